This design comes from an exercise in tuning for small area, a short achievable clock period and few clock cycles on the open sky130 flow, not from production work. Only simulation tests tie the RTL to the original design; equivalence was not proved. Order is by start time. A run may have started before the one above it ended, and the first run may already hold edits. Some runs may be left out. An edit can pass the tests and still lose a function that they never use. Power and IR drop assume default switching activity.

==> config.mk <==
export PLATFORM = sky130hd
export DESIGN_NAME = cfw128
export DESIGN_NICKNAME = cfw128
export VERILOG_FILES = /design/flow/design.v
export SDC_FILE = /design/flow/constraint.sdc
export NUM_CORES = 8
export LEC_CHECK = 0
export CAP_MARGIN = 30
export CORE_MARGIN = 2
export CORE_UTILIZATION = 40
export SLEW_MARGIN = 20
==> constraint.sdc <==
create_clock -name core_clock -period 28.0 [get_ports {clk}]
set_input_delay 5.6000 -clock core_clock [delete_from_list [all_inputs] [get_ports {clk}]]
set_output_delay 5.6000 -clock core_clock [all_outputs]
set_load 0.01 [all_outputs]
==> design.v <==
module cfw128 (
    input  wire        clk,
    input  wire        rst,       
    input  wire        req,
    input  wire        we,
    input  wire [31:0] addr,
    input  wire [63:0] wdata,
    output wire        ack,
    output wire        err,
    output reg  [63:0] rdata
);
    localparam [4:0] KMAX = 5'd4;    
    localparam [4:0] LMAX = 5'd4;    
    localparam [7:0] OP_NOP = 8'h00, OP_ADD = 8'h01, OP_MUL = 8'h02,
                     OP_RTZ = 8'h03, OP_STEP = 8'h04, OP_VERIFY = 8'h05;
    localparam [3:0] ERR_NONE = 4'd0, ERR_ILLEGAL = 4'd1, ERR_OPERAND = 4'd2,
                     ERR_NOTABLE = 4'd3;
    localparam [2:0] RK_NONE = 3'd0, RK_COMPLETE = 3'd1, RK_OVERFLOW = 3'd2,
                     RK_WRAP = 3'd3, RK_EMPTY = 3'd4;
    localparam [1:0] PH_IDLE = 2'd0, PH_OUTER = 2'd1, PH_INNER = 2'd2, PH_SKIP = 2'd3;
    reg [63:0]  opnd;
    reg [127:0] acc;
    reg [7:0]   tzcnt;
    reg [4:0]   kcfg;
    reg [4:0]   skcfg;
    reg         st_valid, sk_valid;
    reg [63:0]  start_r, end_r;
    reg [63:0]  result;
    reg [63:0]  cursor;
    reg [63:0]  prev;
    reg         ovf;
    reg [3:0]   errc;
    reg [2:0]   rkind;
    reg [1:0]   phase;
    reg [63:0]  st_mem [0:15];   
    reg [7:0]   sk_mem [0:15];
    wire busy = (phase != PH_IDLE);
    function [7:0] ctz128(input [127:0] v);
        reg [127:0] low;
        integer i;
        begin
            low = v & (~v + 128'd1);      
            ctz128 = 8'd0;
            for (i = 0; i < 128; i = i + 1)
                if (low[i]) ctz128 = ctz128 | i[7:0];
            if (v == 128'd0) ctz128 = 8'd128;
        end
    endfunction
    function [3:0] mod9(input [63:0] n);
        reg [9:0] s1;
        reg [6:0] s2;
        reg [6:0] s3;
        reg [6:0] r;
        integer i;
        begin
            s1 = 10'd0;
            for (i = 0; i < 10; i = i + 1)
                s1 = s1 + {4'd0, n[6*i +: 6]};
            s1 = s1 + {6'd0, n[63:60]};
            s2 = {1'b0, s1[5:0]} + {3'd0, s1[9:6]};
            s3 = {1'b0, s2[5:0]} + {6'd0, s2[6]};
            r = s3 % 7'd9;
            mod9 = r[3:0];
        end
    endfunction
    assign ack = req & ~rst;
    wire misaligned = (addr[2:0] != 3'd0);
    assign err = ack & misaligned;
    wire acc_ok  = ack & ~misaligned;
    wire wr      = acc_ok & we & ~busy;    
    wire in_reg  = (addr[31:12] == 20'd0);
    wire [8:0] reg_idx = addr[11:3];
    wire in_st   = (addr[31:23] == 9'b0000_0001_0) && (addr[22:7] == 16'd0);
    wire in_sk   = addr[31] && (addr[30:7] == 24'd0);
    wire [3:0] tab_idx = addr[6:3];
    wire wr_cmd  = wr && in_reg && (reg_idx == 9'h00);
    wire [3:0]  st_mask = (kcfg <= 5'd1) ? 4'b0001 : ((4'd1 << kcfg[2:0]) - 4'd1);
    wire [3:0]  st_idx  = acc[3:0] & st_mask;
    wire [63:0] st_ent  = st_mem[st_idx];
    wire [31:0] st_mult = st_ent[31:0];
    wire [31:0] st_off  = st_ent[63:32];
    wire [127:0] fs_shifted = acc >> kcfg;
    wire [7:0]  opc     = wdata[7:0];
    wire        cmd_mul = (opc == OP_MUL);
    wire        cmd_rtz = (opc == OP_RTZ);
    wire        use_mul_cmd = wr_cmd && cmd_mul;
    wire [127:0] mul_a = use_mul_cmd ? acc : fs_shifted;
    wire [31:0]  mul_b = use_mul_cmd ? opnd[31:0] : st_mult;
    wire [159:0] prod  = mul_a * mul_b;
    wire         prod_ovf = (prod[159:128] != 32'd0);
    wire [128:0] fs_sum = {1'b0, prod[127:0]} + {97'd0, st_off};
    wire         fs_ovf = prod_ovf | fs_sum[128];
    wire [127:0] rtz_in  = (wr_cmd && cmd_rtz) ? acc : fs_sum[127:0];
    wire [7:0]   rtz_cnt = ctz128(rtz_in);
    wire [127:0] rtz_val = (rtz_in == 128'd0) ? 128'd0 : (rtz_in >> rtz_cnt[6:0]);
    wire [128:0] add_sum = {1'b0, acc} + {65'd0, opnd};
    wire         acc_below = (acc < {64'd0, cursor});
    wire [7:0]   sk_e      = sk_mem[(cursor[5:2]) & ((4'd1 << skcfg[2:0]) - 4'd1)];
    wire [63:0]  skip_next = cursor + {56'd0, sk_e};
    wire [3:0]   skip_r9   = mod9(skip_next);
    wire         skip_forbidden = (skip_r9 == 4'd2) || (skip_r9 == 4'd4) ||
                                  (skip_r9 == 4'd5) || (skip_r9 == 4'd8);
    always @(*) begin
        rdata = 64'd0;
        if (acc_ok && !we) begin
            if (in_reg) begin
                case (reg_idx)
                    9'h01: rdata = {53'd0, rkind, errc, 2'b00, ovf, busy};
                    9'h02: rdata = opnd;
                    9'h03: rdata = acc[63:0];
                    9'h04: rdata = acc[127:64];
                    9'h05: rdata = {56'd0, tzcnt};
                    9'h06: rdata = {59'd0, kcfg};
                    9'h07: rdata = {59'd0, skcfg};
                    9'h08: rdata = {62'd0, sk_valid, st_valid};
                    9'h09: rdata = start_r;
                    9'h0a: rdata = end_r;
                    9'h0b: rdata = result;
                    9'h0c: rdata = cursor;
                    default: rdata = 64'd0;
                endcase
            end else if (in_st) begin
                rdata = st_mem[tab_idx];
            end else if (in_sk) begin
                rdata = {56'd0, sk_mem[tab_idx]};
            end
        end
    end
    always @(posedge clk) begin
        if (!rst && wr && in_st)
            st_mem[tab_idx] <= wdata;
        if (!rst && wr && in_sk)
            sk_mem[tab_idx] <= wdata[7:0];
    end
    always @(posedge clk) begin
        if (rst) begin
            opnd     <= 64'd0;
            acc      <= 128'd0;
            tzcnt    <= 8'd0;
            kcfg     <= 5'd0;
            skcfg    <= 5'd0;
            st_valid <= 1'b0;
            sk_valid <= 1'b0;
            start_r  <= 64'd0;
            end_r    <= 64'd0;
            result   <= 64'd0;
            cursor   <= 64'd0;
            prev     <= 64'd0;
            ovf      <= 1'b0;
            errc     <= ERR_NONE;
            rkind    <= RK_NONE;
            phase    <= PH_IDLE;
        end else if (busy) begin
            case (phase)
                PH_OUTER: begin
                    if (cursor > end_r) begin
                        result <= end_r;
                        rkind  <= RK_COMPLETE;
                        phase  <= PH_IDLE;
                    end else begin
                        acc   <= {64'd0, cursor};
                        phase <= PH_INNER;
                    end
                end
                PH_INNER: begin
                    if (acc_below) begin
                        prev  <= cursor;
                        phase <= PH_SKIP;
                    end else if (fs_ovf) begin
                        result <= cursor - 64'd1;
                        rkind  <= RK_OVERFLOW;
                        ovf    <= 1'b1;
                        phase  <= PH_IDLE;
                    end else begin
                        acc   <= rtz_val;
                        tzcnt <= rtz_cnt;
                    end
                end
                PH_SKIP: begin
                    if (skip_next < prev) begin
                        result <= prev;
                        rkind  <= RK_WRAP;
                        phase  <= PH_IDLE;
                    end else begin
                        cursor <= skip_next;
                        if (!skip_forbidden)
                            phase <= PH_OUTER;
                    end
                end
                default: phase <= PH_IDLE;
            endcase
        end else if (wr && in_reg) begin
            case (reg_idx)
                9'h00: begin  
                    if (wdata[63:8] != 56'd0) begin
                        errc <= ERR_ILLEGAL;
                        ovf  <= 1'b0;
                    end else begin
                        case (opc)
                            OP_NOP: begin
                                errc <= ERR_NONE;
                                ovf  <= 1'b0;
                            end
                            OP_ADD: begin
                                errc <= ERR_NONE;
                                ovf  <= add_sum[128];
                                if (!add_sum[128])
                                    acc <= add_sum[127:0];
                            end
                            OP_MUL: begin
                                if (opnd[63:32] != 32'd0) begin
                                    errc <= ERR_OPERAND;
                                    ovf  <= 1'b0;
                                end else begin
                                    errc <= ERR_NONE;
                                    ovf  <= prod_ovf;
                                    if (!prod_ovf)
                                        acc <= prod[127:0];
                                end
                            end
                            OP_RTZ: begin
                                errc  <= ERR_NONE;
                                ovf   <= 1'b0;
                                acc   <= rtz_val;
                                tzcnt <= rtz_cnt;
                            end
                            OP_STEP: begin
                                if (!st_valid) begin
                                    errc <= ERR_NOTABLE;
                                    ovf  <= 1'b0;
                                end else begin
                                    errc <= ERR_NONE;
                                    ovf  <= fs_ovf;
                                    if (!fs_ovf) begin
                                        acc   <= rtz_val;
                                        tzcnt <= rtz_cnt;
                                    end
                                end
                            end
                            OP_VERIFY: begin
                                errc <= ERR_NONE;
                                ovf  <= 1'b0;
                                if (!st_valid || !sk_valid) begin
                                    result <= 64'd0;
                                    rkind  <= RK_EMPTY;
                                end else begin
                                    cursor <= start_r | 64'd3;
                                    rkind  <= RK_NONE;
                                    phase  <= PH_OUTER;
                                end
                            end
                            default: begin
                                errc <= ERR_ILLEGAL;
                                ovf  <= 1'b0;
                            end
                        endcase
                    end
                end
                9'h02: opnd    <= wdata;
                9'h03: acc[63:0]   <= wdata;
                9'h04: acc[127:64] <= wdata;
                9'h06: kcfg  <= (wdata > {59'd0, KMAX}) ? KMAX : wdata[4:0];
                9'h07: skcfg <= (wdata > {59'd0, LMAX}) ? LMAX : wdata[4:0];
                9'h08: begin
                    st_valid <= wdata[0];
                    sk_valid <= wdata[1];
                end
                9'h09: start_r <= wdata;
                9'h0a: end_r   <= wdata;
                default: ;
            endcase
        end
    end
endmodule
==> run.sh <==
#!/bin/bash
# synth_recipe.tcl (not shown) runs the flow's synth.tcl, then flattens the netlist and writes it again
# the make line also repeats each setting of config.mk as NAME=value (left out here)
make -C /OpenROAD-flow-scripts/flow DESIGN_CONFIG=/design/flow/config.mk WORK_HOME=/design/flow/orfs CLKGATE_MAP_FILE= SYNTH_SCRIPT=/design/flow/synth_recipe.tcl finish
==> flow_summary.ini, run 1 <==
[clock_network]
clk_latency_ns = 0.94
cts_buffers = 180
path_clk_slew_ns = 0.06
cts_tree = built
cts_num_sinks = 1692
cts-root-buf = clkbuf_16
h-tree-depth = 4
cts_hold_buf = 0
post-cts-setup-buffers = 0
cts-resized-gates = 0
clock_path_buffers = 4

[floorplan]
initial_core_util_pct = 40.1
rows = 290
coreArea_um2 = 623000
die-area_um2 = 631000
die_h_um = 795
ios = 166
die_x_um = 795

[global_route]
grt_max_degree = 141
grt_pass1_wl_um = 2000000
grt_pass1_vias = 235119
grt_usage_pct = 45.7
overflow = 0
grt_antenna_before_repair = 242

[timing]
relSlewSlack_pct = 6.15
rsz0062_at_grt = false
final_hold_viol_count = 0
worst_clock_skew_ns = 0.121
post-route-period-util_pct = 96.3
tightest_slew_ns = 1.41
min_period_ns = 26.97
finalSetupViolations = 0
hold_ws_ns = 0.455
fmax_ghz = 0.0371
slew_violations = 0

[synth]
syn-num-nets = 32059
synth.distinct_cells = 135
synth_top_area_share_pct = 30.7
ys.flop_type = edfxtp_1
yosys_warnings = 1
yosysSeqAreaShare_pct = 18.2
async_reset_ff_share_pct = 0
yosysTopAreaCell = fa_1
syn_inst = 27443
synth-seq-cells = 1692
syn_area_per_cell_um2 = 9.11
synthTopCellsByArea = fa_1, edfxtp_1, mux4_2, nor2_1, inv_1
synth_edf_count = 1152
syn-cell-area_um2 = 250000

[critical_path]
critPathBufInv = 18
r2r_cells = 60
critical_path_class = primary input to flip-flop
required_ns = 28.73
critPathMaxStageDelay_ns = 1.05
endpoint_kind = flip-flop
crit-reg2reg-launch = kcfg[4]
crit_family = simple AND/OR/NAND/NOR gates
reg2reg_slack_ns = 4.40
crit_path_max_fanout = 39
r2r_end = acc[38]
start_kind = primary input
crit_top_cell = buf_4
path_depth = 59
crit_slowest_cell = nor3_4
arrival_ns = 27.70

[final_layout]
layout-drive-gt1-share_pct = 16.4
fillerInstances = 60539
finalNetCount = 33050
seqCellArea_um2 = 45400
multi_input_area_um2 = 186000
final_common_cell = nor2_1
area_growth_pct = 14.4
most-common-layout-cells = nor2_1, fa_1, inv_1, buf_4, nand2_1

[route]
first_iter_violations = 30956
vias = 235997
final_antenna_net_count = 0
totalWireLength_um = 1460000
firstDrtPassIters = 11
routedWlPerCell_um = 39.5
viasPerCell = 6.36
drc = 0

[placed_design]
place.gp.congestion = 1.15
port_buffers = 165
dp_hpwl_um = 1180000

[min_path]
worstHoldStart = result[53]
min_to = result[53]
hold_class = flip-flop to flip-flop
hold_depth = 2

[outcome]
status = complete, no violations

[flow_run]
drv_cap = 0
-- sequential cells by signal, indices dropped and copies added (netlist names), 2 cells and up --
signal	flops
st_mem	1024
acc	128
sk_mem	128
cursor	64
end_r	64
opnd	64
prev	64
result	64
start_r	64
tzcnt	8
kcfg	5
skcfg	5
rkind	3
errc	2
phase	2
-- tightest hold or removal path, stage by stage, from the launching register on --
cell and delay [ns]:
dfxtp_1 0.31, nand2_1 0.05, a21oi_1 0.05
-- metrics by stage --
| step | worst slack (ns) | TNS [ns] | cell area [um^2] | std cells | util, % |
|---|---|---|---|---|---|
| after floorplan | 6.35 | 0 | 250000 | 27443 | - |
| after global placement | -0.987 | -23.97 | 278000 | 36481 | 44.6 |
| after detailed placement | 0.945 | 0 | 279000 | 36536 | 44.8 |
| after CTS | 1.66 | 0 | 285000 | 36849 | 45.7 |
| after global routing | 1.08 | 0 | 286000 | 36986 | 45.9 |
| final | 1.03 | 0 | 286000 | 37117 | 45.9 |
-- area by class of cell --
cell class / count / share of cell area [%]
diodes: 230 / 0.201
clock buffers: 217 / 1.68
clock inverters: 96 / 0.378
inverters: 3611 / 4.74
multi-input cells: 20075 / 65.0
flip-flops and latches: 1692 / 15.9
well taps: 8322 / 3.64
repair buffers: 2874 / 8.52
-- metal layers --
layer	part of all wire, %	vias to the layer above	wire (um)	track usage, %
met5	0.085	-	1250	0.325
li1	-	93770	-	-
met1	37	122650	543000	56.8
met4	9.2	90	135000	34.1
met3	11	3708	163000	14.1
met2	42	15779	622000	66.9
-- worst max-delay path by stage --
stage | start | end | slack [ns]
global route | addr[9] | acc[38] | 1.08
detailed placement | addr[9] | acc[8] | 0.94
finish | addr[10] | acc[38] | 1.03
floorplan | addr[26] | acc[4] | 6.35
CTS | addr[9] | acc[72] | 1.66
global placement | addr[10] | acc[8] | -0.99
-- cells by family after synthesis --
logic type               synth area share [%]
XOR/XNOR                                 1.42
AO/OA/AOI/OAI                            12.0
flip-flops                               18.2
adder cells (fa/ha/maj)                  34.1
buffers and inverters                    8.66
AND/OR/NAND/NOR                          16.2
multiplexers                             9.39
-- cell usage after synthesis, drive strengths merged, types with 128 or more instances --
cell / number
nor2: 4424
fa: 3830
inv: 3595
nand2: 2238
clkbuf: 1734
a21oi: 1402
edfxtp: 1152
o21ai: 1073
mux4: 801
ha: 686
dfxtp: 540
nor3: 372
mux2i: 355
buf: 331
nand3: 329
xnor2: 301
nand2b: 294
a31oi: 253
nand4: 251
or3: 247
and2: 220
a21o: 214
a22oi: 207
a211oi: 183
nor4: 177
mux2: 165
a221oi: 163
or2: 159
o211ai: 128
Testbench counts, summed over its fixed seeds: cycles 147,999.
Power of run 1 is not shown: the default activity estimate is doubtful for this run.
==> run 2, diff against run 1 <==
==> design.v (replaced) <==
module cfw128 (
    input  wire        clk,
    input  wire        rst,       
    input  wire        req,
    input  wire        we,
    input  wire [31:0] addr,
    input  wire [63:0] wdata,
    output wire        ack,
    output wire        err,
    output reg  [63:0] rdata
);
    localparam [2:0] RK_NONE = 3'd0, RK_COMPLETE = 3'd1, RK_OVERFLOW = 3'd2,
                     RK_WRAP = 3'd3, RK_EMPTY = 3'd4;
    reg [63:0]  opnd;
    reg [127:0] acc;
    reg [7:0]   tzcnt;
    reg [2:0]   kcfg;            
    reg [2:0]   skcfg;           
    reg         st_valid, sk_valid;
    reg [63:0]  start_r, end_r;
    reg [63:0]  cursor;
    reg [63:0]  pos;             
    reg         ovf;
    reg [1:0]   errc;
    reg [2:0]   rkind;
    reg         busy;
    reg [63:0]  st_mem [0:15];   
    reg [7:0]   sk_mem [0:15];
    reg [15:0]  st_small;        
    reg         ack_q, err_q;
    reg         cmd_wait;        
    reg [13:0]  rsel;            
    reg [3:0]   ridx;            
    assign ack = ack_q;
    assign err = err_q;
    localparam [1:0] V_INIT = 2'd0, V_RUN = 2'd1, V_ENG = 2'd2;
    reg [1:0]   vst;
    localparam [1:0] SK_WALK = 2'd0, SK_READY = 2'd1, SK_END = 2'd2, SK_WRAP = 2'd3;
    reg [1:0]   skst;
    reg [3:0]   r9;              
    reg [7:0]   nxt_m;           
    reg [31:0]  nxt_o;
    reg         nxt_small;
    localparam [2:0] E_IDLE = 3'd0, E_HLO = 3'd1, E_HHI = 3'd2, E_OLO = 3'd3,
                     E_OHI = 3'd4, E_RTZ = 3'd5, E_DONE = 3'd6;
    localparam [1:0] EOP_FS = 2'd0, EOP_MUL = 2'd1, EOP_ADD = 2'd2, EOP_RTZ = 2'd3;
    reg [2:0]   est;
    reg [1:0]   eop;
    reg [1:0]   eb;              
    reg         efirst;
    reg         eov;
    reg [127:0] P;
    reg [7:0]   sv;              
    reg [7:0]   c8;              
    reg [7:0]   ecnt;            
    wire eng_on = (est != E_IDLE);
    function [3:0] mod9_64(input [63:0] n);
        reg [9:0] s1;
        reg [6:0] s2;
        reg [6:0] s3;
        reg [6:0] r;
        integer i;
        begin
            s1 = 10'd0;
            for (i = 0; i < 10; i = i + 1)
                s1 = s1 + {4'd0, n[6*i +: 6]};
            s1 = s1 + {6'd0, n[63:60]};
            s2 = {1'b0, s1[5:0]} + {3'd0, s1[9:6]};
            s3 = {1'b0, s2[5:0]} + {6'd0, s2[6]};
            r = s3 % 7'd9;
            mod9_64 = r[3:0];
        end
    endfunction
    function [3:0] mod9_8(input [7:0] n);
        reg [8:0] r;
        begin
            r = {1'b0, n} % 9'd9;
            mod9_8 = r[3:0];
        end
    endfunction
    function [2:0] ctz8(input [7:0] v);
        begin
            casez (v)
                8'b???????1: ctz8 = 3'd0;
                8'b??????10: ctz8 = 3'd1;
                8'b?????100: ctz8 = 3'd2;
                8'b????1000: ctz8 = 3'd3;
                8'b???10000: ctz8 = 3'd4;
                8'b??100000: ctz8 = 3'd5;
                8'b?1000000: ctz8 = 3'd6;
                default:     ctz8 = 3'd7;
            endcase
        end
    endfunction
    wire [3:0]   kmask = (kcfg <= 3'd1) ? 4'b0001 :
                         (kcfg == 3'd2) ? 4'b0011 :
                         (kcfg == 3'd3) ? 4'b0111 : 4'b1111;
    wire [3:0]   lmask = (skcfg == 3'd0) ? 4'b0000 :
                         (skcfg == 3'd1) ? 4'b0001 :
                         (skcfg == 3'd2) ? 4'b0011 :
                         (skcfg == 3'd3) ? 4'b0111 : 4'b1111;
    wire [127:0] accK = acc >> kcfg;
    wire [3:0]   acc_idx = acc[3:0] & kmask;
    wire [63:0]  stb = st_mem[acc_idx];
    wire         stb_small = st_small[acc_idx];
    wire [3:0]   sk_idx  = busy ? (pos[5:2] & lmask) : ridx;
    wire [7:0]   sk_e    = sk_mem[sk_idx];
    wire [64:0]  sk_sum  = {1'b0, pos} + {57'd0, sk_e};
    wire [63:0]  sk_n    = sk_sum[63:0];
    wire [3:0]   sk_e9   = mod9_8(sk_e);
    wire [4:0]   r9_a    = {1'b0, r9} + {1'b0, sk_e9} + (sk_sum[64] ? 5'd2 : 5'd0);
    wire [4:0]   r9_b    = (r9_a >= 5'd18) ? r9_a - 5'd18 : (r9_a >= 5'd9) ? r9_a - 5'd9 : r9_a;
    wire [3:0]   r9_n    = r9_b[3:0];
    wire         sk_forb = (r9_n == 4'd2) || (r9_n == 4'd4) || (r9_n == 4'd5) || (r9_n == 4'd8);
    wire [3:0]   sta_idx = eng_on ? acc_idx : busy ? (sk_n[3:0] & kmask) : ridx;
    wire [63:0]  sta = st_mem[sta_idx];
    wire         sta_small = st_small[sta_idx];
    wire         below   = (acc[127:64] == 64'd0) && (acc[63:0] < cursor);
    wire         run     = busy && (vst == V_RUN);
    wire         consume = run && below && (skst == SK_READY);
    wire [63:0]  posK = pos >> kcfg;
    wire [127:0] ex128 = (eop == EOP_MUL) ? acc : accK;
    wire [31:0]  em32  = (eop == EOP_MUL) ? opnd[31:0] : sta[31:0];
    wire [7:0]   emb   = em32[8*eb +: 8];
    reg  [63:0]  e_x;
    reg  [7:0]   e_m;
    reg  [63:0]  e_y;
    reg  [7:0]   e_z;
    always @(*) begin
        e_x = 64'd0; e_m = 8'd0; e_y = 64'd0; e_z = 8'd0;
        case (est)
            E_HLO: begin
                e_x = ex128[63:0]; e_m = emb;
                e_y = efirst ? 64'd0 : {P[55:0], 8'd0};
            end
            E_HHI: begin
                e_x = ex128[127:64]; e_m = emb;
                e_y = efirst ? 64'd0 : {P[119:64], sv};
                e_z = c8;
            end
            E_OLO: begin
                e_x = (eop == EOP_ADD) ? opnd : {32'd0, sta[63:32]};
                e_m = 8'd1;
                e_y = P[63:0];
            end
            E_OHI: begin
                e_y = P[127:64];
                e_z = c8;
            end
            default: ;
        endcase
    end
    wire [63:0]  mx = consume ? posK  : eng_on ? e_x : accK[63:0];
    wire [7:0]   mm = consume ? nxt_m : eng_on ? e_m : stb[7:0];
    wire [63:0]  my = consume ? {32'd0, nxt_o} : eng_on ? e_y : {32'd0, stb[63:32]};
    wire [7:0]   mz = eng_on ? e_z : 8'd0;
    wire [71:0]  q  = mx * mm + my + mz;
    wire [2:0]   qt = ctz8(q[7:0]);
    wire [71:0]  qr = q >> qt;
    wire         q_lowset = (q[7:0] != 8'd0);
    wire         fast_ok  = consume ? (nxt_small & q_lowset)
                                    : (stb_small & q_lowset & (accK[127:64] == 64'd0));
    always @(*) begin
        rdata = ({64{rsel[0]}}  & {53'd0, rkind, 2'b00, errc, 2'b00, ovf, busy})
              | ({64{rsel[1]}}  & opnd)
              | ({64{rsel[2]}}  & acc[63:0])
              | ({64{rsel[3]}}  & acc[127:64])
              | ({64{rsel[4]}}  & {56'd0, tzcnt})
              | ({64{rsel[5]}}  & {61'd0, kcfg})
              | ({64{rsel[6]}}  & {61'd0, skcfg})
              | ({64{rsel[7]}}  & {62'd0, sk_valid, st_valid})
              | ({64{rsel[8]}}  & start_r)
              | ({64{rsel[9]}}  & end_r)
              | ({64{rsel[10]}} & pos)
              | ({64{rsel[11]}} & cursor)
              | ({64{rsel[12]}} & sta)
              | ({64{rsel[13]}} & {56'd0, sk_e});
    end
    wire        newacc  = req && !ack_q && !cmd_wait;
    wire        misal   = (addr[2:0] != 3'd0);
    wire        in_reg  = (addr[31:12] == 20'd0);
    wire [8:0]  reg_idx = addr[11:3];
    wire        in_st   = (addr[31:23] == 9'b0000_0001_0) && (addr[22:7] == 16'd0);
    wire        in_sk   = addr[31] && (addr[30:7] == 24'd0);
    wire [3:0]  tab_idx = addr[6:3];
    wire        wr      = newacc && !misal && we && !busy;
    wire        wr_reg  = wr && in_reg;
    wire        wr_cmd  = wr_reg && (reg_idx == 9'h00);
    wire        cmd_hi  = (wdata[63:8] != 56'd0);
    wire [7:0]  opc     = wdata[7:0];
    wire        cmd_eng = !cmd_hi && ((opc == 8'd1) || (opc == 8'd3) ||
                                      ((opc == 8'd2) && (opnd[63:32] == 32'd0)) ||
                                      ((opc == 8'd4) && st_valid));
    wire        wclamp  = (wdata[63:3] != 61'd0) || (wdata[2] && (wdata[1:0] != 2'd0));
    always @(posedge clk) begin
        if (!rst && wr && in_st) begin
            st_mem[tab_idx]   <= wdata;
            st_small[tab_idx] <= (wdata[31:8] == 24'd0);
        end
        if (!rst && wr && in_sk)
            sk_mem[tab_idx] <= wdata[7:0];
    end
    always @(posedge clk) begin
        if (rst) begin
            opnd     <= 64'd0;
            acc      <= 128'd0;
            tzcnt    <= 8'd0;
            kcfg     <= 3'd0;
            skcfg    <= 3'd0;
            st_valid <= 1'b0;
            sk_valid <= 1'b0;
            start_r  <= 64'd0;
            end_r    <= 64'd0;
            cursor   <= 64'd0;
            pos      <= 64'd0;
            ovf      <= 1'b0;
            errc     <= 2'd0;
            rkind    <= RK_NONE;
            busy     <= 1'b0;
            ack_q    <= 1'b0;
            err_q    <= 1'b0;
            cmd_wait <= 1'b0;
            rsel     <= 14'd0;
            ridx     <= 4'd0;
            vst      <= V_INIT;
            skst     <= SK_WALK;
            r9       <= 4'd0;
            nxt_m    <= 8'd0;
            nxt_o    <= 32'd0;
            nxt_small <= 1'b0;
            est      <= E_IDLE;
            eop      <= EOP_FS;
            eb       <= 2'd0;
            efirst   <= 1'b0;
            eov      <= 1'b0;
            P        <= 128'd0;
            sv       <= 8'd0;
            c8       <= 8'd0;
            ecnt     <= 8'd0;
        end else begin
            if (ack_q) begin
                ack_q <= 1'b0;
                err_q <= 1'b0;
            end else if (newacc) begin
                rsel <= 14'd0;
                ridx <= tab_idx;
                if (misal) begin
                    err_q <= 1'b1;
                    ack_q <= 1'b1;
                end else if (!we) begin
                    ack_q <= 1'b1;
                    if (in_reg) begin
                        case (reg_idx)
                            9'h01: rsel <= 14'h0001;
                            9'h02: rsel <= 14'h0002;
                            9'h03: rsel <= 14'h0004;
                            9'h04: rsel <= 14'h0008;
                            9'h05: rsel <= 14'h0010;
                            9'h06: rsel <= 14'h0020;
                            9'h07: rsel <= 14'h0040;
                            9'h08: rsel <= 14'h0080;
                            9'h09: rsel <= 14'h0100;
                            9'h0a: rsel <= 14'h0200;
                            9'h0b: rsel <= 14'h0400;
                            9'h0c: rsel <= 14'h0800;
                            default: ;
                        endcase
                    end else if (in_st) begin
                        rsel <= 14'h1000;
                    end else if (in_sk) begin
                        rsel <= 14'h2000;
                    end
                end else if (wr_cmd && cmd_eng) begin
                    cmd_wait <= 1'b1;
                end else begin
                    ack_q <= 1'b1;
                end
            end
            if (wr_reg) begin
                case (reg_idx)
                    9'h00: begin
                        if (cmd_hi) begin
                            errc <= 2'd1;
                            ovf  <= 1'b0;
                        end else begin
                            case (opc)
                                8'd0: begin
                                    errc <= 2'd0;
                                    ovf  <= 1'b0;
                                end
                                8'd1: begin
                                    est <= E_OLO;
                                    eop <= EOP_ADD;
                                    eov <= 1'b0;
                                    P   <= acc;
                                end
                                8'd2: begin
                                    if (opnd[63:32] != 32'd0) begin
                                        errc <= 2'd2;
                                        ovf  <= 1'b0;
                                    end else begin
                                        est    <= E_HLO;
                                        eop    <= EOP_MUL;
                                        eb     <= 2'd3;
                                        efirst <= 1'b1;
                                        eov    <= 1'b0;
                                    end
                                end
                                8'd3: begin
                                    est  <= E_RTZ;
                                    eop  <= EOP_RTZ;
                                    eov  <= 1'b0;
                                    P    <= acc;
                                    ecnt <= 8'd0;
                                end
                                8'd4: begin
                                    if (!st_valid) begin
                                        errc <= 2'd3;
                                        ovf  <= 1'b0;
                                    end else begin
                                        est    <= E_HLO;
                                        eop    <= EOP_FS;
                                        eb     <= 2'd3;
                                        efirst <= 1'b1;
                                        eov    <= 1'b0;
                                        ecnt   <= 8'd0;
                                    end
                                end
                                8'd5: begin
                                    errc <= 2'd0;
                                    ovf  <= 1'b0;
                                    if (!st_valid || !sk_valid) begin
                                        pos   <= 64'd0;
                                        rkind <= RK_EMPTY;
                                    end else begin
                                        cursor <= start_r | 64'd3;
                                        rkind  <= RK_NONE;
                                        busy   <= 1'b1;
                                        vst    <= V_INIT;
                                    end
                                end
                                default: begin
                                    errc <= 2'd1;
                                    ovf  <= 1'b0;
                                end
                            endcase
                        end
                    end
                    9'h02: opnd        <= wdata;
                    9'h03: acc[63:0]   <= wdata;
                    9'h04: acc[127:64] <= wdata;
                    9'h06: kcfg  <= wclamp ? 3'd4 : wdata[2:0];
                    9'h07: skcfg <= wclamp ? 3'd4 : wdata[2:0];
                    9'h08: begin
                        st_valid <= wdata[0];
                        sk_valid <= wdata[1];
                    end
                    9'h09: start_r <= wdata;
                    9'h0a: end_r   <= wdata;
                    default: ;
                endcase
            end
            case (est)
                E_HLO: begin
                    P[63:0] <= q[63:0];
                    c8      <= q[71:64];
                    sv      <= P[63:56];
                    est     <= E_HHI;
                end
                E_HHI: begin
                    P[127:64] <= q[63:0];
                    if ((q[71:64] != 8'd0) || (!efirst && (P[127:120] != 8'd0)))
                        eov <= 1'b1;
                    efirst <= 1'b0;
                    eb     <= eb - 2'd1;
                    if (eb != 2'd0)
                        est <= E_HLO;
                    else if (eop == EOP_FS)
                        est <= E_OLO;
                    else
                        est <= E_DONE;
                end
                E_OLO: begin
                    P[63:0] <= q[63:0];
                    c8      <= q[71:64];
                    est     <= E_OHI;
                end
                E_OHI: begin
                    P[127:64] <= q[63:0];
                    if (q[71:64] != 8'd0)
                        eov <= 1'b1;
                    est <= (eop == EOP_FS) ? E_RTZ : E_DONE;
                end
                E_RTZ: begin
                    if (eov) begin
                        est <= E_DONE;
                    end else if (P == 128'd0) begin
                        ecnt <= 8'd128;
                        est  <= E_DONE;
                    end else if (P[7:0] == 8'd0) begin
                        P    <= {8'd0, P[127:8]};
                        ecnt <= ecnt + 8'd8;
                    end else if (!P[0]) begin
                        P    <= {1'b0, P[127:1]};
                        ecnt <= ecnt + 8'd1;
                    end else begin
                        est <= E_DONE;
                    end
                end
                E_DONE: begin
                    est <= E_IDLE;
                    if (busy) begin
                        if (eov) begin
                            pos   <= cursor - 64'd1;
                            rkind <= RK_OVERFLOW;
                            ovf   <= 1'b1;
                            busy  <= 1'b0;
                        end else begin
                            acc   <= P;
                            tzcnt <= ecnt;
                            vst   <= V_RUN;
                        end
                    end else begin
                        cmd_wait <= 1'b0;
                        ack_q    <= 1'b1;
                        errc     <= 2'd0;
                        case (eop)
                            EOP_RTZ: begin
                                ovf   <= 1'b0;
                                acc   <= P;
                                tzcnt <= ecnt;
                            end
                            EOP_FS: begin
                                ovf <= eov;
                                if (!eov) begin
                                    acc   <= P;
                                    tzcnt <= ecnt;
                                end
                            end
                            default: begin
                                ovf <= eov;
                                if (!eov)
                                    acc <= P;
                            end
                        endcase
                    end
                end
                default: ;
            endcase
            if (busy) begin
                case (vst)
                    V_INIT: begin
                        if (cursor > end_r) begin
                            pos   <= end_r;
                            rkind <= RK_COMPLETE;
                            busy  <= 1'b0;
                        end else begin
                            acc  <= {64'd0, cursor};
                            pos  <= cursor;
                            r9   <= mod9_64(cursor);
                            skst <= SK_WALK;
                            vst  <= V_RUN;
                        end
                    end
                    V_RUN: begin
                        if (below) begin
                            case (skst)
                                SK_READY: begin
                                    cursor <= pos;
                                    if (fast_ok) begin
                                        acc   <= {56'd0, qr};
                                        tzcnt <= {5'd0, qt};
                                    end else begin
                                        acc <= {64'd0, pos};
                                    end
                                end
                                SK_END: begin
                                    cursor <= pos;
                                    pos    <= end_r;
                                    rkind  <= RK_COMPLETE;
                                    busy   <= 1'b0;
                                end
                                SK_WRAP: begin
                                    cursor <= pos;
                                    pos    <= cursor;
                                    rkind  <= RK_WRAP;
                                    busy   <= 1'b0;
                                end
                                default: ;
                            endcase
                        end else if (fast_ok) begin
                            acc   <= {56'd0, qr};
                            tzcnt <= {5'd0, qt};
                        end else begin
                            vst    <= V_ENG;
                            est    <= E_HLO;
                            eop    <= EOP_FS;
                            eb     <= 2'd3;
                            efirst <= 1'b1;
                            eov    <= 1'b0;
                            ecnt   <= 8'd0;
                        end
                    end
                    default: ;
                endcase
                if (vst == V_RUN && (skst == SK_WALK || consume)) begin
                    if (sk_n < (consume ? pos : cursor)) begin
                        skst <= SK_WRAP;
                    end else begin
                        pos <= sk_n;
                        r9  <= r9_n;
                        nxt_m     <= sta[7:0];
                        nxt_o     <= sta[63:32];
                        nxt_small <= sta_small;
                        if (!sk_forb)
                            skst <= (sk_n > end_r) ? SK_END : SK_READY;
                        else
                            skst <= SK_WALK;
                    end
                end
            end
        end
    end
endmodule
==> run 2 against run 1 <==
Still clean. Via count down 45%. Design area down 46%. Worst setup slack better by 9.3 ns. Maximum frequency up 53%. Critical path depth down 13. First-iteration DRC count down 23%. Clock-buffer cell count up 44. Wire length down 52%. Core utilization down 1.2 points. Die area down 45%. Non-clock buffer count down 2060. Global-route usage down 6.7 points. Critical path type is now flip-flop to flip-flop. Critical endpoint is now acc[56]. Highest routed layer unchanged.
==> flow_summary.ini, run 2 <==
[critical_path]
r2r_cells = 46
required_ns = 28.79
crit_family = compound AO/OA/AOI/OAI gates
crit-reg2reg-launch = pos[2]
crit_slowest_cell = buf_4
start_kind = flip-flop
critPathBufInv = 9
r2r_end = acc[56]
critical_path_class = flip-flop to flip-flop
crit_path_max_fanout = 86
startpoint = pos[2]
arrival_ns = 18.45
reg2reg_slack_ns = 10.34
endpoint_kind = flip-flop
critPathMaxStageDelay_ns = 0.83

[synth]
ys.flop_type = edfxtp_1
yosys-top-cells-count = nand2_1, edfxtp_1, a21oi_1
synth.distinct_cells = 101
syn_area_per_cell_um2 = 9.68
yosysTopAreaCell = edfxtp_1
yosysMostFrequentCell = nand2_1
synth_edf_count = 1168
yosysSeqAreaShare_pct = 35.6
yosys_warnings = 1
syn-num-nets = 15331
synth-seq-cells = 1870
synth_top_area_share_pct = 25.4
syn-cell-area_um2 = 138000
synthTopCellsByArea = edfxtp_1, dfxtp_1, mux4_2, fa_1, nand2_1
syn_inst = 14261
async_reset_ff_share_pct = 0

[pwr]
power_density_nw_per_um2 = 51.7
power_frac_seq_pct = 37.1
combPwrFrac_pct = 28.0
clkPwrFrac_pct = 34.9
vdd_drop_max_v = 0.000130
p_sw_share_pct = 36.3
p_int_mw = 5.06
p_sw_mw = 2.88
p_leak_nw = 56.8

[timing]
fmax_ghz = 0.0566
finalSetupViolations = 0
hold_ws_ns = 0.452
slew_violations = 0
setup_tns_ns = 0
tightest_slew_ns = 1.22
rsz0062_at_grt = false
post-route-period-util_pct = 63.1
final_hold_viol_count = 0
worst_clock_skew_ns = 0.0841
min_period_ns = 17.66
relSlewSlack_pct = 18.8

[clock_network]
cts-resized-gates = 0
clock_path_buffers = 4
post-cts-setup-buffers = 0
cts_buffers = 206
cts_tree = built
cts_num_sinks = 1870
cts_hold_buf = 0
path_clk_slew_ns = 0.06
h-tree-depth = 4
cts-root-buf = clkbuf_16
clk_latency_ns = 0.95

[route]
drc = 0
final_antenna_net_count = 0
routedWlPerCell_um = 37.2
firstDrtPassIters = 17
totalWireLength_um = 701000
vias = 130295
viasPerCell = 6.92
first_iter_violations = 23874

[floorplan]
die_x_um = 592
coreArea_um2 = 343000
die-area_um2 = 350000
die_h_um = 592
initial_core_util_pct = 40.2
rows = 215
ios = 166

[placed_design]
port_buffers = 165
dp_hpwl_um = 504000
place.gp.congestion = 1.13
placed_cell_area_um2 = 146000

[min_path]
hold_class = flip-flop to flip-flop
min_to = nxt_o[23]
hold_depth = 2
worstHoldStart = nxt_o[23]

[global_route]
grt_antenna_before_repair = 64
grt_usage_pct = 39.0
grt_max_degree = 168
overflow = 0
grt_pass1_wl_um = 967000
grt_pass1_vias = 121283

[flow_run]
drv_cap = 0

[final_layout]
final_common_cell = nand2_1
layout-drive-gt1-share_pct = 13.0
utilization_pct = 44.7
area_growth_pct = 11.1
top_register = st_mem
finalNetCount = 15139
largest_reg_flops = 1024
most-common-layout-cells = nand2_1, edfxtp_1, a21oi_1, nor2_1, dfxtp_1
fillerInstances = 33055
stdcell_area_um2 = 153000

[outcome]
status = complete, no violations
run 2: changes by cell type after synthesis, sizes merged, moves of 162 or more:
cell    change
a21oi     -322
clkbuf    -777
dfxtp     +162
fa       -3335
ha        -211
inv      -2953
mux2i     +288
mux4      -233
nand2b    -247
nand3     -168
nor2     -3448
nor3      -243
o21ai     -472
run 2: cells by family after synthesis:
kind of cell	after synthesis	synth area share, %
AO/OA/AOI/OAI	3656	17.6
XOR/XNOR	215	1.38
adder cells (fa/ha/maj)	970	11.5
buffers and inverters	1860	5.21
flip-flops	1870	35.6
multiplexers	1315	14.8
AND/OR/NAND/NOR	4375	14.0
run 2: final cells by class:
cell class                      instances  area (um^2)  area share [%]
Multi-Input combinational cell      10531        82700            53.9
Sequential cell                      1870        49200            32.1
Timing Repair Buffer                  814         6770            4.42
Tap cell                             4557         5700            3.72
Clock buffer                          261         5470            3.57
Inverter                              646         2430            1.59
Clock inverter                         97         1040           0.679
Antenna cell                           56          140          0.0914
run 2: how the worst max path moves through the flow:
stage | end | depth (start not counted)
final | acc[56] | 46
after CTS | acc[56] | 47
after global placement | acc[56] | 47
after detailed placement | acc[56] | 47
after floorplan | acc[56] | 47
after global routing | acc[56] | 46
run 2: stage by stage:
step	setup slack (ns)	power, mW	cells
after detailed placement	10.13	5.05	18395
final	10.34	7.93	18832
after global placement	10.33	5.04	18367
after global routing	9.56	8.06	18784
after floorplan	15.67	4.17	14261
after CTS	10.02	7.77	18753
run 2: worst min-delay path, cell delays in order, from the launching register on:
cell and delay [ns]:
dfxtp_1 0.30, nand2_1 0.05, a21oi_1 0.05
run 2: routing by layer:
layer,up-vias,share of wire (%),global-route usage (%)
met5,-,0.12,0.487
met4,54,9.7,30.3
met3,2739,15,17.8
met2,10810,39,53.1
met1,64139,36,47.6
li1,52553,-,-
run 2: power groups by stage:
stage / logic, mW / registers, mW / clock network (mW)
finish: 2.22 / 2.95 / 2.77
global route: 2.25 / 2.94 / 2.87
CTS: 2.06 / 2.94 / 2.77
detailed placement: 2.05 / 3.00 / 0
global placement: 2.04 / 3.00 / 0
floorplan: 1.17 / 2.99 / 0
Testbench counts for the RTL of run 2, summed over its fixed seeds: cycles 81,736.
==> run 3, diff against run 2 <==
==> design.v (replaced) <==
module cfw128 (
    input  wire        clk,
    input  wire        rst,       
    input  wire        req,
    input  wire        we,
    input  wire [31:0] addr,
    input  wire [63:0] wdata,
    output wire        ack,
    output wire        err,
    output reg  [63:0] rdata
);
    localparam [2:0] RK_NONE = 3'd0, RK_COMPLETE = 3'd1, RK_OVERFLOW = 3'd2,
                     RK_WRAP = 3'd3, RK_EMPTY = 3'd4;
    reg [63:0]  opnd;
    reg [2:0]   kcfg;            
    reg [2:0]   skcfg;           
    reg         st_valid, sk_valid;
    reg [63:0]  start_r, end_r;
    reg [63:0]  pos;             
    reg         ovf;
    reg [1:0]   errc;
    reg [2:0]   rkind;
    reg         busy;
    reg [63:0]  st_mem [0:15];   
    reg [7:0]   sk_mem [0:15];
    reg [3:0]   sk9 [0:15];      
    reg [15:0]  st_small;        
    reg [3:0]   kmask;           
    reg [3:0]   klow;            
    reg [7:0]   kpow;            
    reg [3:0]   lmask;           
    reg [4:0]   ksel;            
    reg [127:0] acc0, acc1;      
    reg [63:0]  cur0, cur1;      
    reg [7:0]   tz0, tz1;        
    reg         act0, act1;      
    reg         pnd0, pnd1;      
    reg [2:0]   sh0, sh1;
    reg [11:0]  xs0, xs1;
    reg         ovp0, ovp1;      
    reg         ld;              
    reg         ack_q, err_q;
    reg         cmd_wait;        
    reg         st_rd;           
    reg [63:0]  stq;             
    reg [13:0]  rsel;            
    assign ack = ack_q;
    assign err = err_q;
    localparam V_INIT = 1'b0, V_RUN = 1'b1;
    reg         vst;
    localparam [1:0] SK_WALK = 2'd0, SK_READY = 2'd1, SK_END = 2'd2, SK_WRAP = 2'd3;
    reg [1:0]   skst;
    reg [3:0]   r9;              
    reg         cb_hi;           
    reg [7:0]   cb_lo;           
    reg [64:0]  dend;            
    reg [63:0]  nxt;             
    reg         nv;              
    reg [15:0]  oha;             
    reg [15:0]  ohn;             
    reg [15:0]  ohs;             
    reg [15:0]  oh0, oh1;        
    localparam [3:0] E_IDLE = 4'd0, E_PRE = 4'd1, E_LD = 4'd2, E_HOR = 4'd3, E_OFF = 4'd4,
                     E_ABS = 4'd5, E_CHK = 4'd6, E_RTZ = 4'd7, E_DONE = 4'd8;
    localparam [1:0] EOP_FS = 2'd0, EOP_MUL = 2'd1, EOP_ADD = 2'd2, EOP_RTZ = 2'd3;
    reg [3:0]   est;
    reg [1:0]   eop;
    reg         ethr;            
    reg [3:0]   ehc;             
    reg         eov;
    reg [159:0] W;
    reg         wc;              
    reg [7:0]   ecnt;            
    wire eng_idle = (est == E_IDLE);
    function [3:0] mod9_64(input [63:0] n);
        reg [9:0] s1;
        reg [6:0] s2;
        reg [6:0] s3;
        reg [6:0] r;
        integer i;
        begin
            s1 = 10'd0;
            for (i = 0; i < 10; i = i + 1)
                s1 = s1 + {4'd0, n[6*i +: 6]};
            s1 = s1 + {6'd0, n[63:60]};
            s2 = {1'b0, s1[5:0]} + {3'd0, s1[9:6]};
            s3 = {1'b0, s2[5:0]} + {6'd0, s2[6]};
            r = s3 % 7'd9;
            mod9_64 = r[3:0];
        end
    endfunction
    function [3:0] mod9_8(input [7:0] n);
        reg [8:0] r;
        begin
            r = {1'b0, n} % 9'd9;
            mod9_8 = r[3:0];
        end
    endfunction
    function [3:0] r9add(input [3:0] r, input [3:0] e, input c);
        reg [4:0] a;
        begin
            a = {1'b0, r} + {1'b0, e} + (c ? 5'd2 : 5'd0);
            if (a >= 5'd18)     a = a - 5'd18;
            else if (a >= 5'd9) a = a - 5'd9;
            r9add = a[3:0];
        end
    endfunction
    function forb9(input [3:0] r);
        forb9 = (r == 4'd2) || (r == 4'd4) || (r == 4'd5) || (r == 4'd8);
    endfunction
    function [2:0] ctz8(input [7:0] v);
        begin
            casez (v)
                8'b???????1: ctz8 = 3'd0;
                8'b??????10: ctz8 = 3'd1;
                8'b?????100: ctz8 = 3'd2;
                8'b????1000: ctz8 = 3'd3;
                8'b???10000: ctz8 = 3'd4;
                8'b??100000: ctz8 = 3'd5;
                8'b?1000000: ctz8 = 3'd6;
                default:     ctz8 = 3'd7;
            endcase
        end
    endfunction
    function [63:0] shk(input [67:0] v, input [4:0] k);
        shk = ({64{k[0]}} & v[63:0]) | ({64{k[1]}} & v[64:1]) | ({64{k[2]}} & v[65:2]) |
              ({64{k[3]}} & v[66:3]) | ({64{k[4]}} & v[67:4]);
    endfunction
    function [63:0] shx(input [74:0] v, input [11:0] s);
        integer i;
        begin
            shx = 64'd0;
            for (i = 0; i < 12; i = i + 1)
                shx = shx | ({64{s[i]}} & v[i +: 64]);
        end
    endfunction
    function [11:0] dec12(input [3:0] i);
        dec12 = 12'd1 << i;
    endfunction
    function [3:0] rlo(input [10:0] q, input [2:0] t);
        rlo = q >> t;
    endfunction
    function [15:0] dec16(input [3:0] i);
        dec16 = 16'd1 << i;
    endfunction
    function [3:0] kmask_of(input [2:0] k);
        kmask_of = (k <= 3'd1) ? 4'b0001 : (k == 3'd2) ? 4'b0011 :
                   (k == 3'd3) ? 4'b0111 : 4'b1111;
    endfunction
    function [3:0] klow_of(input [2:0] k);
        klow_of = (k == 3'd0) ? 4'b0000 : (k == 3'd1) ? 4'b0001 :
                  (k == 3'd2) ? 4'b0011 : (k == 3'd3) ? 4'b0111 : 4'b1111;
    endfunction
    reg  [7:0]   sk_e;
    reg  [3:0]   sk_e9;
    integer      j, j2;
    always @(*) begin
        sk_e  = 8'd0;
        sk_e9 = 4'd0;
        for (j = 0; j < 16; j = j + 1) begin
            sk_e  = sk_e  | ({8{ohs[j]}} & sk_mem[j]);
            sk_e9 = sk_e9 | ({4{ohs[j]}} & sk9[j]);
        end
    end
    wire [5:0]   n1_lo   = pos[5:0] + sk_e[5:0];
    wire [3:0]   sk_idx2 = n1_lo[5:2] & lmask;
    wire [7:0]   sk_e2   = sk_mem[sk_idx2];
    wire [3:0]   sk_e29  = sk9[sk_idx2];
    wire [8:0]   s2      = {1'b0, sk_e} + {1'b0, sk_e2};
    wire [54:0]  pos_hi  = pos[63:9];
    wire [54:0]  pos_hi1 = pos[63:9] + 55'd1;
    wire         pos_h1s = &pos[63:9];
    wire [9:0]   lo1     = {1'b0, pos[8:0]} + {2'b0, sk_e};
    wire [9:0]   lo2     = {1'b0, pos[8:0]} + {1'b0, s2};
    wire [63:0]  sk_n1   = {lo1[9] ? pos_hi1 : pos_hi, lo1[8:0]};
    wire [63:0]  sk_n2   = {lo2[9] ? pos_hi1 : pos_hi, lo2[8:0]};
    wire         c1      = lo1[9] && pos_h1s;
    wire         c2      = lo2[9] && pos_h1s;
    wire [3:0]   r9_1n   = r9add(r9, sk_e9, 1'b0);
    wire [3:0]   r9_1c   = r9add(r9, sk_e9, 1'b1);
    wire [3:0]   r9_2n   = r9add(r9_1n, sk_e29, 1'b0);
    wire [3:0]   r9_2c   = r9add(r9_1n, sk_e29, 1'b1);
    wire [3:0]   r9_1    = c1 ? r9_1c : r9_1n;
    wire [3:0]   r9_2    = c2 ? r9_2c : r9_2n;
    wire         forb1   = c1 ? forb9(r9_1c) : forb9(r9_1n);
    wire         forb2   = c2 ? forb9(r9_2c) : forb9(r9_2n);
    wire [54:0]  dend_hi  = dend[64:10];
    wire [54:0]  dend_hi1 = dend[64:10] - 55'd1;
    wire [10:0]  dlo1     = {1'b0, dend[9:0]} - {3'b0, sk_e};
    wire [10:0]  dlo2     = {1'b0, dend[9:0]} - {2'b0, s2};
    wire [54:0]  dh1      = dlo1[10] ? dend_hi1 : dend_hi;
    wire [54:0]  dh2      = dlo2[10] ? dend_hi1 : dend_hi;
    wire [64:0]  dend1    = {dh1[54] ^ c1, dh1[53:0], dlo1[9:0]};
    wire [64:0]  dend2    = {dh2[54] ^ c2, dh2[53:0], dlo2[9:0]};
    wire         dneg     = dend[64];
    wire         dsmall   = !dend[64] && (dend[63:10] == 54'd0);
    wire         end_sm   = (end_r[63:9] == 55'd0);
    wire         gt1      = c1 ? (end_sm && (end_r[8:0] < sk_n1[8:0]))
                               : (dneg || (dsmall && ({2'b0, sk_e} > dend[9:0])));
    wire         gt2      = c2 ? (end_sm && (end_r[8:0] < sk_n2[8:0]))
                               : (dneg || (dsmall && ({1'b0, s2} > dend[9:0])));
    wire [63:0]  nxtK = shk({4'd0, nxt}, ksel);
    reg  [63:0]  sta;
    reg  [15:0]  stn, stb0, stb1;
    reg          stn_small, stb0_small, stb1_small;
    always @(*) begin
        sta = 64'd0;  stn = 16'd0;  stb0 = 16'd0;  stb1 = 16'd0;
        stn_small = 1'b0;  stb0_small = 1'b0;  stb1_small = 1'b0;
        for (j2 = 0; j2 < 16; j2 = j2 + 1) begin
            sta  = sta  | ({64{oha[j2]}} & st_mem[j2]);
            stn  = stn  | ({16{ohn[j2]}} & {st_mem[j2][39:32], st_mem[j2][7:0]});
            stb0 = stb0 | ({16{oh0[j2]}} & {st_mem[j2][39:32], st_mem[j2][7:0]});
            stb1 = stb1 | ({16{oh1[j2]}} & {st_mem[j2][39:32], st_mem[j2][7:0]});
            stn_small  = stn_small  | (ohn[j2] & st_small[j2]);
            stb0_small = stb0_small | (oh0[j2] & st_small[j2]);
            stb1_small = stb1_small | (oh1[j2] & st_small[j2]);
        end
    end
    wire         run  = busy && (vst == V_RUN);
    wire [71:0]  r0s    = acc0[71:0] >> sh0;
    wire [71:0]  r1s    = acc1[71:0] >> sh1;
    wire [127:0] rv0    = {acc0[127:72], r0s};
    wire [127:0] rv1    = {acc1[127:72], r1s};
    wire [127:0] acce    = ethr ? rv1 : rv0;             
    wire         below0 = (rv0[127:64] == 64'd0) && (rv0[63:0] < cur0);
    wire         below1 = (rv1[127:64] == 64'd0) && (rv1[63:0] < cur1);
    wire         live0 = act0 && !ovp0 && !(!eng_idle && !ethr);
    wire         live1 = act1 && !ovp1 && !(!eng_idle && ethr);
    wire         res0  = run && live0 && !pnd0 && below0;    
    wire         res1  = run && live1 && !pnd1 && below1;
    wire         free0 = !act0 || res0;
    wire         free1 = !act1 || res1;
    wire         rdy   = run && nv && eng_idle && !ovp0 && !ovp1;
    wire         cons0 = rdy && free0;
    wire         cons1 = rdy && free1 && !cons0;
    wire         cons  = cons0 || cons1;
    wire [31:0]  em32 = (eop == EOP_MUL) ? opnd[31:0] :
                        (eop == EOP_FS)  ? sta[31:0] : 32'd1;
    wire [63:0]  offx = (eop == EOP_ADD) ? opnd : {32'd0, sta[63:32]};
    wire [7:0]   offm = (eop == EOP_ADD) ? 8'd1 : kpow;
    wire         e_hor = (est == E_HOR);
    wire         e_off = (est == E_OFF);
    wire [63:0]  mxN = e_hor ? {32'd0, em32} : e_off ? offx : nxtK;
    wire [7:0]   mmN = e_hor ? W[159:152] : e_off ? offm : stn[7:0];
    wire [63:0]  myN = e_hor ? {W[55:0], 8'd0} : e_off ? W[63:0] : {56'd0, stn[15:8]};
    wire [71:0]  qN;
    mac64x8 u_macN (.x(mxN), .m(mmN), .y(myN), .q(qN));
    wire [2:0]   qtN = ctz8(qN[7:0]);
    wire         nzN   = (qN[7:0] != 8'd0);
    wire         qzN   = ((nxtK == 64'd0) || (stn[7:0] == 8'd0)) && (stn[15:8] == 8'd0);
    wire         okN   = stn_small && !qzN;    
    wire [63:0]  acc0K = shx(acc0[74:0], xs0);
    wire [63:0]  acc1K = shx(acc1[74:0], xs1);
    wire [7:0]   m0  = pnd0 ? 8'd1 : stb0[7:0];
    wire [7:0]   m1  = pnd1 ? 8'd1 : stb1[7:0];
    wire [7:0]   o0  = pnd0 ? 8'd0 : stb0[15:8];
    wire [7:0]   o1  = pnd1 ? 8'd0 : stb1[15:8];
    wire [71:0]  q0, q1;
    mac64x8 u_mac0 (.x(acc0K), .m(m0), .y({56'd0, o0}), .q(q0));
    mac64x8 u_mac1 (.x(acc1K), .m(m1), .y({56'd0, o1}), .q(q1));
    wire [2:0]   qt0 = ctz8(q0[7:0]);
    wire [2:0]   qt1 = ctz8(q1[7:0]);
    wire         nz0 = (q0[7:0] != 8'd0);
    wire         nz1 = (q1[7:0] != 8'd0);
    reg  [10:0]  hok0, hok1;
    integer      j3;
    always @(*) begin
        for (j3 = 0; j3 < 11; j3 = j3 + 1) begin
            hok0[j3] = |(xs0 >> (j3 + 1));
            hok1[j3] = |(xs1 >> (j3 + 1));
        end
    end
    wire         hz0 = (acc0[127:75] == 53'd0) && ((acc0[74:64] & ~hok0) == 11'd0);
    wire         hz1 = (acc1[127:75] == 53'd0) && ((acc1[74:64] & ~hok1) == 11'd0);
    wire         sm0   = (pnd0 | stb0_small) & hz0;          
    wire         sm1   = (pnd1 | stb1_small) & hz1;
    wire         fast0 = sm0 & nz0;
    wire         fast1 = sm1 & nz1;
    wire         step0 = run && live0 && (pnd0 || !below0);
    wire         step1 = run && live1 && (pnd1 || !below1);
    wire         qz0   = ((acc0K == 64'd0) || (m0 == 8'd0)) && (o0 == 8'd0);     
    wire         qz1   = ((acc1K == 64'd0) || (m1 == 8'd0)) && (o1 == 8'd0);
    wire         more0 = sm0 & !nz0 & !qz0;
    wire         more1 = sm1 & !nz1 & !qz1;
    wire         need0 = step0 && !fast0 && !more0;
    wire         need1 = step1 && !fast1 && !more1;
    wire [7:0]   tzn0  = (pnd0 ? tz0 : 8'd0) + (nz0 ? {5'd0, qt0} : 8'd8);
    wire [11:0]  xsk   = dec12({1'b0, kcfg});                 
    wire [11:0]  xsn0  = dec12({1'b0, qt0} + {1'b0, kcfg});
    wire [11:0]  xsn1  = dec12({1'b0, qt1} + {1'b0, kcfg});
    wire [11:0]  xsnN  = dec12({1'b0, qtN} + {1'b0, kcfg});
    wire [7:0]   tzn1  = (pnd1 ? tz1 : 8'd0) + (nz1 ? {5'd0, qt1} : 8'd8);
    wire [95:0]  w_inc    = e_hor ? (W[151:56] + {87'd0, wc, 8'd0}) : (W[159:64] + {95'd0, wc});
    wire         w_zero   = (W == 160'd0);
    wire [31:0]  w_top    = W[159:128];
    wire         ovK      = (w_top[31:4] != 28'd0) || ((w_top[3:0] & ~klow) != 4'd0);
    always @(*) begin
        rdata = ({64{rsel[0]}}  & {53'd0, rkind, 2'b00, errc, 2'b00, ovf, busy})
              | ({64{rsel[1]}}  & opnd)
              | ({64{rsel[2]}}  & acc0[63:0])
              | ({64{rsel[3]}}  & acc0[127:64])
              | ({64{rsel[4]}}  & {56'd0, tz0})
              | ({64{rsel[5]}}  & {61'd0, kcfg})
              | ({64{rsel[6]}}  & {61'd0, skcfg})
              | ({64{rsel[7]}}  & {62'd0, sk_valid, st_valid})
              | ({64{rsel[8]}}  & start_r)
              | ({64{rsel[9]}}  & end_r)
              | ({64{rsel[10]}} & pos)
              | ({64{rsel[11]}} & cur0)
              | ({64{rsel[12]}} & stq)
              | ({64{rsel[13]}} & {56'd0, sk_e});
    end
    wire        newacc  = req && !ack_q && !cmd_wait && !st_rd;
    wire        misal   = (addr[2:0] != 3'd0);
    wire        in_reg  = (addr[31:12] == 20'd0);
    wire [8:0]  reg_idx = addr[11:3];
    wire        in_st   = (addr[31:23] == 9'b0000_0001_0) && (addr[22:7] == 16'd0);
    wire        in_sk   = addr[31] && (addr[30:7] == 24'd0);
    wire [3:0]  tab_idx = addr[6:3];
    wire        wr      = newacc && !misal && we && !busy;
    wire        wr_reg  = wr && in_reg;
    wire        wr_cmd  = wr_reg && (reg_idx == 9'h00);
    wire        cmd_hi  = (wdata[63:8] != 56'd0);
    wire [7:0]  opc     = wdata[7:0];
    wire        cmd_eng = !cmd_hi && ((opc == 8'd1) || (opc == 8'd3) ||
                                      ((opc == 8'd2) && (opnd[63:32] == 32'd0)) ||
                                      ((opc == 8'd4) && st_valid));
    wire        wclamp  = (wdata[63:3] != 61'd0) || (wdata[2] && (wdata[1:0] != 2'd0));
    wire [2:0]  wcfg    = wclamp ? 3'd4 : wdata[2:0];
    wire        eng_ov   = run && (est == E_DONE) && eov;
    wire        ov_other_older = ethr ? (act0 && ld) : (act1 && !ld);
    wire        stop_ov0 = (eng_ov && !ethr && !ov_other_older) || (ovp0 && !act1);
    wire        stop_ov1 = (eng_ov &&  ethr && !ov_other_older) || (ovp1 && !act0);
    wire        stop_end = run && ((skst == SK_END) || (skst == SK_WRAP)) && !nv &&
                           !act0 && !act1 && eng_idle;
    wire        stopping = stop_ov0 || stop_ov1 || stop_end;
    wire        qfree = !nv || cons;
    wire        xfer = run && !stopping && (skst == SK_READY) && qfree;
    wire        walk = run && !stopping && ((skst == SK_WALK) || xfer);
    reg [63:0]  w_pos;
    reg [1:0]   w_skst;
    reg [3:0]   w_r9;
    reg [64:0]  w_dend;
    always @(*) begin
        w_pos  = pos;
        w_skst = skst;
        w_r9   = r9;
        w_dend = dend;
        if (c1 && (xfer ? ((pos[63:8] != 56'd0) || (sk_n1[7:0] < pos[7:0]))
                        : (cb_hi || (sk_n1[7:0] < cb_lo)))) begin
            w_skst = SK_WRAP;
        end else if (!forb1) begin
            w_pos  = sk_n1;
            w_r9   = r9_1;
            w_dend = dend1;
            w_skst = gt1 ? SK_END : SK_READY;
        end else if (c2 && !c1 && (xfer ? ((pos[63:8] != 56'd0) || (sk_n2[7:0] < pos[7:0]))
                                        : (cb_hi || (sk_n2[7:0] < cb_lo)))) begin
            w_pos  = sk_n1;
            w_skst = SK_WRAP;
        end else begin
            w_pos  = sk_n2;
            w_r9   = r9_2;
            w_dend = dend2;
            w_skst = !forb2 ? (gt2 ? SK_END : SK_READY) : SK_WALK;
        end
    end
    wire [63:0] pos_nx = walk ? w_pos : pos;
    wire        wput   = walk && !xfer && qfree && (w_skst == SK_READY);    
    wire [63:0] nxt_nx = xfer ? pos : wput ? w_pos : nxt;
    wire        w_n1   = !forb1;                     
    wire [15:0] dn_n1  = dec16(sk_n1[3:0] & kmask);
    wire [15:0] dn_n2  = dec16(sk_n2[3:0] & kmask);
    wire [15:0] dn_pos = dec16(pos[3:0] & kmask);
    wire [15:0] ds_n1  = dec16(sk_n1[5:2] & lmask);
    wire [15:0] ds_n2  = dec16(sk_n2[5:2] & lmask);
    wire [15:0] ds_pos = dec16(pos[5:2] & lmask);
    always @(posedge clk) begin
        if (!rst && wr && in_st) begin
            st_mem[tab_idx]   <= wdata;
            st_small[tab_idx] <= (wdata[31:8] == 24'd0) && (wdata[63:40] == 24'd0);
        end
        if (!rst && wr && in_sk) begin
            sk_mem[tab_idx] <= wdata[7:0];
            sk9[tab_idx]    <= mod9_8(wdata[7:0]);
        end
    end
    reg [3:0]   a0n, a1n, km_n;
    always @(posedge clk) begin
        if (rst) begin
            opnd     <= 64'd0;
            acc0     <= 128'd0;
            tz0      <= 8'd0;
            kcfg     <= 3'd0;
            ksel     <= 5'b00001;
            skcfg    <= 3'd0;
            kmask    <= 4'b0001;
            klow     <= 4'b0000;
            kpow     <= 8'd1;
            lmask    <= 4'b0000;
            st_valid <= 1'b0;
            sk_valid <= 1'b0;
            start_r  <= 64'd0;
            end_r    <= 64'd0;
            cur0     <= 64'd0;
            pos      <= 64'd0;
            ovf      <= 1'b0;
            errc     <= 2'd0;
            rkind    <= RK_NONE;
            busy     <= 1'b0;
            ack_q    <= 1'b0;
            err_q    <= 1'b0;
            cmd_wait <= 1'b0;
            rsel     <= 14'd0;
            oha      <= 16'd1;
            ohn      <= 16'd1;
            ohs      <= 16'd1;
            oh0      <= 16'd1;
            sh0      <= 3'd0;
            st_rd    <= 1'b0;
            vst      <= V_INIT;
            skst     <= SK_WALK;
            est      <= E_IDLE;
            act0     <= 1'b0;
            act1     <= 1'b0;
            ovp0     <= 1'b0;
            ovp1     <= 1'b0;
        end else begin
            a0n = rv0[3:0];
            a1n = rv1[3:0];
            km_n = kmask;
            if (ack_q) begin
                ack_q <= 1'b0;
                err_q <= 1'b0;
            end else if (st_rd) begin
                st_rd <= 1'b0;
                stq   <= sta;
                ack_q <= 1'b1;
            end else if (newacc) begin
                rsel <= 14'd0;
                if (misal) begin
                    err_q <= 1'b1;
                    ack_q <= 1'b1;
                end else if (!we) begin
                    ack_q <= 1'b1;
                    if (in_reg) begin
                        case (reg_idx)
                            9'h01: rsel <= 14'h0001;
                            9'h02: rsel <= 14'h0002;
                            9'h03: rsel <= 14'h0004;
                            9'h04: rsel <= 14'h0008;
                            9'h05: rsel <= 14'h0010;
                            9'h06: rsel <= 14'h0020;
                            9'h07: rsel <= 14'h0040;
                            9'h08: rsel <= 14'h0080;
                            9'h09: rsel <= 14'h0100;
                            9'h0a: rsel <= 14'h0200;
                            9'h0b: rsel <= 14'h0400;
                            9'h0c: rsel <= 14'h0800;
                            default: ;
                        endcase
                    end else if (in_st) begin
                        rsel  <= 14'h1000;
                        st_rd <= 1'b1;
                        ack_q <= 1'b0;
                    end else if (in_sk) begin
                        rsel <= 14'h2000;
                    end
                end else if (wr_cmd && cmd_eng) begin
                    cmd_wait <= 1'b1;
                end else begin
                    ack_q <= 1'b1;
                end
            end
            if (est == E_PRE)
                oha <= ethr ? oh1 : oh0;
            else if (newacc && !busy)
                oha <= dec16(tab_idx);
            ohn <= xfer ? dn_pos : wput ? (w_n1 ? dn_n1 : dn_n2) : ohn;
            if (busy)
                ohs <= (vst == V_INIT) ? dec16(cur0[5:2] & lmask) :
                       !walk ? ohs : w_n1 ? ds_n1 : ds_n2;    
            else if (newacc)
                ohs <= dec16(tab_idx);
            if (wr_reg) begin
                case (reg_idx)
                    9'h00: begin
                        if (cmd_hi) begin
                            errc <= 2'd1;
                            ovf  <= 1'b0;
                        end else begin
                            case (opc)
                                8'd0: begin
                                    errc <= 2'd0;
                                    ovf  <= 1'b0;
                                end
                                8'd1: begin
                                    est  <= E_LD;
                                    eop  <= EOP_ADD;
                                    ethr <= 1'b0;
                                end
                                8'd2: begin
                                    if (opnd[63:32] != 32'd0) begin
                                        errc <= 2'd2;
                                        ovf  <= 1'b0;
                                    end else begin
                                        est  <= E_LD;
                                        eop  <= EOP_MUL;
                                        ethr <= 1'b0;
                                    end
                                end
                                8'd3: begin
                                    est  <= E_LD;
                                    eop  <= EOP_RTZ;
                                    ethr <= 1'b0;
                                end
                                8'd4: begin
                                    if (!st_valid) begin
                                        errc <= 2'd3;
                                        ovf  <= 1'b0;
                                    end else begin
                                        est  <= E_PRE;
                                        eop  <= EOP_FS;
                                        ethr <= 1'b0;
                                    end
                                end
                                8'd5: begin
                                    errc <= 2'd0;
                                    ovf  <= 1'b0;
                                    if (!st_valid || !sk_valid) begin
                                        pos   <= 64'd0;
                                        rkind <= RK_EMPTY;
                                    end else begin
                                        cur0  <= start_r | 64'd3;
                                        rkind <= RK_NONE;
                                        busy  <= 1'b1;
                                        vst   <= V_INIT;
                                    end
                                end
                                default: begin
                                    errc <= 2'd1;
                                    ovf  <= 1'b0;
                                end
                            endcase
                        end
                    end
                    9'h02: opnd         <= wdata;
                    9'h03: begin
                        acc0[63:0] <= wdata;
                        a0n = wdata[3:0];
                    end
                    9'h04: acc0[127:64] <= wdata;
                    9'h06: begin
                        km_n  = kmask_of(wcfg);
                        kcfg  <= wcfg;
                        ksel  <= 5'b00001 << wcfg;
                        kmask <= kmask_of(wcfg);
                        klow  <= klow_of(wcfg);
                        kpow  <= 8'd1 << wcfg;
                    end
                    9'h07: begin
                        skcfg <= wcfg;
                        lmask <= klow_of(wcfg);
                    end
                    9'h08: begin
                        st_valid <= wdata[0];
                        sk_valid <= wdata[1];
                    end
                    9'h09: start_r <= wdata;
                    9'h0a: end_r   <= wdata;
                    default: ;
                endcase
            end
            case (est)
                E_PRE: begin
                    est <= E_LD;
                end
                E_LD: begin
                    W     <= {((eop == EOP_FS) ? {acce[127:4], acce[3:0] & ~klow} : acce), 32'd0};
                    ehc   <= 4'd0;
                    eov   <= 1'b0;
                    wc    <= 1'b0;
                    ecnt  <= (eop == EOP_FS) ? (8'd0 - {5'd0, kcfg}) : (8'd0 - 8'd32);
                    est   <= (eop == EOP_RTZ) ? E_RTZ : E_HOR;
                end
                E_HOR: begin
                    W   <= {w_inc, qN[63:0]};
                    wc  <= qN[64];
                    ehc <= ehc + 4'd1;
                    if (ehc == 4'd15)
                        est <= (eop == EOP_MUL) ? E_ABS : E_OFF;
                end
                E_OFF: begin
                    W   <= {w_inc, qN[63:0]};
                    wc  <= qN[64];
                    est <= E_ABS;
                end
                E_ABS: begin
                    W   <= {w_inc, W[63:0]};
                    est <= E_CHK;
                end
                E_CHK: begin
                    if ((eop == EOP_FS) ? ovK : (w_top != 32'd0)) begin
                        eov <= 1'b1;
                        est <= E_DONE;
                    end else begin
                        est <= (eop == EOP_FS) ? E_RTZ : E_DONE;
                    end
                end
                E_RTZ: begin
                    if (w_zero) begin
                        ecnt <= 8'd128;
                        est  <= E_DONE;
                    end else if (W[7:0] == 8'd0) begin
                        W    <= {8'd0, W[159:8]};
                        ecnt <= ecnt + 8'd8;
                    end else if (!W[0]) begin
                        W    <= {1'b0, W[159:1]};
                        ecnt <= ecnt + 8'd1;
                    end else begin
                        est <= E_DONE;
                    end
                end
                E_DONE: begin
                    est <= E_IDLE;
                    if (!busy) begin
                        cmd_wait <= 1'b0;
                        ack_q    <= 1'b1;
                        errc     <= 2'd0;
                        ovf      <= eov;
                        if (!eov) begin
                            acc0 <= W[127:0];
                            a0n = W[3:0];
                            if ((eop == EOP_FS) || (eop == EOP_RTZ))
                                tz0 <= ecnt;
                        end
                    end
                end
                default: ;
            endcase
            if (busy) begin
                if (vst == V_INIT) begin
                    if (cur0 > end_r) begin
                        pos   <= end_r;
                        rkind <= RK_COMPLETE;
                        busy  <= 1'b0;
                    end else begin
                        acc0  <= {64'd0, cur0};
                        sh0   <= 3'd0;
                        xs0   <= xsk;
                        pnd0  <= 1'b0;
                        a0n = cur0[3:0];
                        act0  <= 1'b1;
                        act1  <= 1'b0;
                        ovp0  <= 1'b0;
                        ovp1  <= 1'b0;
                        ld    <= 1'b0;
                        pos   <= cur0;
                        r9    <= mod9_64(cur0);
                        dend  <= {1'b0, end_r} - {1'b0, cur0};
                        cb_hi <= (cur0[63:8] != 56'd0);
                        cb_lo <= cur0[7:0];
                        skst  <= SK_WALK;
                        nv    <= 1'b0;
                        vst   <= V_RUN;
                    end
                end else if (stop_ov0 || stop_ov1) begin
                    rkind <= RK_OVERFLOW;
                    ovf   <= 1'b1;
                    busy  <= 1'b0;
                    sh0   <= 3'd0;
                    if (stop_ov0) begin
                        pos  <= cur0 - 64'd1;
                        acc0 <= rv0;
                        a0n = rv0[3:0];
                    end else begin
                        pos  <= cur1 - 64'd1;
                        cur0 <= cur1;
                        acc0 <= rv1;
                        a0n = rv1[3:0];
                        tz0  <= tz1;
                    end
                end else if (stop_end) begin
                    busy  <= 1'b0;
                    cur0  <= pos;
                    rkind <= (skst == SK_END) ? RK_COMPLETE : RK_WRAP;
                    if (skst == SK_END)
                        pos <= end_r;
                    else
                        pos <= ld ? cur1 : cur0;
                    sh0   <= 3'd0;
                    if (ld) begin
                        acc0 <= rv1;
                        a0n = rv1[3:0];
                        tz0  <= tz1;
                    end else begin
                        acc0 <= rv0;
                        a0n = rv0[3:0];
                    end
                end else begin
                    if (est == E_DONE) begin
                        if (eov) begin
                            if (ethr) ovp1 <= 1'b1;
                            else      ovp0 <= 1'b1;
                        end else if (ethr) begin
                            acc1 <= W[127:0];
                            a1n = W[3:0];
                            sh1  <= 3'd0;
                            xs1  <= xsk;
                            tz1  <= ecnt;
                        end else begin
                            acc0 <= W[127:0];
                            a0n = W[3:0];
                            sh0  <= 3'd0;
                            xs0  <= xsk;
                            tz0  <= ecnt;
                        end
                    end
                    if (cons0) begin
                        cur0 <= nxt;
                        act0 <= 1'b1;
                        ld   <= 1'b0;
                        if (okN && nzN) begin
                            acc0 <= {56'd0, qN};
                            a0n = rlo(qN[10:0], qtN);
                            sh0  <= qtN;
                            xs0  <= xsnN;
                            tz0  <= {5'd0, qtN};
                            pnd0 <= 1'b0;
                        end else if (okN) begin
                            acc0 <= {64'd0, qN[71:8]};
                            sh0  <= 3'd0;
                            xs0  <= 12'd1;
                            tz0  <= 8'd8;
                            pnd0 <= 1'b1;
                        end else begin
                            pnd0 <= 1'b0;
                            acc0 <= {64'd0, nxt};
                            a0n = nxt[3:0];
                            sh0  <= 3'd0;
                            xs0  <= xsk;
                        end
                    end else if (res0) begin
                        act0 <= 1'b0;
                    end else if (step0 && fast0) begin
                        acc0 <= {56'd0, q0};
                        a0n = rlo(q0[10:0], qt0);
                        sh0  <= qt0;
                        xs0  <= xsn0;
                        tz0  <= tzn0;
                        pnd0 <= 1'b0;
                    end else if (step0 && more0) begin
                        acc0 <= {64'd0, q0[71:8]};
                        sh0  <= 3'd0;
                        xs0  <= 12'd1;
                        tz0  <= tzn0;
                        pnd0 <= 1'b1;
                    end
                    if (cons1) begin
                        cur1 <= nxt;
                        act1 <= 1'b1;
                        ld   <= 1'b1;
                        if (okN && nzN) begin
                            acc1 <= {56'd0, qN};
                            a1n = rlo(qN[10:0], qtN);
                            sh1  <= qtN;
                            xs1  <= xsnN;
                            tz1  <= {5'd0, qtN};
                            pnd1 <= 1'b0;
                        end else if (okN) begin
                            acc1 <= {64'd0, qN[71:8]};
                            sh1  <= 3'd0;
                            xs1  <= 12'd1;
                            tz1  <= 8'd8;
                            pnd1 <= 1'b1;
                        end else begin
                            pnd1 <= 1'b0;
                            acc1 <= {64'd0, nxt};
                            a1n = nxt[3:0];
                            sh1  <= 3'd0;
                            xs1  <= xsk;
                        end
                    end else if (res1) begin
                        act1 <= 1'b0;
                    end else if (step1 && fast1) begin
                        acc1 <= {56'd0, q1};
                        a1n = rlo(q1[10:0], qt1);
                        sh1  <= qt1;
                        xs1  <= xsn1;
                        tz1  <= tzn1;
                        pnd1 <= 1'b0;
                    end else if (step1 && more1) begin
                        acc1 <= {64'd0, q1[71:8]};
                        sh1  <= 3'd0;
                        xs1  <= 12'd1;
                        tz1  <= tzn1;
                        pnd1 <= 1'b1;
                    end
                    if (eng_idle && (need0 || need1)) begin
                        ethr <= !need0;
                        eop  <= EOP_FS;
                        est  <= E_PRE;
                    end
                    if (xfer || wput) begin
                        nxt <= nxt_nx;
                        nv  <= 1'b1;
                    end else if (cons) begin
                        nv  <= 1'b0;
                    end
                    if (walk) begin
                        pos  <= w_pos;
                        skst <= wput ? SK_WALK : w_skst;
                        r9   <= w_r9;
                        dend <= w_dend;
                        if (wput) begin
                            cb_hi <= (w_pos[63:8] != 56'd0);
                            cb_lo <= w_pos[7:0];
                        end else if (xfer) begin
                            cb_hi <= (pos[63:8] != 56'd0);
                            cb_lo <= pos[7:0];
                        end
                    end
                end
            end
            oh0 <= dec16(a0n & km_n);
            oh1 <= dec16(a1n & km_n);
        end
    end
endmodule
module mac64x8 (
    input  wire [63:0] x,
    input  wire [7:0]  m,
    input  wire [63:0] y,
    output wire [71:0] q
);
    wire [71:0] r [0:8];
    genvar i;
    generate
        for (i = 0; i < 8; i = i + 1) begin : g_pp
            assign r[i] = {8'd0, x & {64{m[i]}}} << i;
        end
    endgenerate
    assign r[8] = {8'd0, y};
    wire [71:0] a0, b0, a1, b1, a2, b2;           
    wire [71:0] a3, b3, a4, b4;                   
    wire [71:0] a5, b5;                           
    wire [71:0] s, c;                             
    csa72 u0 (r[0], r[1], r[2], a0, b0);
    csa72 u1 (r[3], r[4], r[5], a1, b1);
    csa72 u2 (r[6], r[7], r[8], a2, b2);
    csa72 u3 (a0, b0, a1, a3, b3);
    csa72 u4 (b1, a2, b2, a4, b4);
    csa72 u5 (a3, b3, a4, a5, b5);
    csa72 u6 (a5, b5, b4, s, c);
    ks72  u7 (s, c, q);
endmodule
module csa72 (input wire [71:0] a, input wire [71:0] b, input wire [71:0] c,
              output wire [71:0] s, output wire [71:0] k);
    assign s = a ^ b ^ c;
    assign k = {((a & b) | (a & c) | (b & c)), 1'b0} ;
endmodule
module ks72 (input wire [71:0] a, input wire [71:0] b, output wire [71:0] s);
    wire [71:0] g0 = a & b;
    wire [71:0] p0 = a ^ b;
    wire [71:0] g [0:7];
    wire [71:0] p [0:7];
    assign g[0] = g0;
    assign p[0] = p0;
    genvar l, i;
    generate
        for (l = 0; l < 7; l = l + 1) begin : g_lvl
            for (i = 0; i < 72; i = i + 1) begin : g_bit
                if (i >= (1 << l)) begin : g_comb
                    assign g[l+1][i] = g[l][i] | (p[l][i] & g[l][i-(1<<l)]);
                    assign p[l+1][i] = p[l][i] & p[l][i-(1<<l)];
                end else begin : g_pass
                    assign g[l+1][i] = g[l][i];
                    assign p[l+1][i] = p[l][i];
                end
            end
        end
    endgenerate
    assign s = p0 ^ {g[7][70:0], 1'b0};
endmodule
==> flow/run.sh (new file) <==
#!/bin/bash
# Layout flow: the standard ORFS flow (standard.sh, unchanged synthesis,
# floorplan, placement, CTS and routing at the design's clock period and
# constraints), with the timing repair aiming for more setup slack than the
# clock needs, so that the achieved period shrinks. Gate cloning is off so the
# standard synthesis's cells are kept as they are.
set -euo pipefail
export SETUP_SLACK_MARGIN=18.5
export SKIP_GATE_CLONING=1
bash standard.sh > standard_flow.log 2>&1
==> standard.sh (new file) <==
#!/bin/bash
# synth_recipe.tcl (not shown) runs the flow's synth.tcl, then flattens the netlist and writes it again
# the make line also repeats each setting of config.mk as NAME=value (left out here)
make -C /OpenROAD-flow-scripts/flow DESIGN_CONFIG=/design/flow/config.mk WORK_HOME=/design/flow/orfs CLKGATE_MAP_FILE= SYNTH_SCRIPT=/design/flow/synth_recipe.tcl "${@:-finish}"
removed: run.sh
==> run 3 against run 2 <==
Core utilization rose by 0.86 points. Clock skew rose by 0.046 ns. Sequential share of layout area fell by 4.5 points. Synthesized cell count rose by 73%. Wire length rose by 110%. Design area rose by 60%. Critical endpoint is now rdata[21]. Sequential power rose by 41%.
==> flow_summary.ini, run 3 <==
[clock_network]
path_clk_slew_ns = 0.06
cts_tree = built
clock_path_buffers = 4
cts-root-buf = clkbuf_16
cts_buffers = 295
clk_latency_ns = 1.12
h-tree-depth = 5
cts_num_sinks = 2447
cts_hold_buf = 0

[timing]
slew_violations = 0
final_hold_viol_count = 0
post-route-period-util_pct = 35.1
rsz0062_at_grt = true
worst_slack_ns = 18.16
tightest_slew_ns = 1.42
fmax_ghz = 0.102
setup_tns_ns = 0
finalSetupViolations = 0
min_period_ns = 9.84
worst_clock_skew_ns = 0.130
relSlewSlack_pct = 5.62

[final_layout]
top_register = st_mem
finalNetCount = 26521
most-common-layout-cells = nand2_1, inv_1, nor2_1, edfxtp_1, a21oi_1
final_common_cell = nand2_1
fillerInstances = 52982
layout-drive-gt1-share_pct = 11.6
top_regs = st_mem: 1024 flops, W: 160 flops
seqCellArea_um2 = 67800
area_growth_pct = 13.5
multi_input_area_um2 = 135000
largest_reg_flops = 1024

[critical_path]
required_ns = 22.40
crit_path_max_fanout = 31
start_kind = flip-flop
endpoint_kind = primary output
critical_path_class = flip-flop to primary output
arrival_ns = 4.24

[pwr]
vdd_drop_max_v = 0.000283
p_leak_nw = 96.5
power_density_nw_per_um2 = 92.8

[synth]
synth.distinct_cells = 110
async_reset_ff_share_pct = 0
yosysSeqAreaShare_pct = 31.2
syn-num-nets = 26799
ys.flop_type = edfxtp_1
synth-seq-cells = 2447
yosysTopAreaCell = edfxtp_1
yosys_warnings = 3
syn-cell-area_um2 = 217000
syn_inst = 24688
yosys-top-cells-count = nand2_1, inv_1, nor2_1
synth_edf_count = 1862
synth_top_area_share_pct = 25.8
syn_area_per_cell_um2 = 8.77
yosysMostFrequentCell = nand2_1
synthTopCellsByArea = edfxtp_1, fa_1, dfxtp_1, ha_1, nand2_1

[global_route]
grt_usage_pct = 51.6
grt_pass1_vias = 209564
grt_pass1_wl_um = 1930000
grt_antenna_before_repair = 311
overflow = 0
grt_max_degree = 165

[outcome]
status = complete, no violations

[floorplan]
initial_core_util_pct = 40.1
ios = 166
die_h_um = 740
rows = 270
die_x_um = 740
coreArea_um2 = 540000
die-area_um2 = 547000

[route]
vias = 236862
routedWlPerCell_um = 45.7
totalWireLength_um = 1470000
viasPerCell = 7.34
first_iter_violations = 45939
drc = 0
final_antenna_net_count = 0
firstDrtPassIters = 15

[placed_design]
place.gp.congestion = 1.18
place_ws_ns = 15.56
dp_hpwl_um = 1060000
port_buffers = 165

[min_path]
hold_class = flip-flop to flip-flop

[flow_run]
drv_cap = 0
## run 3: cell count changes after synthesis, moves of 502 or more
cell,change
a221oi_1,+515
inv_1,+1761
a22o_1,+565
mux4_2,-502
edfxtp_1,+694
nor2_1,+1202
clkbuf_1,+829
fa_1,+764
o21ai_0,+652
a22oi_1,+890
## run 3: layout make-up
| cell class | count | share of cell area [%] |
|---|---|---|
| inverters | 2402 | 3.69 |
| clock inverters | 146 | 0.668 |
| well taps | 7208 | 3.67 |
| diodes | 409 | 0.416 |
| multi-input cells | 17671 | 54.9 |
| clock buffers | 396 | 3.32 |
| repair buffers | 1593 | 5.81 |
| flip-flops and latches | 2447 | 27.6 |
## run 3: worst paths after layout
path / from / endpoint / slack (ns) / cells after the start
worst max register to register: sh1[1] / cb_hi / 18.18 / 26
worst min-delay path: skcfg[1] / skcfg[1] / 0.46 / 2
worst max-delay path: rsel[9] / rdata[21] / 18.16 / 5
worst min register to register: skcfg[1] / skcfg[1] / 0.46 / 2
## run 3: critical path: stages, from the launching register on
cell and delay, ns:
dfxtp_2 0.52, buf_8 0.47, buf_8 0.42, a22oi_1 0.16
nand4_1 0.83, clkdlybuf4s50_1 0.70
## run 3: routing by layer
| layer | global-route usage (%) | wire length [um] |
|---|---|---|
| met5 | 7.34 | 3850 |
| met4 | 46.4 | 172000 |
| met3 | 30.4 | 240000 |
| met2 | 67.4 | 557000 |
| met1 | 57.7 | 501000 |
## run 3: cells by family after synthesis
logic type / after synthesis / synth area share (%)
AO/OA/AOI/OAI: 7153 / 23.1
XOR/XNOR: 577 / 2.34
adder cells (fa/ha/maj): 2011 / 16.0
buffers and inverters: 4570 / 7.97
flip-flops: 2447 / 31.2
multiplexers: 924 / 4.74
AND/OR/NAND/NOR: 7006 / 14.6
## run 3: stage by stage
step / hold slack, ns / cell area, um^2 / util [%] / cells / power (mW)
floorplan: 0.424 / 217000 / - / 24688 / 9.67
global placement: 0.445 / 229000 / 42.4 / 30972 / 16.3
detailed placement: 0.449 / 230000 / 42.5 / 31039 / 16.5
CTS: 0.461 / 242000 / 44.8 / 31725 / 21.0
global route: 0.489 / 245000 / 45.4 / 31960 / 22.5
finish: 0.464 / 246000 / 45.5 / 32272 / 22.8
## run 3: repair_timing
item / 4_1_cts / 5_1_grt
resized for setup: 317 / 256
pin swaps: 60 / 50
gates cloned: 0 / 0
setup buffers: 144 / 90
setup endpoints to repair: 1743 / 498
## run 3: power by group
group / internal, mW / switching (mW)
clock: 2.27 / 1.86
combinational: 3.88 / 10.6
sequential: 4.01 / 0.147
total: 10.2 / 12.7
Testbench counts for the RTL of run 3, summed over its fixed seeds: cycles 41,372.

==> separate check: timing with driven ports <==
No port has a modelled driver above. Below, the same layouts with a new extraction and two added sets of constraints.
Step 1: set_driving_cell puts a clkbuf_16 on clk and a buf_2 on each other input, an assumption about the parent block.
Step 2 times the ports against the registers' clock, not the clock port: input delays grow and output delays shrink by t, the midpoint of the rising clock arrivals with the driver on.
Three values: ideal, step 1, step 2; two values: the first two.
run	t, ns	slack for setup (ns)	worst slew at a driven data input, ns	cell pins on the clock port's net
run 1	0.967	1.027 / 1.091 / 0.124	0.07	1
run 2	1.006	10.338 / 10.338 / 10.338	0.10	1
run 3	1.179	18.164 / 18.038 / 17.379	0.42	1
After both steps setup and hold are still met in every run listed. For run 1, which loses most, drivers alone change the setup slack by +0.064 ns; drivers and shift together by -0.903 ns.
